This is an optimization exercise on Yosys and OpenROAD, whose aim is small area, not a production implementation.
RTL that was checked went through simulation tests only; none was proved equivalent to the original.
Runs are listed by start time; runs that overlapped did not see each other's results, and the first one shown may already differ from the original design.
Some runs may be left out. An edit can pass the tests and still lose a function that they never use.
Function not checked in run 1: the RTL went through the layout flow alone.
Power figures rest on the tool's default switching activity, not on a simulated workload.

<file path="design/flow/design.v">
module irfc_capture (
    input  wire                     clk,
    input  wire                     rst,
    input  wire                     tick,        
    input  wire                     ir_edge,     
    input  wire                     boot,        
    input  wire                     decode,      
    output wire                     frame_full,  
    output wire                     wdt_clear,   
    output wire [475:0]  buf_flat     
);
    localparam integer CNT_W      = 14;           
    localparam integer N_SLOTS    = 34;           
    localparam integer WDT_W      = 14;           
    localparam [WDT_W-1:0] WDT_LAST = 14'h3FFF;   
    reg  [CNT_W-1:0] edge_cnt;
    reg  [WDT_W-1:0] wdt_cnt;
    reg  [5:0]       idx;
    reg              gie;
    reg  [CNT_W-1:0] buf_mem [0:N_SLOTS-1];
    wire accepted = ir_edge & gie;
    wire [CNT_W-1:0] edge_after = accepted ? {CNT_W{1'b0}} : edge_cnt;
    wire [WDT_W-1:0] wdt_after  = accepted ? {WDT_W{1'b0}} : wdt_cnt;
    wire [5:0]       idx_after  = (accepted && idx < N_SLOTS) ? idx + 6'd1 : idx;
    wire wdt_ovf = tick && (wdt_after == WDT_LAST);
    assign wdt_clear  = wdt_ovf && gie;
    assign frame_full = (idx == N_SLOTS);
    always @(posedge clk) begin
        if (rst) begin
            edge_cnt <= {CNT_W{1'b0}};
            wdt_cnt  <= {WDT_W{1'b0}};
            idx      <= 6'd0;
            gie      <= 1'b0;
        end else if (boot) begin
            edge_cnt <= {CNT_W{1'b0}};
            wdt_cnt  <= {WDT_W{1'b0}};
            idx      <= 6'd0;
            gie      <= 1'b1;
        end else begin
            edge_cnt <= tick ? edge_after + 1'b1 : edge_after;
            if (tick)
                wdt_cnt <= wdt_ovf ? {WDT_W{1'b0}} : wdt_after + 1'b1;
            else
                wdt_cnt <= wdt_after;
            if (wdt_clear || decode)
                idx <= 6'd0;
            else
                idx <= idx_after;
        end
    end
    integer k;
    always @(posedge clk) begin
        if (!rst && accepted && idx < N_SLOTS) begin
            for (k = 0; k < N_SLOTS; k = k + 1)
                if (idx == k)
                    buf_mem[k] <= edge_cnt;
        end
    end
    genvar g;
    generate
        for (g = 0; g < N_SLOTS; g = g + 1) begin : g_flat
            assign buf_flat[g*CNT_W +: CNT_W] = buf_mem[g];
        end
    endgenerate
endmodule
module irfc_decoder (
    input  wire [475:0] buf_flat,    
    output reg  [31:0]              cmd
);
    localparam integer CNT_W      = 14;           
    localparam integer N_SLOTS    = 34;           
    localparam [CNT_W-1:0] T_ONE  = 14'd168;      
    integer x;
    always @(*) begin
        cmd = 32'd0;
        for (x = 2; x < N_SLOTS; x = x + 1)
            cmd = {cmd[30:0], (buf_flat[x*CNT_W +: CNT_W] > T_ONE)};
    end
endmodule
module irfc_dispatch (
    input  wire [31:0] cmd,
    output reg  [2:0]  action
);
    localparam [31:0] CODE_FWD      = 32'h00FF629D;
    localparam [31:0] CODE_BWD      = 32'h00FFA857;
    localparam [31:0] CODE_LEFT     = 32'h00FF22DD;
    localparam [31:0] CODE_RIGHT    = 32'h00FFC23D;
    localparam [31:0] CODE_SPEEDUP  = 32'h00FF906F;
    localparam [31:0] CODE_SLOWDOWN = 32'h00FFE01F;
    localparam [31:0] CODE_ACC      = 32'h00FF02FD;
    localparam [2:0] A_STOP  = 3'b000;
    localparam [2:0] A_FWD   = 3'b001;
    localparam [2:0] A_BWD   = 3'b010;
    localparam [2:0] A_LEFT  = 3'b011;
    localparam [2:0] A_RIGHT = 3'b100;
    localparam [2:0] A_SPDUP = 3'b101;
    localparam [2:0] A_SLOW  = 3'b110;
    localparam [2:0] A_ACC   = 3'b111;
    always @(*) begin
        case (cmd)
            CODE_FWD:      action = A_FWD;
            CODE_BWD:      action = A_BWD;
            CODE_LEFT:     action = A_LEFT;
            CODE_RIGHT:    action = A_RIGHT;
            CODE_SPEEDUP:  action = A_SPDUP;
            CODE_SLOWDOWN: action = A_SLOW;
            CODE_ACC:      action = A_ACC;
            default:       action = A_STOP;
        endcase
    end
endmodule
module irfc_seq (
    input  wire        clk,
    input  wire        rst,
    input  wire        tick,
    input  wire        estop_edge,   
    input  wire        frame_full,   
    input  wire        wdt_clear,    
    input  wire [31:0] cmd_dec,      
    input  wire [2:0]  lookup,       
    output reg  [31:0] cmd,
    output wire        boot,
    output wire        decode,
    output reg  [1:0]  dir_a,
    output reg  [1:0]  dir_b,
    output reg  [7:0]  pwm_a,
    output reg  [7:0]  pwm_b,
    output reg         acc,
    output reg  [2:0]  action
);
    localparam integer SETTLE_W   = 9;
    localparam [SETTLE_W-1:0] T_SETTLE = 9'd500;  
    localparam [7:0] SPEED_MIN    = 8'd0;
    localparam [7:0] SPEED_MAX    = 8'd100;
    localparam [7:0] SPEED_STEP   = 8'd10;
    localparam [7:0] SPEED_RESET  = 8'd0;
    localparam [2:0] A_STOP  = 3'b000;
    localparam [2:0] A_FWD   = 3'b001;
    localparam [2:0] A_BWD   = 3'b010;
    localparam [2:0] A_LEFT  = 3'b011;
    localparam [2:0] A_RIGHT = 3'b100;
    localparam [2:0] A_SPDUP = 3'b101;
    localparam [2:0] A_SLOW  = 3'b110;
    localparam [2:0] A_ACC   = 3'b111;
    localparam [2:0] S_IDLE     = 3'b000;
    localparam [2:0] S_DISPATCH = 3'b001;
    localparam [2:0] S_ACT      = 3'b010;
    localparam [2:0] S_SETTLE   = 3'b011;
    localparam [2:0] S_BOOT     = 3'b111;
    reg [2:0]          seq;
    reg [7:0]          speed;
    reg [SETTLE_W-1:0] settle_cnt;
    reg                estop_latch;
    assign boot   = (seq == S_BOOT);
    assign decode = (seq == S_IDLE) && frame_full && !wdt_clear;
    wire is_motion = (action == A_FWD) || (action == A_BWD) ||
                     (action == A_LEFT) || (action == A_RIGHT);
    wire [8:0] speed_up_raw = {1'b0, speed} + {1'b0, SPEED_STEP};
    wire [7:0] speed_up     = (speed_up_raw > {1'b0, SPEED_MAX}) ? SPEED_MAX : speed_up_raw[7:0];
    wire [7:0] speed_dn     = (speed < SPEED_MIN + SPEED_STEP) ? SPEED_MIN : speed - SPEED_STEP;
    reg [1:0] pat_a, pat_b;
    always @(*) begin
        case (action)
            A_FWD:   begin pat_a = 2'b10; pat_b = 2'b10; end
            A_BWD:   begin pat_a = 2'b01; pat_b = 2'b01; end
            A_LEFT:  begin pat_a = 2'b01; pat_b = 2'b10; end
            A_RIGHT: begin pat_a = 2'b10; pat_b = 2'b01; end
            default: begin pat_a = 2'b00; pat_b = 2'b00; end
        endcase
    end
    always @(posedge clk) begin
        if (rst) begin
            seq         <= S_BOOT;
            speed       <= SPEED_RESET;
            settle_cnt  <= {SETTLE_W{1'b0}};
            estop_latch <= 1'b0;
            action      <= A_STOP;
            acc         <= 1'b0;
            dir_a       <= 2'b00;
            dir_b       <= 2'b00;
            pwm_a       <= 8'd0;
            pwm_b       <= 8'd0;
        end else begin
            if (tick && settle_cnt != 0)
                settle_cnt <= settle_cnt - 1'b1;
            case (seq)
                S_BOOT: seq <= S_IDLE;
                S_IDLE: begin
                    if (decode) begin
                        cmd         <= cmd_dec;
                        estop_latch <= 1'b0;
                        seq         <= S_DISPATCH;
                    end
                end
                S_DISPATCH: begin
                    action <= lookup;
                    seq    <= S_ACT;
                end
                S_ACT: begin
                    if (is_motion) begin
                        dir_a      <= 2'b00;
                        dir_b      <= 2'b00;
                        pwm_a      <= 8'd0;
                        pwm_b      <= 8'd0;
                        settle_cnt <= T_SETTLE;
                        seq        <= S_SETTLE;
                    end else begin
                        case (action)
                            A_STOP: begin
                                dir_a <= 2'b00;
                                dir_b <= 2'b00;
                                pwm_a <= 8'd0;
                                pwm_b <= 8'd0;
                            end
                            A_SPDUP: begin
                                speed <= speed_up;
                                if (!estop_latch) begin
                                    pwm_a <= speed_up;
                                    pwm_b <= speed_up;
                                end
                            end
                            A_SLOW: begin
                                speed <= speed_dn;
                                if (!estop_latch) begin
                                    pwm_a <= speed_dn;
                                    pwm_b <= speed_dn;
                                end
                            end
                            default: acc <= ~acc;    
                        endcase
                        seq <= S_IDLE;
                    end
                end
                S_SETTLE: begin
                    if (settle_cnt == 0) begin
                        if (!estop_latch) begin
                            dir_a <= pat_a;
                            dir_b <= pat_b;
                            pwm_a <= speed;
                            pwm_b <= speed;
                        end
                        seq <= S_IDLE;
                    end
                end
                default: seq <= S_IDLE;
            endcase
            if (estop_edge) begin
                dir_a       <= 2'b00;
                dir_b       <= 2'b00;
                pwm_a       <= 8'd0;
                pwm_b       <= 8'd0;
                estop_latch <= 1'b1;
            end
        end
    end
endmodule
module irfc_core (
    input  wire       clk,
    input  wire       rst,        
    input  wire       tick,       
    input  wire       ir_in,      
    input  wire       estop_in,   
    output wire [1:0] dir_a,
    output wire [1:0] dir_b,
    output wire [7:0] pwm_a,
    output wire [7:0] pwm_b,
    output wire       acc_out,
    output wire [2:0] act_out
);
    reg ir_q, estop_q;
    always @(posedge clk) begin
        if (rst) begin
            ir_q    <= 1'b0;
            estop_q <= 1'b0;
        end else begin
            ir_q    <= ir_in;
            estop_q <= estop_in;
        end
    end
    wire ir_edge    = ir_in & ~ir_q;
    wire estop_edge = estop_in & ~estop_q;
    wire         boot, decode, frame_full, wdt_clear;
    wire [475:0] buf_flat;
    wire [31:0]  cmd_dec, cmd;
    wire [2:0]   lookup;
    irfc_capture u_capture (
        .clk(clk), .rst(rst), .tick(tick), .ir_edge(ir_edge),
        .boot(boot), .decode(decode),
        .frame_full(frame_full), .wdt_clear(wdt_clear), .buf_flat(buf_flat)
    );
    irfc_decoder u_decoder (.buf_flat(buf_flat), .cmd(cmd_dec));
    irfc_dispatch u_dispatch (.cmd(cmd), .action(lookup));
    irfc_seq u_seq (
        .clk(clk), .rst(rst), .tick(tick), .estop_edge(estop_edge),
        .frame_full(frame_full), .wdt_clear(wdt_clear),
        .cmd_dec(cmd_dec), .lookup(lookup), .cmd(cmd),
        .boot(boot), .decode(decode),
        .dir_a(dir_a), .dir_b(dir_b), .pwm_a(pwm_a), .pwm_b(pwm_b),
        .acc(acc_out), .action(act_out)
    );
endmodule
</file>
<file path="design/flow/run.sh">
#!/bin/bash
# synth_recipe.tcl (not shown) runs the flow's synth.tcl, then flattens the netlist and writes it again
# the make line also repeats each setting of config.mk as NAME=value (left out here)
make -C /OpenROAD-flow-scripts/flow DESIGN_CONFIG=/design/flow/config.mk WORK_HOME=/design/flow/orfs CLKGATE_MAP_FILE= SYNTH_SCRIPT=/design/flow/synth_recipe.tcl finish
</file>
<file path="design/flow/config.mk">
export PLATFORM = sky130hd
export DESIGN_NAME = irfc_core
export DESIGN_NICKNAME = irfc_core
export VERILOG_FILES = /design/flow/design.v
export SDC_FILE = /design/flow/constraint.sdc
export NUM_CORES = 4
export LEC_CHECK = 0
export CAP_MARGIN = 20
export CORE_MARGIN = 2
export CORE_UTILIZATION = 40
export SLEW_MARGIN = 20
</file>
<file path="design/flow/constraint.sdc">
create_clock -name core_clock -period 10.0 [get_ports {clk}]
set_input_delay 2.0000 -clock core_clock [delete_from_list [all_inputs] [get_ports {clk}]]
set_output_delay 2.0000 -clock core_clock [all_outputs]
set_load 0.01 [all_outputs]
</file>
==> notes.md, run 1 <==
* Power density cells at 205 nW/µm²
* Peak supply drop at 0.129 mV
* Die Ht at 228 µm
* Die ar. at 51800 µm²
* Status: finished clean
* Total Wirelength at 39900 µm
* Number of hold violations in the final report at 0
* CTS tree: built
* Hold_buf cts at 0
* Initial core utilization at 0.407
* H-tree level count at 2
* Syn Area/Cell at 15.9 µm²
* Syn. warnings at 6
* Slowest stage delay, CP at 1.01 ns
* Worst Path Required at 10.20 ns
* Ports at 29
* Inserted Diodes at 0
* Post-synthesis xor/xnor area fraction at 0.0179
* Critical Path Start Type: primary input
* Crit-path cells: clkdlybuf4s50_1, nand3b_1, buf_4, a21oi_1, nand2_1, nor2_1
* Global-route wire length before repair at 61200 µm
* DR WL/cell at 19.7 µm
* Fill count at 4235
* Slowest CP cell: nor2_1
* GP Congestion at 0.806
* Worst-path fanout max at 23
* Register share of total power at 0.543
* DRC errors left at 0
* Total GRT Usage at 0.159
* Row cnt at 81
* DP Wirelength at 21000 µm
* Setup TNS at 0 ns
* Power share of the combinational group at 0.042
* Largest net degree at the start of global routing at 38
* Cell Area, Synth at 20000 µm²
* Internal at 3720 µW
* Switching Fraction at 0.206
* Final core utilization at 0.465
* Slew headroom at 0.265
* RSZ-0062 raised after global routing: no
* Simple-Gate Fraction of Synth Area at 0.0996
* Max cap viols at 0
* Root buffer cell: clkbuf_16
* Tightest Hold Check Type: flip-flop to flip-flop
* Post-synthesis mux area share at 0.00150
* Vias in the first global route at 10400
* Routed Antenna Nets at 0
* Via Count at 10600
* LEAKAGE at 0.00763 µW
* Synth unique cells at 61
* Cells after synthesis at 1258
* Crit path kind: primary input to flip-flop
* Fraction of the mapped netlist area in adder cells at 0.00563
* # setup viols final at 0
* Final slew viol count at 0
* CTS Sinks at 554
* EDFF count, synth at 480
* Synthesized flop and latch total at 554
* CTS resizes at 0
* FFs w/ async S/R, synth at 0
* F_max at 216 MHz
* Post-synthesis compound-gate area fraction at 0.0693
* Core Area at 49200 µm²
* Measured slew at the worst slew-check pin at 1.10 ns
* Ys flop type: edfxtp_1
* Total net switching power at 961 µW
* Gr ovfl total at 0
* Post-synthesis sequential area ratio at 0.794
* Clk buf depth at 3
* Clock power share at 0.415
* Initial antenna violation count at 0
* Final min period at 4.63 ns
* Share of cells above drive strength 1 at 0.0921
* Iter 0 DRT Violations at 840
* Layout area overhead at 14.2%
* Main combinational cell family by area after synthesis: simple AND/OR/NAND/NOR gates
* Post-CTS setup buffer count at 0
* Register clock-pin slew on the reported worst setup and hold paths at 0.06 ns
* Worst skew pair latency at 0.61 ns
* Pre-antenna DRT Iters at 5
* CP Capture Type: flip-flop
* Port Buf Inserts at 28
* Clock skew at 0.0261 ns
* Vias/cell at 5.27
* Tcrit/Tclk final at 0.463
* CTS buffer count at 54
* # nets final at 1334
* Worst path arrival time at 4.83 ns
* Die Wd at 228 µm
## power groups by stage
| stage | registers [µW] | logic, µW | clock network [µW] |
|---|---|---|---|
| after global routing | 2540 | 219 | 2070 |
| final | 2540 | 197 | 1940 |
| after detailed placement | 2590 | 197 | 0 |
| after CTS | 2540 | 198 | 1980 |
| after floorplan | 2580 | 156 | 0 |
| after global placement | 2590 | 195 | 0 |
## placed cells by master, fill, tap and decap left out, drive strengths merged, types with 3 or more instances in the layout
master and n:
edfxtp 480, nor2 128, dfxtp 74, clkbuf 68, nand2 60, o21ai 58, nand3 55, nor4 37
a21oi 35, o21a 34, o31a 33, clkdlybuf4s50 28, xor2 22, nor3 19, xnor2 19, clkinv 19
buf 16, nor2b 15, inv 15, and2 10, nand4 10, a31oi 10, nand2b 9, ha 9
nand3b 7, and3 7, or3 7, nor3b 6, nor4bb 6, bufinv 5, nor4b 4, a22oi 4
nand4b 3, o211ai 3, or4 3, mux2i 3, o31ai 3, a21boi 3
## stage by stage
stage | power [µW] | setup slack (ns) | cells | hold slack (ns) | area [µm²]
6_report | 4680 | 5.37 | 2021 | 0.453 | 22800
3_3_place_gp | 2780 | 4.90 | 1924 | 0.448 | 21100
3_5_place_dp | 2780 | 4.76 | 1924 | 0.448 | 21100
2_1_floorplan | 2730 | 5.08 | 1258 | 0.433 | 20000
5_1_grt | 4830 | 5.15 | 2021 | 0.492 | 22800
4_1_cts | 4720 | 5.38 | 2017 | 0.456 | 22700
## worst max-delay path: cells and delay by family
family                 cells  cell delay, ns
and+or+nand+nor            3            1.69
buffers and inverters      2            0.68
AOI/OAI and AO/OA          1            0.44
## cell type report
type	count	area (µm²)	area share
tap	664	831	0.0364
inverter	14	52.6	0.00230
clock buffer	68	1410	0.0619
multi-input combinational	652	3950	0.173
clock inverter	25	274	0.0120
timing repair buffer	44	420	0.0184
sequential	554	15900	0.696
## worst paths after layout
kind	end	cells after the start	startpoint	slack, ns
setup / recovery	u_capture.buf_mem[15][13]	6	ir_in	5.37
hold / removal	u_seq.dir_b[0]	2	u_seq.dir_b[0]	0.45
setup reg to reg	u_capture.buf_mem[15][13]	5	u_capture.idx[2]	6.57
hold reg to reg	u_seq.dir_b[0]	2	u_seq.dir_b[0]	0.45
## flip-flops by register name, summed over array words and instances, names as in the netlist, 2 cells and up
name	flops
u_capture.wdt_cnt	14
u_seq.pwm_a	8
u_capture.idx	6
u_seq.seq	3
u_seq.dir_a	2
u_seq.dir_b	2
u_seq.speed	8
u_seq.cmd	32
u_seq.action	3
u_seq.settle_cnt	9
u_capture.buf_mem	448
u_capture.edge_cnt	14
## cells in the mapped netlist (5+ instances only)
master | number | area (µm²)
nor2b_1 | 15 | 93.8
nor3_1 | 19 | 95.1
nor4bb_1 | 6 | 60.1
inv_1 | 14 | 52.6
o21ai_0 | 58 | 290
buf_4 | 9 | 67.6
or3_1 | 5 | 31.3
nor4_1 | 37 | 231
nor2_1 | 128 | 480
xnor2_1 | 19 | 166
nor3b_1 | 6 | 45.0
nand2b_1 | 9 | 56.3
o21a_1 | 34 | 255
nand3b_1 | 7 | 52.6
dfxtp_1 | 74 | 1480
a21oi_1 | 35 | 175
and2_1 | 10 | 62.6
and3_1 | 7 | 43.8
a31oi_1 | 10 | 62.6
xor2_1 | 22 | 193
o31a_1 | 33 | 289
nand4_1 | 10 | 62.6
nand3_1 | 55 | 275
clkbuf_1 | 25 | 93.8
ha_1 | 9 | 113
edfxtp_1 | 480 | 14400
nand2_1 | 60 | 225
## cell families after synthesis
group | Yosys count
adder cells (fa/ha/maj) | 9
XOR/XNOR | 41
AND/OR/NAND/NOR | 395
AO/OA/AOI/OAI | 204
buffers and inverters | 52
multiplexers | 3
flip-flops | 554
## metal layers
layer | vias to the layer above | global-route usage | share of wire
met4 | 0 | 0.0601 | 0.027
met5 | - | 0 | 0
met1 | 5319 | 0.210 | 0.44
met2 | 310 | 0.263 | 0.48
li1 | 4945 | - | -
met3 | 74 | 0.0266 | 0.054
==> run 2: changes to the inputs <==
==> design/flow/design.v (replaced) <==
module irfc_core (
    input  wire       clk,
    input  wire       rst,        
    input  wire       tick,       
    input  wire       ir_in,      
    input  wire       estop_in,   
    output wire [1:0] dir_a,
    output wire [1:0] dir_b,
    output wire [7:0] pwm_a,
    output wire [7:0] pwm_b,
    output wire       acc_out,
    output wire [2:0] act_out
);
    localparam [2:0] A_STOP  = 3'd0;
    localparam [2:0] A_FWD   = 3'd1;
    localparam [2:0] A_BWD   = 3'd2;
    localparam [2:0] A_LEFT  = 3'd3;
    localparam [2:0] A_RIGHT = 3'd4;
    localparam [2:0] A_SPDUP = 3'd5;
    localparam [2:0] A_SLOW  = 3'd6;
    localparam [2:0] A_ACC   = 3'd7;
    localparam [2:0] S_IDLE     = 3'd0;
    localparam [2:0] S_DISPATCH = 3'd1;
    localparam [2:0] S_ACT      = 3'd2;
    localparam [2:0] S_SETTLE   = 3'd3;
    localparam [2:0] S_BOOT     = 3'd4;
    reg        ir_q, estop_q;
    reg [2:0]  seq;
    reg [13:0] cnt;         
    reg [5:0]  idx;
    reg        ok;          
    reg [2:0]  pre;         
    reg [2:0]  action;
    reg        acc;
    reg [3:0]  speed;       
    reg        pwm_on;      
    reg        dir_on;      
    reg        pa, pb;      
    reg [8:0]  settle;
    reg        latch;
    wire ir_edge    = ir_in & ~ir_q;
    wire estop_edge = estop_in & ~estop_q;
    wire boot     = (seq == S_BOOT);
    wire accepted = ir_edge & ~boot;
    wire ovf      = tick & ~accepted & (&cnt);
    wire full     = (idx == 6'd34);
    wire decode   = (seq == S_IDLE) & full & ~ovf;
    wire sbit     = (cnt > 14'd168);
    reg [15:0] low16;
    reg [2:0]  pre_act;
    always @(*) begin
        case (pre)
            3'b011:  begin low16 = 16'h629D; pre_act = A_FWD;   end
            3'b101:  begin low16 = 16'hA857; pre_act = A_BWD;   end
            3'b001:  begin low16 = 16'h22DD; pre_act = A_LEFT;  end
            3'b110:  begin low16 = 16'hC23D; pre_act = A_RIGHT; end
            3'b100:  begin low16 = 16'h906F; pre_act = A_SPDUP; end
            3'b111:  begin low16 = 16'hE01F; pre_act = A_SLOW;  end
            3'b000:  begin low16 = 16'h02FD; pre_act = A_ACC;   end
            default: begin low16 = 16'h0000; pre_act = A_STOP;  end
        endcase
    end
    wire [3:0] lpos = 4'd15 - (idx[3:0] - 4'd2);    
    wire       exp_low = low16[lpos];
    always @(posedge clk) begin
        if (rst) begin
            ir_q    <= 1'b0;
            estop_q <= 1'b0;
        end else begin
            ir_q    <= ir_in;
            estop_q <= estop_in;
        end
    end
    always @(posedge clk) begin
        if (rst || boot) begin
            cnt <= 14'd0;
            idx <= 6'd0;
        end else begin
            cnt <= (accepted ? 14'd0 : cnt) + {13'd0, tick};
            if (ovf || decode)
                idx <= 6'd0;
            else if (accepted && !full)
                idx <= idx + 6'd1;
        end
    end
    always @(posedge clk) begin
        if (accepted && !full && idx >= 6'd2) begin
            if (idx == 6'd2)
                ok <= ~sbit;
            else if (idx < 6'd10)
                ok <= ok & ~sbit;
            else if (idx < 6'd18)
                ok <= ok & sbit;
            else if (idx < 6'd21)
                pre <= {pre[1:0], sbit};
            else
                ok <= ok & (sbit == exp_low);
        end
    end
    wire motion = (action == A_FWD) | (action == A_BWD) |
                  (action == A_LEFT) | (action == A_RIGHT);
    wire [3:0] speed_up = (speed == 4'd10) ? 4'd10 : speed + 4'd1;
    wire [3:0] speed_dn = (speed == 4'd0) ? 4'd0 : speed - 4'd1;
    always @(posedge clk) begin
        if (rst) begin
            seq    <= S_BOOT;
            action <= A_STOP;
            acc    <= 1'b0;
            speed  <= 4'd0;
            pwm_on <= 1'b0;
            dir_on <= 1'b0;
            latch  <= 1'b0;
        end else begin
            settle <= settle - {8'd0, tick};
            case (seq)
                S_BOOT: seq <= S_IDLE;
                S_IDLE: begin
                    if (decode) begin
                        latch <= 1'b0;
                        seq   <= S_DISPATCH;
                    end
                end
                S_DISPATCH: begin
                    action <= ok ? pre_act : A_STOP;
                    seq    <= S_ACT;
                end
                S_ACT: begin
                    seq <= S_IDLE;
                    if (motion) begin
                        dir_on <= 1'b0;
                        pwm_on <= 1'b0;
                        settle <= 9'd500;
                        seq    <= S_SETTLE;
                    end else begin
                        case (action)
                            A_STOP: begin
                                dir_on <= 1'b0;
                                pwm_on <= 1'b0;
                            end
                            A_SPDUP: begin
                                speed <= speed_up;
                                if (!latch) pwm_on <= 1'b1;
                            end
                            A_SLOW: begin
                                speed <= speed_dn;
                                if (!latch) pwm_on <= 1'b1;
                            end
                            default: acc <= ~acc;
                        endcase
                    end
                end
                default: begin    
                    if (settle == 9'd0) begin
                        if (!latch) begin
                            dir_on <= 1'b1;
                            pwm_on <= 1'b1;
                            pa     <= (action == A_FWD) | (action == A_RIGHT);
                            pb     <= (action == A_FWD) | (action == A_LEFT);
                        end
                        seq <= S_IDLE;
                    end
                end
            endcase
            if (estop_edge) begin
                dir_on <= 1'b0;
                pwm_on <= 1'b0;
                latch  <= 1'b1;
            end
        end
    end
    reg [6:0] pwm_val;
    always @(*) begin
        case (speed)
            4'd0:    pwm_val = 7'd0;
            4'd1:    pwm_val = 7'd10;
            4'd2:    pwm_val = 7'd20;
            4'd3:    pwm_val = 7'd30;
            4'd4:    pwm_val = 7'd40;
            4'd5:    pwm_val = 7'd50;
            4'd6:    pwm_val = 7'd60;
            4'd7:    pwm_val = 7'd70;
            4'd8:    pwm_val = 7'd80;
            4'd9:    pwm_val = 7'd90;
            default: pwm_val = 7'd100;
        endcase
    end
    wire [7:0] pwm = pwm_on ? {1'b0, pwm_val} : 8'd0;
    assign pwm_a   = pwm;
    assign pwm_b   = pwm;
    assign dir_a   = dir_on ? {pa, ~pa} : 2'b00;
    assign dir_b   = dir_on ? {pb, ~pb} : 2'b00;
    assign acc_out = acc;
    assign act_out = action;
endmodule
==> notes.md, run 2 <==
* Worst Path Required at 10.23 ns (+0.03 ns)
* Measured slew at the worst slew-check pin at 0.830 ns (-0.273 ns)
* Initial core utilization at 0.405 (-0.00234)
* Worst path arrival time at 4.20 ns (-0.63 ns)
* DR WL/cell at 12.8 µm (-35%)
* Synth area leaders: dfxtp_1 (26%), edfxtp_1 (14%), nor2_1 (5.8%), ha_1 (5.3%), nand2_1 (3.7%)
* M1 wire length at 3180 µm (-82%)
* Crit-path cells: clkdlybuf4s50_1, a21oi_1, ha_1, mux2_1, a211oi_1
* Slowest stage delay, CP at 0.84 ns (-0.17 ns)
* RSZ-0062 raised after global routing: no
* Largest net degree at the start of global routing at 25 (-34%)
* Met2 WL at 2980 µm (-85%)
* Root buffer cell: clkbuf_8
* Slowest CP cell: clkdlybuf4s50_1
* Row cnt at 33 (-59%)
* Syn. warnings at 1 (-5)
* CP Capture Type: flip-flop
* Status: finished clean
* Vias in the first global route at 2377 (-77%)
* Worst-path fanout max at 24 (+4.3%)
* Largest register FFs at 14 (-97%)
* Ys flop type: dfxtp_1
* Uppermost layer routed: met4
* Die ar. at 8930 µm² (-83%)
* Via Count at 2596 (-76%)
* Share of cells above drive strength 1 at 0.0524 (-0.0397)
* CTS resizes at 0 (unchanged)
* Largest area contributor in the netlist: dfxtp_1
* Hold path startpoint: latch
* Worst r2r src: seq[2]
* Final min period at 3.96 ns (-0.667 ns)
* Synth unique cells at 58 (-4.9%)
* Post-CTS setup buffer count at 0 (unchanged)
* Commonest non-fill, non-tap cells in the layout: nor2_1 (51), dfxtp_1 (42), nand2_1 (32)
* LEAKAGE at 0.00136 µW (-82%)
* Slew headroom at 0.445 (+0.180)
* Routed Antenna Nets at 0 (unchanged)
* Initial antenna violation count at 0 (unchanged)
* CTS tree: built
* Ports at 29 (unchanged)
* Power density cells at 133 nW/µm² (-35%)
* F_max at 252 MHz (+17%)
* Clk buf depth at 2 (-1)
* CTS Sinks at 57 (-90%)
* WL met3 at 225 µm (-89%)
* Port Buf Inserts at 24 (-14%)
* Biggest regs: cnt x14, settle x9
* Worst skew pair latency at 0.34 ns (-0.27 ns)
* Hold_buf cts at 0 (unchanged)
* Total Wirelength at 6460 µm (-84%)
* Critical path launch point: rst
* Register clock-pin slew on the reported worst setup and hold paths at 0.06 ns (about the same)
* Cell Area, Synth at 3280 µm² (-84%)
* Most flop-heavy register: cnt
* FFs w/ async S/R, synth at 0 (unchanged)
* Number of hold violations in the final report at 0 (unchanged)
* Core Area at 8090 µm² (-84%)
* Post-synth top area share at 0.257 (-0.464)
* Cells after synthesis at 382 (-70%)
* R2R Path End: cnt[10]
* Final Cell Area at 3710 µm² (-84%)
* Tightest Hold Check Type: flip-flop to flip-flop
* Iter 0 DRT Violations at 93 (-89%)
* Crit path kind: primary input to flip-flop
* Peak supply drop at 0.0909 mV (-29%)
* Commonest non-fill, non-tap cell in the layout: nor2_1
* R2R Setup Slk at 7.39 ns (+0.82 ns)
* Vias/cell at 5.13 (-2.6%)
* Die Ht at 94.5 µm (-58%)
* Cell Area, Placed at 3520 µm² (-83%)
* Post-synthesis sequential area ratio at 0.394 (-0.400)
* Layout area overhead at 13.3%
* Synth cell count leaders: nor2_1 (51), dfxtp_1 (42), nand2_1 (32)
* Total GRT Usage at 0.159 (+0.000350)
* GP Congestion at 0.826 (+2.4%)
* H-tree level count at 3 (+1)
* Pwr Total at 494 µW (-89%)
* Pre-antenna DRT Iters at 4 (-1)
* Most common cell in the netlist: nor2_1
* R2R cell count at 9 (+4)
* Gr ovfl total at 0 (unchanged)
* Tcrit/Tclk final at 0.396 (-0.0667)
* DRC errors left at 0 (unchanged)
* EDFF count, synth at 15 (-97%)
* # nets final at 415 (-69%)
* Setup crit end: pwm_val[4]
* Critical Path Start Type: primary input
* Final slew viol count at 0 (unchanged)
* Global-route wire length before repair at 11000 µm (-82%)
* Syn Area/Cell at 8.57 µm² (-46%)
* # setup viols final at 0 (unchanged)
* Clock skew at 0.00890 ns (-0.0172 ns)
* Setup TNS at 0 ns (unchanged)
* Max cap viols at 0 (unchanged)
* Die Wd at 94.5 µm (-58%)
* CTS buffer count at 9 (-83%)
* Inserted Diodes at 0 (unchanged)
* Synthesized flop and latch total at 57 (-90%)
* DP Wirelength at 4680 µm (-78%)
-- run 2: worst max-delay path, delay by kind of cell --
family,cells,cell delay [ns]
adder cells (fa/ha/maj),1,0.31
AO/OA/AOI/OAI,2,0.77
buffers and inverters,1,0.84
multiplexers,1,0.28
-- run 2: layout make-up --
cell class                 instances  area, µm²
clock buffer                      12        145
tap                              105        131
clock inverter                     4       42.5
fill                             807       4380
inverter                          13       48.8
sequential                        57       1290
timing repair buffer              24        240
multi-input combinational        291       1810
-- run 2: logic make-up after synthesis --
logic type / Yosys count / synth area share
buf+inv: 37 / 0.0558
mux: 6 / 0.0195
compound gates: 68 / 0.131
fa+ha+maj: 14 / 0.0535
other cells: 1 / 0.00114
xor+xnor: 24 / 0.0642
simple gates: 175 / 0.280
flops: 57 / 0.394
-- run 2: worst min path at each step --
| stage | endpoint | slack [ns] | cells after the start |
|---|---|---|---|
| 2_1_floorplan | pre[1] | 0.42 | 0 |
| 3_3_place_gp | cnt[13] | 0.50 | 2 |
| 3_5_place_dp | latch | 0.51 | 2 |
| 4_1_cts | latch | 0.52 | 2 |
| 5_1_grt | latch | 0.56 | 2 |
| 6_report | latch | 0.51 | 2 |
-- run 2: report_power, final --
group	internal, µW	switching, µW
logic	13.6	19.9
clock network	120	88.4
registers	244	8.48
-- run 2: layer usage --
| metal | vias up | GRT usage |
|---|---|---|
| li1 | 1358 | - |
| met1 | 1187 | 0.200 |
| met2 | 45 | 0.256 |
| met3 | 6 | 0.0479 |
| met4 | 0 | 0.0616 |
| met5 | - | 0 |
-- run 2: metrics by stage --
stage,util,hold slack [ns],instances,setup slack (ns)
floorplan,-,0.424,385,6.24
detailed placement,0.436,0.506,490,5.69
global placement,0.436,0.498,490,5.78
finish,0.459,0.511,506,6.04
global route,0.459,0.557,506,5.89
CTS,0.459,0.515,506,6.05
==> run 3: changes to the inputs <==
--- a/design/flow/design.v
+++ b/design/flow/design.v
@@ -20,11 +20,12 @@
     localparam [2:0] A_SLOW  = 3'd6;
     localparam [2:0] A_ACC   = 3'd7;
-    localparam [2:0] S_IDLE     = 3'd0;
-    localparam [2:0] S_DISPATCH = 3'd1;
-    localparam [2:0] S_ACT      = 3'd2;
-    localparam [2:0] S_SETTLE   = 3'd3;
-    localparam [2:0] S_BOOT     = 3'd4;
+    localparam [1:0] S_IDLE     = 2'd0;
+    localparam [1:0] S_DISPATCH = 2'd1;
+    localparam [1:0] S_ACT      = 2'd2;
+    localparam [1:0] S_SETTLE   = 2'd3;
+    localparam [5:0] IDX_ZERO   = 6'd14;
+    localparam [5:0] IDX_BOOT   = 6'd0;
     reg        ir_q, estop_q;
-    reg [2:0]  seq;
+    reg [1:0]  seq;
     reg [13:0] cnt;         
     reg [5:0]  idx;
@@ -34,15 +35,15 @@
     reg        acc;
     reg [3:0]  speed;       
-    reg        pwm_on;      
-    reg        dir_on;      
-    reg        pa, pb;      
-    reg [8:0]  settle;
+    reg        dir_on;
+    reg        pa, pb;
+    wire       pwm_on = dir_on | pb;
+    reg [8:0]  settle;      
     reg        latch;
     wire ir_edge    = ir_in & ~ir_q;
     wire estop_edge = estop_in & ~estop_q;
-    wire boot     = (seq == S_BOOT);
+    wire boot     = ~(idx[5] | idx[4] | idx[3]);  
     wire accepted = ir_edge & ~boot;
     wire ovf      = tick & ~accepted & (&cnt);
-    wire full     = (idx == 6'd34);
+    wire full     = idx[5] & idx[4];            
     wire decode   = (seq == S_IDLE) & full & ~ovf;
     wire sbit     = (cnt > 14'd168);
@@ -61,6 +62,5 @@
         endcase
     end
-    wire [3:0] lpos = 4'd15 - (idx[3:0] - 4'd2);    
-    wire       exp_low = low16[lpos];
+    wire       exp_low = low16[~idx[3:0]];
     always @(posedge clk) begin
         if (rst) begin
@@ -73,11 +73,14 @@
     end
     always @(posedge clk) begin
-        if (rst || boot) begin
+        if (rst) begin
             cnt <= 14'd0;
-            idx <= 6'd0;
+            idx <= IDX_BOOT;
+        end else if (boot) begin
+            cnt <= 14'd0;
+            idx <= IDX_ZERO;
         end else begin
             cnt <= (accepted ? 14'd0 : cnt) + {13'd0, tick};
             if (ovf || decode)
-                idx <= 6'd0;
+                idx <= IDX_ZERO;
             else if (accepted && !full)
                 idx <= idx + 6'd1;
@@ -85,15 +88,15 @@
     end
     always @(posedge clk) begin
-        if (accepted && !full && idx >= 6'd2) begin
-            if (idx == 6'd2)
-                ok <= ~sbit;
-            else if (idx < 6'd10)
-                ok <= ok & ~sbit;
-            else if (idx < 6'd18)
-                ok <= ok & sbit;
-            else if (idx < 6'd21)
-                pre <= {pre[1:0], sbit};
-            else
-                ok <= ok & (sbit == exp_low);
+        if (accepted && (idx[5] ^ idx[4])) begin
+            case (idx[5:3])
+                3'b010:  ok <= (ok | (idx[2:0] == 3'd0)) & ~sbit;
+                3'b011:  ok <= ok & sbit;
+                default: begin
+                    if (idx[5:0] < 6'd35)
+                        pre <= {pre[1:0], sbit};
+                    else
+                        ok <= ok & (sbit == exp_low);
+                end
+            endcase
         end
     end
@@ -104,15 +107,14 @@
     always @(posedge clk) begin
         if (rst) begin
-            seq    <= S_BOOT;
+            seq    <= S_IDLE;
             action <= A_STOP;
             acc    <= 1'b0;
             speed  <= 4'd0;
-            pwm_on <= 1'b0;
             dir_on <= 1'b0;
+            pb     <= 1'b0;
             latch  <= 1'b0;
         end else begin
-            settle <= settle - {8'd0, tick};
+            if (tick) settle <= {settle[7:0], ~(settle[8] ^ settle[4])};
             case (seq)
-                S_BOOT: seq <= S_IDLE;
                 S_IDLE: begin
                     if (decode) begin
@@ -129,6 +131,6 @@
                     if (motion) begin
                         dir_on <= 1'b0;
-                        pwm_on <= 1'b0;
-                        settle <= 9'd500;
+                        pb     <= 1'b0;
+                        settle <= 9'h1C2;
                         seq    <= S_SETTLE;
                     end else begin
@@ -136,13 +138,13 @@
                             A_STOP: begin
                                 dir_on <= 1'b0;
-                                pwm_on <= 1'b0;
+                                pb     <= 1'b0;
                             end
                             A_SPDUP: begin
                                 speed <= speed_up;
-                                if (!latch) pwm_on <= 1'b1;
+                                if (!latch && !dir_on) pb <= 1'b1;
                             end
                             A_SLOW: begin
                                 speed <= speed_dn;
-                                if (!latch) pwm_on <= 1'b1;
+                                if (!latch && !dir_on) pb <= 1'b1;
                             end
                             default: acc <= ~acc;
@@ -154,5 +156,4 @@
                         if (!latch) begin
                             dir_on <= 1'b1;
-                            pwm_on <= 1'b1;
                             pa     <= (action == A_FWD) | (action == A_RIGHT);
                             pb     <= (action == A_FWD) | (action == A_LEFT);
@@ -164,25 +165,17 @@
             if (estop_edge) begin
                 dir_on <= 1'b0;
-                pwm_on <= 1'b0;
+                pb     <= 1'b0;
                 latch  <= 1'b1;
             end
         end
     end
-    reg [6:0] pwm_val;
-    always @(*) begin
-        case (speed)
-            4'd0:    pwm_val = 7'd0;
-            4'd1:    pwm_val = 7'd10;
-            4'd2:    pwm_val = 7'd20;
-            4'd3:    pwm_val = 7'd30;
-            4'd4:    pwm_val = 7'd40;
-            4'd5:    pwm_val = 7'd50;
-            4'd6:    pwm_val = 7'd60;
-            4'd7:    pwm_val = 7'd70;
-            4'd8:    pwm_val = 7'd80;
-            4'd9:    pwm_val = 7'd90;
-            default: pwm_val = 7'd100;
-        endcase
-    end
+    wire [3:0] k = speed;
+    wire [6:0] pwm_val = {k[3] | (k[2] & k[1] & k[0]),
+                          (k[2] & ~(k[1] & k[0])) | (k[3] & k[1]),
+                          k[1] ^ k[3] ^ (k[2] & k[0]),
+                          k[2] ^ k[0],
+                          k[1],
+                          k[0],
+                          1'b0};
     wire [7:0] pwm = pwm_on ? {1'b0, pwm_val} : 8'd0;
     assign pwm_a   = pwm;
==> design/flow/flow/run.sh (new file) <==
#!/bin/bash
# Own layout flow: the standard synthesis, then an area re-mapping of its
# combinational logic (registers kept as they are, by name and cell type),
# then the standard ORFS layout with small port buffers and a lean clock tree.
# Every tool's full output goes to a log file of its own in this folder.
set -euo pipefail
W=$PWD
F=$W/flow
R=$W/orfs/results/$FLOW_PLATFORM/irfc_core/base
YOSYS=$(command -v yosys || echo $FLOW_HOME/../tools/install/yosys/bin/yosys)
LIB=$FLOW_HOME/platforms/$FLOW_PLATFORM/lib/sky130_fd_sc_hd__tt_025C_1v80.lib

# layout settings beyond config.mk's
cat >> config.mk <<'CFG'
export BUFFER_PORTS_ARGS = -buffer_cell sky130_fd_sc_hd__buf_1
export CTS_ARGS = -sink_clustering_enable -repair_clock_nets -dont_use_dummy_load
CFG
[ -f $F/extra.mk ] && cat $F/extra.mk >> config.mk

# 1. the standard synthesis
bash standard.sh synth > $W/log_1_synth.log 2>&1

# 2. re-map its combinational logic for area, and prove it unchanged
cp $R/1_2_yosys.v $W/std_netlist.v
if REMAP_LIB=$LIB REMAP_IN=$W/std_netlist.v REMAP_OUT=$W/remap_netlist.v \
   REMAP_SCRIPT="${REMAP_SCRIPT-+strash;&get,-n;&deepsyn,-T,30;&put;dch,-f;map,-a;}" \
   $YOSYS -c $F/remap.tcl > $W/log_2_remap.log 2>&1 &&
   REMAP_LIB=$LIB GOLD=$W/std_netlist.v GATE=$W/remap_netlist.v \
   $YOSYS -c $F/equiv.tcl > $W/log_3_equiv.log 2>&1; then
  cp $W/remap_netlist.v $R/1_2_yosys.v
  rm -f $R/1_synth.odb $R/1_synth.sdc
  echo "remapped netlist in use"
else
  echo "remap or its proof failed: standard netlist kept"
fi

# 3. the standard layout from there
bash standard.sh > $W/log_4_layout.log 2>&1
==> design/flow/flow/equiv.tcl (new file) <==
# Prove the re-mapped netlist equal to the standard one: same registers by
# name, so a combinational proof between matching register pins suffices.
yosys -import
set lib $::env(REMAP_LIB)
read_liberty -ignore_miss_func $lib
read_verilog $::env(GOLD)
yosys rename irfc_core gold
read_verilog $::env(GATE)
yosys rename irfc_core gate
hierarchy -check
flatten
opt_clean
yosys rename -hide w:_*
equiv_make gold gate equiv
hierarchy -top equiv
equiv_simple -undef
equiv_induct -undef
equiv_status -assert
==> design/flow/flow/remap.tcl (new file) <==
# Re-map the combinational logic of the standard synthesis netlist for area.
# Registers (and their instance names and cell types) are kept as they are.
yosys -import
set lib $::env(REMAP_LIB)
set in  $::env(REMAP_IN)
set out $::env(REMAP_OUT)
read_liberty -ignore_miss_func $lib
read_verilog $in
hierarchy -top irfc_core
# keep every sequential cell as an instance
set fh [open $in r]; set txt [read $fh]; close $fh
foreach c [lsort -unique [regexp -all -inline {sky130_fd_sc_hd__(?:df|edf|sdf|sedf)[a-z0-9_]+} $txt]] {
  setattr -mod -set keep_hierarchy 1 $c
}
flatten
opt_clean -purge
set dont {}
foreach p {*lpflow* *probe* *clkdly* *dlygate* *dlymetal* *clkbuf_* *clkinv*} { lappend dont -dont_use $p }
if {[info exists ::env(REMAP_SCRIPT)] && $::env(REMAP_SCRIPT) ne ""} { abc -liberty $lib {*}$dont -script $::env(REMAP_SCRIPT) } else { abc -liberty $lib {*}$dont }
opt_clean -purge
hilomap -singleton -hicell sky130_fd_sc_hd__conb_1 HI -locell sky130_fd_sc_hd__conb_1 LO
insbuf -buf sky130_fd_sc_hd__buf_1 A X
opt_clean -purge
select -module irfc_core
write_verilog -noattr -noexpr -nohex -nodec -selected $out
tee -o $out.stat stat -liberty $lib
==> design/flow/standard.sh (new file) <==
#!/bin/bash
# synth_recipe.tcl (not shown) runs the flow's synth.tcl, then flattens the netlist and writes it again
# the make line also repeats each setting of config.mk as NAME=value (left out here)
make -C /OpenROAD-flow-scripts/flow DESIGN_CONFIG=/design/flow/config.mk WORK_HOME=/design/flow/orfs CLKGATE_MAP_FILE= SYNTH_SCRIPT=/design/flow/synth_recipe.tcl "${@:-finish}"
--- a/design/flow/config.mk
+++ b/design/flow/config.mk
@@ -10,2 +10,4 @@
 export CORE_UTILIZATION = 40
 export SLEW_MARGIN = 20
+export BUFFER_PORTS_ARGS = -buffer_cell sky130_fd_sc_hd__buf_1
+export CTS_ARGS = -sink_clustering_enable -repair_clock_nets -dont_use_dummy_load
removed: design/flow/run.sh
==> notes.md, run 3 <==
* Status: finished clean
* Biggest regs: cnt x14, settle x9, idx x6
* GP Congestion at 0.825 (-0.17%)
* Syn. warnings at 1 (unchanged)
* CTS Sinks at 49 (-14%)
* Vias/cell at 4.77 (-7.0%)
* Slowest CP cell: o21ai_0
* Worst r2r src: cnt[0]
* Most used cell along the critical path: nand2_1
* Setup TNS at 0 ns (unchanged)
* Cell Area, Synth at 2340 µm² (-28%)
* Global-route wire length before repair at 7470 µm (-32%)
* Share of cells above drive strength 1 at 0.0204 (-0.0320)
* CTS resizes at 0 (unchanged)
* Root buffer cell: clkbuf_8
* DR WL/cell at 10.4 µm (-18%)
* Clk buf depth at 2 (unchanged)
* Slew headroom at 0.608 (+0.163)
* CTS buffer count at 5 (-4)
* Initial antenna violation count at 0 (unchanged)
* Most flop-heavy register: cnt
* DRC errors left at 0 (unchanged)
* Hold_buf cts at 0 (unchanged)
* R2R Setup Slk at 7.38 ns (about the same)
* Clock skew at 0.0136 ns (+0.00468 ns)
* Final min period at 4.09 ns (+0.126 ns)
* Register clock-pin slew on the reported worst setup and hold paths at 0.08 ns (+0.02 ns)
* Critical Path Start Type: primary input
* Worst Path Required at 10.17 ns (-0.06 ns)
* Layout area overhead at 9.02%
* # nets final at 350 (-16%)
* Syn Area/Cell at 7.23 µm² (-16%)
* Worst path arrival time at 4.26 ns (+0.06 ns)
* Pre-antenna DRT Iters at 4 (unchanged)
* Total Wirelength at 4330 µm (-33%)
* Bufs and invs on worst path at 7 (+6)
* DP Wirelength at 3340 µm (-29%)
* Port Buf Inserts at 24 (unchanged)
* Gr ovfl total at 0 (unchanged)
* Post-CTS setup buffer count at 0 (unchanged)
* Worst skew pair latency at 0.29 ns (-0.05 ns)
* Row cnt at 27 (-18%)
* Final slew viol count at 0 (unchanged)
* Ports at 29 (unchanged)
* Crit path kind: primary input to flip-flop
* Tightest Hold Check Type: flip-flop to flip-flop
* Peak supply drop at 0.0603 mV (-34%)
* CP Capture Type: flip-flop
* Hold path startpoint: latch
* Via Count at 1980 (-24%)
* Die ar. at 6490 µm² (-27%)
* Iter 0 DRT Violations at 94 (+1.1%)
* H-tree level count at 2 (-1)
* Worst-path fanout max at 4 (-83%)
* Number of hold violations in the final report at 0 (unchanged)
* Crit path max-delay family: simple AND/OR/NAND/NOR gates
* Slowest stage delay, CP at 0.17 ns (-0.67 ns)
* Measured slew at the worst slew-check pin at 0.587 ns (-0.243 ns)
* Die Wd at 80.5 µm (-15%)
* End of the worst hold path: latch
* Die Ht at 80.5 µm (-15%)
* Largest net degree at the start of global routing at 17 (-32%)
* Final core utilization at 0.458 (about the same)
* Inserted Diodes at 0 (unchanged)
* Commonest non-fill, non-tap cell in the layout: nor2_1
* R2R cell count at 23 (+14)
* Routed Antenna Nets at 0 (unchanged)
* LEAKAGE at 0.00101 µW (-26%)
* Max cap viols at 0 (unchanged)
* Core Area at 5570 µm² (-31%)
* Tcrit/Tclk final at 0.409 (+0.0126)
* Fill count at 587 (-27%)
* R2R Path End: idx[0]
* RSZ-0062 raised after global routing: no
* Power density cells at 131 nW/µm² (-1.3%)
* Critical path launch point: tick
* Largest register FFs at 14 (unchanged)
* # setup viols final at 0 (unchanged)
* F_max at 245 MHz (-3.1%)
* Hold path cells at 2 (unchanged)
* Initial core utilization at 0.420 (+0.0157)
* Cells after synthesis at 324 (-15%)
* Total GRT Usage at 0.147 (-0.0118)
* CTS tree: built
* Crit-path cells: buf_1, nand3_1, inv_1, nand2_1, nor2_1, nand2_1, inv_1, nand2_1, inv_1, nand2_1, nor2_1, nand2_1, inv_1, nand2_1, inv_1, nand2_1, nor2_1, nand2_1, inv_1, nand2_1, o21ai_0, nor2_1, nand2_1, nor3_1
* Commonest non-fill, non-tap cells in the layout: nor2_1 (64), inv_1 (62), dfxtp_1 (35)
* Vias in the first global route at 1755 (-26%)
==> run 3: metrics by stage <==
stage | std cells | cell area [µm²] | total power [µW] | setup slack, ns | hold WS, ns
floorplan | 327 | 2350 | 233 | 6.08 | 0.448
global placement | 410 | 2490 | 238 | 5.73 | 0.475
detailed placement | 410 | 2490 | 238 | 5.64 | 0.482
CTS | 415 | 2550 | 341 | 5.89 | 0.494
global route | 415 | 2550 | 356 | 5.40 | 0.533
finish | 415 | 2550 | 336 | 5.91 | 0.497
==> run 3: report_power, final <==
group / switching [µW] / leakage (µW) / internal (µW)
clock network: 57.0 / 0.0000359 / 45.2
registers: 3.15 / 0.000425 / 209
logic: 14.2 / 0.000546 / 6.89
total: 74.4 / 0.00101 / 262
==> run 3: worst max-delay path by stage <==
stage	endpoint	slack, ns	depth (start not counted)
after CTS	idx[0]	5.89	24
after global placement	idx[4]	5.73	24
after detailed placement	idx[4]	5.64	24
final	idx[0]	5.91	24
after floorplan	idx[4]	6.08	23
after global routing	idx[0]	5.40	24
==> run 3: final cells by class <==
class / instances / area [µm²] / area share
Clock buffer: 5 / 68.8 / 0.0269
Inverter: 62 / 233 / 0.0911
Multi-Input combinational cell: 203 / 952 / 0.373
Sequential cell: 49 / 1120 / 0.439
Tap cell: 72 / 90.1 / 0.0353
Timing Repair Buffer: 24 / 90.1 / 0.0353
==> run 3: per-layer routing <==
metal / routed length [µm] / share of wire / GRT usage
met5: 0 / 0 / 0
met4: 102 / 0.024 / 0.0661
met3: 171 / 0.040 / 0.0315
met2: 1890 / 0.44 / 0.244
met1: 2160 / 0.50 / 0.182
==> run 3: tightest hold or removal path, stage by stage, from the launching register on <==
cell and delay, ns:
dfxtp_1 0.33, nand2_1 0.07, a21oi_1 0.05
==> run 4: changes to the inputs <==
==> design/flow/run.sh (new file) <==
#!/bin/bash
# synth_recipe.tcl (not shown) runs the flow's synth.tcl, then flattens the netlist and writes it again
# the make line also repeats each setting of config.mk as NAME=value (left out here)
make -C /OpenROAD-flow-scripts/flow DESIGN_CONFIG=/design/flow/config.mk WORK_HOME=/design/flow/orfs CLKGATE_MAP_FILE= SYNTH_SCRIPT=/design/flow/synth_recipe.tcl finish
--- a/design/flow/config.mk
+++ b/design/flow/config.mk
@@ -10,4 +10,2 @@
 export CORE_UTILIZATION = 40
 export SLEW_MARGIN = 20
-export BUFFER_PORTS_ARGS = -buffer_cell sky130_fd_sc_hd__buf_1
-export CTS_ARGS = -sink_clustering_enable -repair_clock_nets -dont_use_dummy_load
removed: design/flow/flow/run.sh
removed: design/flow/flow/equiv.tcl
removed: design/flow/flow/remap.tcl
removed: design/flow/standard.sh
==> notes.md, run 4 <==
* Synthesized flop and latch total at 49
* Hold path cells at 2 (unchanged)
* Most common cell in the netlist: nor2_1
* Largest net degree at the start of global routing at 20 (+3)
* Syn. warnings at 1 (unchanged)
* Setup TNS at 0 ns (unchanged)
* Vias/cell at 5.16 (+8.1%)
* Row cnt at 31 (+15%)
* Slowest CP cell: clkdlybuf4s50_1
* R2R cell count at 11 (-52%)
* Worst skew pair latency at 0.30 ns (about the same)
* Iter 0 DRT Violations at 100 (+6.4%)
* Port Buf Inserts at 24 (unchanged)
* Cell Area, Synth at 3030 µm² (+29%)
* Power density cells at 107 nW/µm² (-19%)
* Register clock-pin slew on the reported worst setup and hold paths at 0.10 ns (+0.02 ns)
* CTS Sinks at 49 (unchanged)
* EDFF count, synth at 14
* Post-synthesis compound-gate area fraction at 0.135
* Synth cell count leaders: nor2_1 (44), dfxtp_1 (35), nand2_1 (30)
* # setup viols final at 0 (unchanged)
* Die Ht at 91.1 µm (+13%)
* Share of cells above drive strength 1 at 0.0497 (+0.0293)
* Simple-Gate Fraction of Synth Area at 0.261
* Via Count at 2378 (+20%)
* Synth area leaders: dfxtp_1 (23%), edfxtp_1 (14%), ha_1 (7.4%), nor2_1 (5.4%), nand2_1 (3.7%)
* End of the worst hold path: cnt[13]
* Worst-path fanout max at 11 (+7)
* Worst Path Required at 10.23 ns (+0.06 ns)
* # nets final at 384 (+9.7%)
* Crit path kind: primary input to flip-flop
* Clock skew at 0.0131 ns (-0.000472 ns)
* Largest register FFs at 14 (unchanged)
* Pre-antenna DRT Iters at 4 (unchanged)
* Commonest non-fill, non-tap cells in the layout: nor2_1 (44), dfxtp_1 (35), nand2_1 (30)
* CTS tree: built
* Largest area contributor in the netlist: dfxtp_1
* Critical Path Start Type: primary input
* DP Wirelength at 4220 µm (+27%)
* Post-CTS setup buffer count at 0 (unchanged)
* Max cap viols at 0 (unchanged)
* DRC errors left at 0 (unchanged)
* Final min period at 3.90 ns (-0.188 ns)
* Routed Antenna Nets at 0 (unchanged)
* Peak supply drop at 0.0446 mV (-26%)
* Ports at 29 (unchanged)
* Die ar. at 8300 µm² (+28%)
* CTS buffer count at 5 (unchanged)
* Slowest stage delay, CP at 0.86 ns (+0.69 ns)
* Main combinational cell family by area after synthesis: simple AND/OR/NAND/NOR gates
* Gr ovfl total at 0 (unchanged)
* Post-synthesis xor/xnor area fraction at 0.0548
* Total Wirelength at 5760 µm (+33%)
* DR WL/cell at 12.5 µm (+20%)
* Cell Area, Placed at 3290 µm² (+32%)
* Pwr Total at 361 µW (+7.4%)
* Hold path startpoint: cnt[13]
* Post-synth top area share at 0.231
* Initial antenna violation count at 0 (unchanged)
* Measured slew at the worst slew-check pin at 0.741 ns (+0.154 ns)
* Most flop-heavy register: cnt
* Cells after synthesis at 349 (+7.7%)
* GP Congestion at 0.818 (-0.81%)
* Worst path arrival time at 4.13 ns (-0.13 ns)
* Die Wd at 91.1 µm (+13%)
* Synth unique cells at 55
* H-tree level count at 2 (unchanged)
* Crit-path cells: clkdlybuf4s50_1, nand3_1, or4b_4, a22oi_4, a211oi_1, a211oi_2
* Final slew viol count at 0 (unchanged)
* Biggest regs: cnt x14, settle x9, idx x6
* Global-route wire length before repair at 10100 µm (+35%)
* RSZ-0062 raised after global routing: no
* Ys flop type: dfxtp_1
* FFs w/ async S/R, synth at 0
* F_max at 256 MHz (+4.8%)
* R2R Setup Slk at 7.66 ns (+0.28 ns)
* Clk buf depth at 2 (unchanged)
* Root buffer cell: clkbuf_8
* CP Capture Type: flip-flop
* Layout area overhead at 11.2%
* Final Cell Area at 3370 µm² (+32%)
* Bufs and invs on worst path at 1 (-6)
* CTS resizes at 0 (unchanged)
* Hold_buf cts at 0 (unchanged)
* Tightest Hold Check Type: flip-flop to flip-flop
* Worst r2r src: idx[4]
* Total GRT Usage at 0.144 (-0.00273)
* Tcrit/Tclk final at 0.390 (-0.0188)
* Crit path max-delay family: buffers and inverters
* LEAKAGE at 0.00126 µW (+25%)
* Initial core utilization at 0.416 (-0.00433)
* Post-synthesis sequential area ratio at 0.369
* R2R Path End: cnt[10]
* Commonest non-fill, non-tap cell in the layout: nor2_1
* Final Hold Slack at 0.516 ns (+0.0192 ns)
* Slew headroom at 0.502 (-0.106)
* Core Area at 7290 µm² (+31%)
* Fill count at 771 (+31%)
* Vias in the first global route at 2186 (+25%)
* Fraction of the mapped netlist area in adder cells at 0.0742
* Inserted Diodes at 0 (unchanged)
* Syn Area/Cell at 8.69 µm² (+20%)
* Number of hold violations in the final report at 0 (unchanged)
* Status: finished clean
* Post-synthesis mux area share at 0.0437
## run 4: worst max path at each step
stage | to | slack [ns] | start | cells past startpoint
floorplan | cnt[10] | 6.55 | ir_in | 9
global route | pwm_a[5] | 5.98 | speed[1] | 6
detailed placement | seq[1] | 5.81 | tick | 6
CTS | pwm_b[4] | 6.12 | speed[3] | 4
finish | seq[1] | 6.10 | tick | 6
global placement | seq[1] | 5.85 | tick | 6
## run 4: cell families (layout without fill, tap and decap cells)
logic type                 count (synthesis)  count (layout)
and+or+nand+nor                          152             152
other                                      1               4
AOI/OAI and AO/OA                         59              59
xor gates and xnor gates                  19              19
muxes                                     13              13
DFF                                       49              49
adders and majority gates                 18              18
buffers and inverters                     38              48
## run 4: power by group
part / switching [µW] / total, µW / leakage, µW / internal, µW
logic: 13.7 / 25.2 / 0.000799 / 11.5
clock network: 68.8 / 119 / 0.0000456 / 50.0
registers: 6.49 / 217 / 0.000417 / 210
## run 4: tightest hold or removal path: cells and delay by family, from the launching register on
family / cells / cell delay (ns)
flops: 1 / 0.34
compound gates: 2 / 0.13
## run 4: area by class of cell
cell class | count | area, µm² | share of cell area
Inverter | 15 | 56.3 | 0.0167
Sequential cell | 49 | 1120 | 0.332
Tap cell | 99 | 124 | 0.0367
Clock buffer | 6 | 72.6 | 0.0215
Timing Repair Buffer | 25 | 248 | 0.0734
Multi-Input combinational cell | 265 | 1740 | 0.515
Clock inverter | 2 | 13.8 | 0.00408
## run 4: metal layers
metal,up-vias,part of all wire,wire (µm),GRT usage
met5,-,0,0,0
met4,0,0.010,60,0.0354
met3,7,0.023,132,0.0257
met2,27,0.45,2570,0.230
met1,1108,0.52,3000,0.203
li1,1236,-,-,-
## run 4: stage by stage
step / utilization / instances / worst slack [ns]
floorplan: - / 352 / 6.55
detailed placement: 0.451 / 453 / 5.81
global route: 0.463 / 461 / 5.98
finish: 0.463 / 461 / 6.10
global placement: 0.451 / 453 / 5.85
CTS: 0.463 / 461 / 6.12
==> run 5: changes to the inputs <==
==> design/flow/flow/run.sh (new file) <==
#!/bin/bash
# Own layout flow: the standard synthesis, then an area re-mapping of its
# combinational logic (registers kept as they are, by name and cell type),
# then the standard ORFS layout with small port buffers and a lean clock tree.
# Every tool's full output goes to a log file of its own in this folder.
set -euo pipefail
W=$PWD
F=$W/flow
R=$W/orfs/results/$FLOW_PLATFORM/irfc_core/base
YOSYS=$(command -v yosys || echo $FLOW_HOME/../tools/install/yosys/bin/yosys)
LIB=$FLOW_HOME/platforms/$FLOW_PLATFORM/lib/sky130_fd_sc_hd__tt_025C_1v80.lib

# layout settings beyond config.mk's
cat >> config.mk <<'CFG'
export BUFFER_PORTS_ARGS = -buffer_cell sky130_fd_sc_hd__buf_1
export CTS_ARGS = -sink_clustering_enable -repair_clock_nets -dont_use_dummy_load
CFG
[ -f $F/extra.mk ] && cat $F/extra.mk >> config.mk

# 1. the standard synthesis
bash standard.sh synth > $W/log_1_synth.log 2>&1

# 2. re-map its combinational logic for area, and prove it unchanged
cp $R/1_2_yosys.v $W/std_netlist.v
if REMAP_LIB=$LIB REMAP_IN=$W/std_netlist.v REMAP_OUT=$W/remap_netlist.v \
   REMAP_SCRIPT="${REMAP_SCRIPT-+strash;&get,-n;&deepsyn,-T,30;&dch,-f;&nf,-R,1000,-p;&put;}" \
   $YOSYS -c $F/remap.tcl > $W/log_2_remap.log 2>&1 &&
   REMAP_LIB=$LIB GOLD=$W/std_netlist.v GATE=$W/remap_netlist.v \
   $YOSYS -c $F/equiv.tcl > $W/log_3_equiv.log 2>&1; then
  cp $W/remap_netlist.v $R/1_2_yosys.v
  rm -f $R/1_synth.odb $R/1_synth.sdc
  echo "remapped netlist in use"
else
  echo "remap or its proof failed: standard netlist kept"
fi

# 3. the standard layout from there
bash standard.sh > $W/log_4_layout.log 2>&1
==> design/flow/flow/equiv.tcl (new file) <==
# Prove the re-mapped netlist equal to the standard one: same registers by
# name, so a combinational proof between matching register pins suffices.
yosys -import
set lib $::env(REMAP_LIB)
read_liberty -ignore_miss_func $lib
read_verilog $::env(GOLD)
yosys rename irfc_core gold
read_verilog $::env(GATE)
yosys rename irfc_core gate
hierarchy -check
flatten
opt_clean
yosys rename -hide w:_*
equiv_make gold gate equiv
hierarchy -top equiv
equiv_simple -undef
equiv_induct -undef
equiv_status -assert
==> design/flow/flow/remap.tcl (new file) <==
# Re-map the combinational logic of the standard synthesis netlist for area.
# Registers (and their instance names and cell types) are kept as they are.
yosys -import
set lib $::env(REMAP_LIB)
set in  $::env(REMAP_IN)
set out $::env(REMAP_OUT)
read_liberty -ignore_miss_func $lib
read_verilog $in
hierarchy -top irfc_core
# keep every sequential cell as an instance
set fh [open $in r]; set txt [read $fh]; close $fh
foreach c [lsort -unique [regexp -all -inline {sky130_fd_sc_hd__(?:df|edf|sdf|sedf)[a-z0-9_]+} $txt]] {
  setattr -mod -set keep_hierarchy 1 $c
}
flatten
opt_clean -purge
set dont {}
foreach p {*lpflow* *probe* *clkdly* *dlygate* *dlymetal* *clkbuf_* *clkinv*} { lappend dont -dont_use $p }
if {[info exists ::env(REMAP_SCRIPT)] && $::env(REMAP_SCRIPT) ne ""} { abc -liberty $lib {*}$dont -script $::env(REMAP_SCRIPT) } else { abc -liberty $lib {*}$dont }
opt_clean -purge
hilomap -singleton -hicell sky130_fd_sc_hd__conb_1 HI -locell sky130_fd_sc_hd__conb_1 LO
insbuf -buf sky130_fd_sc_hd__buf_1 A X
opt_clean -purge
select -module irfc_core
write_verilog -noattr -noexpr -nohex -nodec -selected $out
tee -o $out.stat stat -liberty $lib
==> design/flow/standard.sh (new file) <==
#!/bin/bash
# synth_recipe.tcl (not shown) runs the flow's synth.tcl, then flattens the netlist and writes it again
# the make line also repeats each setting of config.mk as NAME=value (left out here)
make -C /OpenROAD-flow-scripts/flow DESIGN_CONFIG=/design/flow/config.mk WORK_HOME=/design/flow/orfs CLKGATE_MAP_FILE= SYNTH_SCRIPT=/design/flow/synth_recipe.tcl "${@:-finish}"
--- a/design/flow/config.mk
+++ b/design/flow/config.mk
@@ -10,2 +10,4 @@
 export CORE_UTILIZATION = 40
 export SLEW_MARGIN = 20
+export BUFFER_PORTS_ARGS = -buffer_cell sky130_fd_sc_hd__buf_1
+export CTS_ARGS = -sink_clustering_enable -repair_clock_nets -dont_use_dummy_load
removed: design/flow/run.sh
==> notes.md, run 5 <==
* DR WL/cell at 12.2 µm (-2.4%)
* CTS resizes at 0 (unchanged)
* Setup TNS at 0 ns (unchanged)
* CTS buffer count at 5 (unchanged)
* Setup crit end: idx[4]
* Total GRT Usage at 0.146 (+0.00184)
* Most flop-heavy register: cnt
* Biggest regs: cnt x14, settle x9, idx x6
* Vias in the first global route at 1595 (-27%)
* Global-route wire length before repair at 7240 µm (-28%)
* CTS Sinks at 49 (unchanged)
* Worst r2r src: cnt[0]
* Syn. warnings at 1 (unchanged)
* Core Area at 5470 µm² (-25%)
* Layout area overhead at 9.34%
* Cells after synthesis at 262 (-25%)
* Register clock-pin slew on the reported worst setup and hold paths at 0.09 ns (about the same)
* Die ar. at 6280 µm² (-24%)
* H-tree level count at 2 (unchanged)
* Iter 0 DRT Violations at 84 (-16%)
* Initial antenna violation count at 0 (unchanged)
* Max cap viols at 0 (unchanged)
* R2R Path End: idx[4]
* Met2 WL at 1970 µm (-23%)
* Fill count at 552 (-28%)
* CTS tree: built
* Port Buf Inserts at 24 (unchanged)
* Commonest non-fill, non-tap cell in the layout: dfxtp_1
* # nets final at 288 (-25%)
* Total Wirelength at 4310 µm (-25%)
* DRC errors left at 0 (unchanged)
* Crit path kind: primary input to flip-flop
* Ports at 29 (unchanged)
* Routed Antenna Nets at 0 (unchanged)
* Initial core utilization at 0.414 (-0.00229)
* Clk buf depth at 2 (unchanged)
* Tcrit/Tclk final at 0.449 (+0.0592)
* Inserted Diodes at 0 (unchanged)
* Hold_buf cts at 0 (unchanged)
* Final Cell Area at 2480 µm² (-27%)
* Via Count at 1802 (-24%)
* Post-CTS setup buffer count at 0 (unchanged)
* Worst-path fanout max at 7 (-4)
* Uppermost layer routed: met4
* Power density cells at 138 nW/µm² (+29%)
* M1 wire length at 2110 µm (-30%)
* Clock skew at 0.0197 ns (+0.00655 ns)
* Commonest non-fill, non-tap cells in the layout: dfxtp_1 (35), nor2_1 (30), a21oi_1 (28)
* R2R cell count at 12 (+1)
* Status: finished clean
* Number of hold violations in the final report at 0 (unchanged)
* Critical path launch point: tick
* Die Wd at 79.2 µm (-13%)
* Slew headroom at 0.469 (-0.0336)
* Root buffer cell: clkbuf_8
* Row cnt at 27 (-13%)
* Final slew viol count at 0 (unchanged)
* Worst path arrival time at 4.71 ns (+0.58 ns)
* Cell Area, Synth at 2260 µm² (-25%)
* RSZ-0062 raised after global routing: no
* GP Congestion at 0.795 (-2.8%)
* Worst Path Required at 10.22 ns (about the same)
* Die Ht at 79.2 µm (-13%)
* Largest register FFs at 14 (unchanged)
* F_max at 223 MHz (-13%)
* WL met3 at 168 µm (+27%)
* Vias/cell at 5.10 (-1.0%)
* CP Capture Type: flip-flop
* Worst skew pair latency at 0.30 ns (about the same)
* Largest net degree at the start of global routing at 18 (-10%)
* Peak supply drop at 0.0529 mV (+19%)
* Syn Area/Cell at 8.64 µm² (-0.58%)
* Critical Path Start Type: primary input
* Final min period at 4.49 ns (+0.592 ns)
* Share of cells above drive strength 1 at 0.0178 (-0.0319)
* DP Wirelength at 3140 µm (-26%)
* # setup viols final at 0 (unchanged)
* Cell Area, Placed at 2410 µm² (-27%)
* R2R Setup Slk at 7.04 ns (-0.62 ns)
* LEAKAGE at 0.000874 µW (-31%)
* Gr ovfl total at 0 (unchanged)
* Tightest Hold Check Type: flip-flop to flip-flop
* Pre-antenna DRT Iters at 4 (unchanged)
* Final core utilization at 0.452 (-0.0103)
* Measured slew at the worst slew-check pin at 0.797 ns (+0.0561 ns)
run 5: stage by stage:
step | setup slack (ns) | hold slack (ns) | std cells | power, µW
CTS | 5.51 | 0.467 | 353 | 344
finish | 5.51 | 0.473 | 353 | 341
detailed placement | 5.22 | 0.450 | 348 | 240
global placement | 5.27 | 0.439 | 348 | 240
floorplan | 5.69 | 0.443 | 265 | 234
global route | 5.25 | 0.507 | 353 | 354
run 5: final cells by class:
type	instances	area, µm²	share of cell area
Tap cell	72	90.1	0.0364
Timing Repair Buffer	24	90.1	0.0364
Multi-Input combinational cell	198	1090	0.439
Inverter	5	18.8	0.00758
Sequential cell	49	1120	0.453
Clock buffer	5	68.8	0.0278
run 5: power breakdown:
group          leakage [µW]  internal, µW  switching, µW
clock             0.0000359          45.2           60.1
combinational      0.000429          8.66           11.8
sequential         0.000408           210           5.04
run 5: worst min path at each step:
stage	start	cells past startpoint	endpoint
4_1_cts	acc	1	acc
6_report	acc	1	acc
3_5_place_dp	acc	1	acc
5_1_grt	acc	1	acc
3_3_place_gp	acc	1	acc
2_1_floorplan	cnt[13]	1	cnt[13]
run 5: metal layers:
| layer | vias up | GRT usage |
|---|---|---|
| li1 | 961 | - |
| met1 | 805 | 0.182 |
| met2 | 31 | 0.242 |
| met3 | 5 | 0.0409 |
| met4 | 0 | 0.0534 |
| met5 | - | 0 |
run 5: critical path, cell delays in order:
cell and delay, ns:
buf_1 0.14, and3_1 0.24, and3_1 0.21, and2_0 0.21, and3_1 0.25, and3_1 0.21
and2_0 0.21, and3_1 0.22, and2_0 0.20, nand3_1 0.11, nor3b_1 0.39, nand2_1 0.18
nor2_1 0.13
==> run 6: changes to the inputs <==
==> design/flow/flow/extra.mk (new file) <==
export CTS_ARGS = -sink_clustering_enable -repair_clock_nets -dont_use_dummy_load -buf_list sky130_fd_sc_hd__clkbuf_8 -root_buf sky130_fd_sc_hd__clkbuf_8 -sink_clustering_size 50 -sink_clustering_max_diameter 500
--- a/design/flow/config.mk
+++ b/design/flow/config.mk
@@ -12,2 +12,3 @@
 export BUFFER_PORTS_ARGS = -buffer_cell sky130_fd_sc_hd__buf_1
 export CTS_ARGS = -sink_clustering_enable -repair_clock_nets -dont_use_dummy_load
+export CTS_ARGS = -sink_clustering_enable -repair_clock_nets -dont_use_dummy_load -buf_list sky130_fd_sc_hd__clkbuf_8 -root_buf sky130_fd_sc_hd__clkbuf_8 -sink_clustering_size 50 -sink_clustering_max_diameter 500
==> notes.md, run 6 <==
* Status: finished clean
* Final slew viol count at 0 (unchanged)
* Crit path kind: primary input to flip-flop
* Ports at 29 (unchanged)
* Final core utilization at 0.452 (unchanged)
* Max cap viols at 0 (unchanged)
* Fill count at 552 (unchanged)
* CTS tree: built
* Worst Path Required at 10.22 ns (about the same)
* Commonest non-fill, non-tap cell in the layout: dfxtp_1
* GP Congestion at 0.795 (unchanged)
* H-tree level count at 2 (unchanged)
* Worst-path fanout max at 7 (unchanged)
* Via Count at 1802 (unchanged)
* Share of cells above drive strength 1 at 0.0178 (unchanged)
* Pre-antenna DRT Iters at 4 (unchanged)
* Core Area at 5470 µm² (unchanged)
* LEAKAGE at 0.000874 µW (unchanged)
* Global-route wire length before repair at 7240 µm (unchanged)
* RSZ-0062 raised after global routing: no
* Root buffer cell: clkbuf_8
* Pre-CTS setup slack at 5.22 ns (unchanged)
* CTS buffer count at 5 (unchanged)
* Syn Area/Cell at 8.64 µm² (unchanged)
* Hold_buf cts at 0 (unchanged)
* Die Wd at 79.2 µm (unchanged)
* Register clock-pin slew on the reported worst setup and hold paths at 0.09 ns (about the same)
* Commonest non-fill, non-tap cells in the layout: dfxtp_1 (35), nor2_1 (30), a21oi_1 (28)
* Sequential cell area at 1120 µm² (unchanged)
* Row cnt at 27 (unchanged)
* Final min period at 4.49 ns (unchanged)
* Largest register FFs at 14 (unchanged)
* F_max at 223 MHz (unchanged)
* Die ar. at 6280 µm² (unchanged)
* Initial antenna violation count at 0 (unchanged)
* Tightest Hold Check Type: flip-flop to flip-flop
* Biggest regs: cnt x14, settle x9, idx x6
* Gr ovfl total at 0 (unchanged)
* Total Wirelength at 4310 µm (unchanged)
* CP Capture Type: flip-flop
* Initial core utilization at 0.414 (unchanged)
* Slew headroom at 0.469 (unchanged)
* Pwr Total at 341 µW (unchanged)
* DP Wirelength at 3140 µm (unchanged)
* Vias/cell at 5.10 (unchanged)
* Peak supply drop at 0.0529 mV (unchanged)
* Cell Area, Synth at 2260 µm² (unchanged)
* Inserted Diodes at 0 (unchanged)
* Measured slew at the worst slew-check pin at 0.797 ns (unchanged)
* Port Buf Inserts at 24 (unchanged)
* Setup TNS at 0 ns (unchanged)
* Syn. warnings at 1 (unchanged)
* Power density cells at 138 nW/µm² (unchanged)
* CTS resizes at 0 (unchanged)
* Vias in the first global route at 1595 (unchanged)
* Multi-input gate area at 1090 µm² (unchanged)
* Worst skew pair latency at 0.30 ns (about the same)
* Post-CTS setup buffer count at 0 (unchanged)
* Most flop-heavy register: cnt
* Cells after synthesis at 262 (unchanged)
* DR WL/cell at 12.2 µm (unchanged)
* Tcrit/Tclk final at 0.449 (unchanged)
* Layout area overhead at 9.34% (unchanged)
* DRC errors left at 0 (unchanged)
* Largest net degree at the start of global routing at 18 (unchanged)
* Number of hold violations in the final report at 0 (unchanged)
* Routed Antenna Nets at 0 (unchanged)
* # nets final at 288 (unchanged)
* Die Ht at 79.2 µm (unchanged)
* Critical Path Start Type: primary input
* Slack of the critical path at 5.51 ns (unchanged)
* Total GRT Usage at 0.146 (unchanged)
* Worst path arrival time at 4.71 ns (about the same)
* Iter 0 DRT Violations at 84 (unchanged)
* Clock skew at 0.0197 ns (unchanged)
* CTS Sinks at 49 (unchanged)
* # setup viols final at 0 (unchanged)
* Clk buf depth at 2 (unchanged)
run 6: where the power goes:
group          total [µW]  switching (µW)  internal (µW)
Combinational        20.5            11.8           8.66
Clock                 105            60.1           45.2
Sequential            215            5.04            210
Total                 341            77.0            264
run 6: layout make-up:
type	count	area share
well taps	72	0.0364
repair buffers	24	0.0364
flip-flops and latches	49	0.453
inverters	5	0.00758
multi-input cells	198	0.439
clock buffers	5	0.0278
run 6: metal layers:
metal	GRT usage	routed length, µm
met5	0	0
met4	0.0534	55
met3	0.0409	168
met2	0.242	1970
met1	0.182	2110
run 6: final timing paths:
check              start      to  slack, ns  cells past startpoint
setup / recovery    tick  idx[4]       5.51                     13
hold / removal       acc     acc       0.47                      1
setup reg to reg  cnt[0]  idx[4]       7.04                     12
hold reg to reg      acc     acc       0.47                      1
run 6: critical path, cell delays in order:
cell,delay (ns)
buf_1,0.14
and3_1,0.24
and3_1,0.21
and2_0,0.21
and3_1,0.25
and3_1,0.21
and2_0,0.21
and3_1,0.22
and2_0,0.20
nand3_1,0.11
nor3b_1,0.39
nand2_1,0.18
nor2_1,0.13
run 6: through the flow:
| step | cells | hold WS [ns] | area (µm²) |
|---|---|---|---|
| 2_1_floorplan | 265 | 0.443 | 2280 |
| 3_3_place_gp | 348 | 0.439 | 2410 |
| 3_5_place_dp | 348 | 0.450 | 2410 |
| 4_1_cts | 353 | 0.467 | 2480 |
| 5_1_grt | 353 | 0.507 | 2480 |
| 6_report | 353 | 0.473 | 2480 |

[static timing again, ports no longer ideal]
Ports are ideal in the flow. The routed layouts listed here were re-timed in OpenROAD.
Step 1 assumes that a clkbuf_16 drives the clock port and a buf_2 every other input.
Step 2 moves the port delays by t, midway between the first and last clock arrival at a register: inputs arrive t later, outputs are due t later. That takes back most of the time a late clock gives input paths.
Slacks: ideal ports / drivers / drivers and shift; pairs: ideal ports / drivers.
run | shift t [ns] | setup slack, ns | worst data-port slew with drivers (ns) | cell pins on the clock port's net
run 1 | 0.647 | 5.372 / 5.401 / 4.754 | 0.03 | 1
run 2 | 0.362 | 6.039 / 6.048 / 5.686 | 0.03 | 1
run 3 | 0.311 | 5.913 / 5.920 / 5.609 | 0.03 | 1
run 4 | 0.328 | 6.101 / 6.108 / 5.781 | 0.04 | 1
run 5 | 0.322 | 5.509 / 5.519 / 5.197 | 0.03 | 1
run 6 | 0.322 | 5.509 / 5.519 / 5.197 | 0.03 | 1
After both steps every run listed still meets setup and hold. For run 1, which loses most, drivers alone change the setup slack by +0.029 ns; drivers and shift together by -0.618 ns.
